Context: an optimization exercise on an open-source flow, tuned for small area. The choices shown serve that exercise and are no tape-out recipe.
In this exercise RTL edits were held to simulation tests only and were not proved equivalent to the original.
The runs stand in the order in which they began. Some may have run side by side, so a run need not build on the results above it, and the first need not be the original design.
Not every run is shown, and edits may drop behaviour that the tests do not exercise.
Power is estimated from default activity; no workload was simulated.

## flow/design.v

```verilog
module shufflish_core (
    input  wire        clk,
    input  wire        rst_n,
    input  wire        req_valid,
    output wire        req_ready,
    input  wire        req_write,
    input  wire [7:0]  req_addr,
    input  wire [63:0] req_wdata,
    output wire        rsp_valid,
    output wire        rsp_err,
    output wire [63:0] rsp_rdata
);
    localparam [3:0] S_IDLE = 4'd0,  S_COPY = 4'd1,  S_GCD  = 4'd2,  S_CLRU = 4'd3,
                     S_REM  = 4'd4,  S_CORR = 4'd5,  S_SWAP = 4'd6,  S_EV1  = 4'd7,
                     S_EV2  = 4'd8,  S_EV3  = 4'd9,  S_P1   = 4'd10, S_P2   = 4'd11,
                     S_EVF1 = 4'd12, S_PRE  = 4'd13, S_FIN  = 4'd14;
    localparam [1:0] G_SHU = 2'd0, G_SHV = 2'd1, G_SUBV = 2'd2, G_SWP = 2'd3;
    localparam [1:0] X_U2 = 2'd0, X_U = 2'd1, X_A = 2'd2, X_ASH = 2'd3;
    localparam [1:0] Z_0 = 2'd0, Z_A = 2'd1, Z_PRE = 2'd2, Z_POST = 2'd3;
    localparam [1:0] Y_0 = 2'd0, Y_C = 2'd1, Y_NC = 2'd2;
    reg  [2:0] ph;
    wire       ph0 = (ph == 3'd0);
    wire       ph7 = (ph == 3'd7);
    reg        clr;           
    reg [63:0] opa, opb, opc, opd, res, cdom, cpri, cpre, cpost;
    reg [63:0] ra, rb, rc, rd, ru, rv;
    reg [63:0] x;
    reg [3:0]  st;
    reg [5:0]  cw;
    reg        rsv;
    reg [2:0]  ecode;
    reg [3:0]  err, last_op;
    reg        overrun, cfg_valid;
    reg [1:0]  cfg_mode;
    reg [5:0]  cnt;
    reg        con2;
    reg [1:0]  gop;
    reg        su, sa;        
    reg        c1, c2;        
    reg        cx;            
    reg        cs;            
    reg        bbit;          
    reg        a0;            
    reg        gc;            
    reg        fc;            
    reg        fvnz, funz, fun1;
    reg        bus_act, bus_rd, bus_wr, bus_bad;
    reg [3:0]  bus_idx;
    reg        rsp_q, rsp_err_q;
    wire [3:0] op   = cw[3:0];
    wire [1:0] mode = cw[5:4];
    wire blk = (st == S_PRE);
    assign req_ready = ph7 & ~bus_act & ~blk;
    wire       acc      = req_valid & req_ready;
    wire       bad      = (req_addr[2:0] != 3'd0) || (req_addr >= 8'h68);
    wire [3:0] idx      = req_addr[6:3];
    wire       eng_free = (st == S_IDLE) || (st == S_FIN);
    wire       cmd_wr   = acc & req_write & ~bad & (idx == 4'd2);
    wire       cmd_go   = cmd_wr & eng_free;
    wire       cmd_ovr  = cmd_wr & ~eng_free;
    wire       stat_clr = acc & req_write & ~bad & (idx == 4'd1) & req_wdata[3];
    assign rsp_valid = rsp_q;
    assign rsp_err   = rsp_err_q;
    assign rsp_rdata = x;
    wire busy = (st != S_IDLE);
    reg [7:0] id_d, stat_d, rdd;
    always @(*) begin
        case (ph)
            3'd2:    id_d = 8'h01;
            3'd4:    id_d = 8'h46;
            3'd5:    id_d = 8'h55;
            3'd6:    id_d = 8'h48;
            3'd7:    id_d = 8'h53;
            default: id_d = 8'h00;
        endcase
        case (ph)
            3'd0:    stat_d = {4'd0, overrun, 1'b0, cfg_valid, busy};
            3'd1:    stat_d = {4'd0, err};
            3'd2:    stat_d = {4'd0, last_op};
            default: stat_d = 8'h00;
        endcase
        case (bus_idx)
            4'd0:    rdd = id_d;
            4'd1:    rdd = stat_d;
            4'd3:    rdd = opa[7:0];
            4'd4:    rdd = opb[7:0];
            4'd5:    rdd = opc[7:0];
            4'd6:    rdd = opd[7:0];
            4'd7:    rdd = res[7:0];
            4'd8:    rdd = cdom[7:0];
            4'd9:    rdd = cpri[7:0];
            4'd10:   rdd = cpre[7:0];
            4'd11:   rdd = cpost[7:0];
            4'd12:   rdd = ph0 ? {6'd0, cfg_mode} : 8'h00;
            default: rdd = 8'h00;
        endcase
    end
    wire [7:0] xh = (bus_act & bus_rd) ? rdd : 8'h00;
    always @(posedge clk)
        x <= acc ? req_wdata : {xh, x[63:8]};
    wire [7:0] ut = ru[7:0];
    wire [7:0] vt = rv[7:0];
    wire [7:0] at = ra[7:0];
    wire [7:0] bt = rb[7:0];
    wire [7:0] ct = rc[7:0];
    wire [7:0] dt = rd[7:0];
    wire [7:0] ush = {ph7 ? 1'b0 : ru[8], ut[7:1]};    
    wire [7:0] vsh = {ph7 ? 1'b0 : rv[8], vt[7:1]};    
    wire [7:0] ash = {ph7 ? 1'b0 : ra[8], at[7:1]};    
    reg  [1:0] xsel, zsel, ysel;
    reg        xinv;
    wire [1:0] scr_m   = (st == S_EV3) ? cfg_mode : mode;
    wire       scr_neg = (scr_m == 2'd1) | ((scr_m == 2'd2) & ~a0) | ((scr_m == 2'd3) & a0);
    always @(*) begin
        xsel = X_U; zsel = Z_0; ysel = Y_0; xinv = 1'b0;
        case (st)
            S_REM, S_P1: begin
                xsel = X_U2; ysel = su ? Y_C : Y_NC;
            end
            S_CORR: begin
                xsel = X_U; ysel = su ? Y_C : Y_0;
            end
            S_EV1: begin
                xsel = X_U; zsel = Z_PRE; ysel = su ? Y_0 : Y_NC;
            end
            S_EV2: begin
                xsel = X_A; ysel = sa ? Y_C : Y_0;
            end
            S_P2: begin
                xsel = X_U; zsel = bbit ? Z_A : Z_0; ysel = su ? Y_0 : Y_NC;
            end
            S_EVF1: begin
                xsel = X_U; zsel = Z_POST; ysel = su ? Y_0 : Y_NC;
            end
            S_EV3: begin
                xsel = scr_m[1] ? X_ASH : X_A; xinv = scr_neg; ysel = scr_neg ? Y_C : Y_0;
            end
            S_FIN: begin
                if (op == 4'd2) begin
                    xsel = scr_m[1] ? X_ASH : X_A; xinv = scr_neg; ysel = scr_neg ? Y_C : Y_0;
                end else begin
                    xsel = X_U; ysel = su ? Y_C : Y_0;
                end
            end
            default: ;
        endcase
    end
    wire       inj = (st == S_REM) ? ra[63] : 1'b0;    
    reg  [7:0] xd0;
    reg        x64;
    always @(*) begin
        case (xsel)
            X_U2:    begin xd0 = {ut[6:0], ph0 ? inj : cx}; x64 = ut[7]; end
            X_U:     begin xd0 = ut;  x64 = su; end
            X_A:     begin xd0 = at;  x64 = sa; end
            default: begin xd0 = ash; x64 = 1'b0; end
        endcase
    end
    wire [7:0] xd = xd0 ^ {8{xinv}};
    reg  [7:0] zd;
    always @(*) begin
        case (zsel)
            Z_A:     zd = at;
            Z_PRE:   zd = cpre[7:0];
            Z_POST:  zd = cpost[7:0];
            default: zd = 8'h00;
        endcase
    end
    wire [7:0] yd  = (ysel == Y_C) ? ct : (ysel == Y_NC) ? ~ct : 8'h00;
    wire       y64 = (ysel == Y_NC);
    wire [8:0] s1  = {1'b0, xd} + {1'b0, zd} + {8'd0, (ph0 ? 1'b0 : c1)};
    wire [8:0] s2  = {1'b0, s1[7:0]} + {1'b0, yd} + {8'd0, (ph0 ? y64 : c2)};
    wire [7:0] alu = s2[7:0];
    wire       sgn = x64 ^ xinv ^ s1[8] ^ y64 ^ s2[8];    
    wire       swp = (gop == G_SWP);
    wire [7:0] gp  = swp ? ush : vsh;
    wire [7:0] gq  = swp ? vsh : ush;
    wire [8:0] gs  = {1'b0, gp} + {1'b0, ~gq} + {8'd0, (ph0 ? 1'b1 : gc)};
    wire [7:0] gd  = gs[7:0];
    reg [7:0] uh, vh, ah, bh, chd, dh;
    always @(*) begin
        uh = ut; vh = vt; ah = at; bh = bt; chd = ct; dh = dt;
        case (st)
            S_COPY: begin
                ah  = opa[7:0];
                bh  = (op == 4'd3) ? cpri[7:0] : opb[7:0];
                chd = (op == 4'd3) ? cdom[7:0] : opc[7:0];
                dh  = opd[7:0];
                uh  = (op == 4'd4) ? opb[7:0] : (op == 4'd2) ? opa[7:0] : 8'h00;
                vh  = opc[7:0];
            end
            S_GCD: begin
                case (gop)
                    G_SHU:   uh = ush;
                    G_SHV:   vh = vsh;
                    G_SUBV:  vh = gd;
                    default: begin uh = vt; vh = gd; end
                endcase
            end
            S_CLRU: uh = 8'h00;
            S_REM: begin
                uh = alu;
                ah = {at[6:0], ph0 ? 1'b0 : cs};
            end
            S_CORR, S_EV1: begin
                ah = alu;
                uh = 8'h00;
            end
            S_SWAP: begin
                ah = dt;
                dh = at;
            end
            S_EV2, S_EV3: ah = alu;
            S_P1: begin
                uh = alu;
                bh = {bt[6:0], ph0 ? 1'b0 : cs};
            end
            S_P2, S_EVF1: uh = alu;
            default: ;
        endcase
    end
    wire [8:0] cmp   = {1'b0, vh} + {1'b0, ~uh} + {8'd0, (ph0 ? 1'b0 : fc)};
    wire       vle_f = ~cmp[8];
    wire       vz_f  = ~((ph0 ? 1'b0 : fvnz) | (|vh));
    wire       uz_f  = ~((ph0 ? 1'b0 : funz) | (|uh));
    wire       u1_f  = ~((ph0 ? 1'b0 : fun1) | (ph0 ? (uh != 8'h01) : (|uh)));
    wire       c63_f = vh[7];
    wire       u0    = ru[8];    
    wire       v0    = rv[8];
    wire       con_ok  = (op == 4'd4) & ~rsv & (ecode == 3'd0);
    wire       inst    = (st == S_FIN) & con_ok;
    wire       fin_val = (st == S_FIN) & (ecode == 3'd0) & (op != 4'd4);
    wire       wr_pass = bus_act & bus_wr;
    wire [7:0] opa_h   = clr ? 8'h00 : (wr_pass && bus_idx == 4'd3) ? x[7:0] : opa[7:0];
    wire [7:0] opb_h   = clr ? 8'h00 : (wr_pass && bus_idx == 4'd4) ? x[7:0] : opb[7:0];
    wire [7:0] opc_h   = clr ? 8'h00 : (wr_pass && bus_idx == 4'd5) ? x[7:0] : opc[7:0];
    wire [7:0] opd_h   = clr ? 8'h00 : (wr_pass && bus_idx == 4'd6) ? x[7:0] : opd[7:0];
    wire [7:0] res_h   = (clr | (st == S_FIN)) ? (fin_val ? alu : 8'h00) : res[7:0];
    wire [7:0] cdom_h  = clr ? 8'h00 : inst ? ct : cdom[7:0];
    wire [7:0] cpri_h  = clr ? 8'h00 : inst ? bt : cpri[7:0];
    wire [7:0] cpre_h  = clr ? 8'h00 : inst ? dt : cpre[7:0];
    wire [7:0] cpost_h = clr ? 8'h00 : inst ? at : cpost[7:0];
    always @(posedge clk) begin
        opa   <= {opa_h,   opa[63:8]};
        opb   <= {opb_h,   opb[63:8]};
        opc   <= {opc_h,   opc[63:8]};
        opd   <= {opd_h,   opd[63:8]};
        res   <= {res_h,   res[63:8]};
        cdom  <= {cdom_h,  cdom[63:8]};
        cpri  <= {cpri_h,  cpri[63:8]};
        cpre  <= {cpre_h,  cpre[63:8]};
        cpost <= {cpost_h, cpost[63:8]};
        ra    <= {ah,  ra[63:8]};
        rb    <= {bh,  rb[63:8]};
        rc    <= {chd, rc[63:8]};
        rd    <= {dh,  rd[63:8]};
        ru    <= {uh,  ru[63:8]};
        rv    <= {vh,  rv[63:8]};
    end
    always @(posedge clk) begin
        c1   <= s1[8];
        c2   <= s2[8];
        cx   <= ut[7];
        cs   <= (st == S_REM) ? at[7] : bt[7];
        gc   <= gs[8];
        fc   <= cmp[8];
        fvnz <= ~vz_f;
        funz <= ~uz_f;
        fun1 <= ~u1_f;
        if (ph7) begin
            a0 <= ra[8];
            if (st == S_P1) bbit <= bt[7];
            case (st)
                S_COPY, S_CLRU:             su <= 1'b0;
                S_REM, S_P1, S_P2, S_EVF1:  su <= sgn;
                S_CORR, S_EV1:              begin sa <= sgn; su <= 1'b0; end
                S_EV2:                      sa <= sgn;
                default: ;
            endcase
            cnt <= (st == S_REM || st == S_P2) ? cnt - 6'd1 :
                   (st == S_P1) ? cnt : 6'd63;
            if (st == S_COPY) con2 <= 1'b0;
            if (st == S_SWAP) con2 <= 1'b1;
        end
        if (acc) begin
            bus_rd  <= ~req_write & ~bad;
            bus_wr  <= req_write & ~bad;
            bus_bad <= bad;
            bus_idx <= idx;
        end
        if (cmd_go) begin
            cw  <= req_wdata[5:0];
            rsv <= (req_wdata[63:6] != 58'd0);
        end
    end
    wire illegal = rsv
                 || !(op == 4'd1 || op == 4'd2 || op == 4'd3 || op == 4'd4)
                 || ((op == 4'd1 || op == 4'd3) && mode != 2'd0);
    reg [3:0] g_next;       
    reg [1:0] g_op;
    reg       g_fail;
    always @(*) begin
        g_op   = G_SUBV;
        g_fail = 1'b0;
        g_next = S_GCD;
        if (vz_f) begin
            if (u1_f) g_next = S_CLRU;
            else begin g_next = S_PRE; g_fail = 1'b1; end
        end else if (!u0 && !v0) begin
            g_next = S_PRE; g_fail = 1'b1;
        end else if (!u0) g_op = G_SHU;
        else if (!v0)     g_op = G_SHV;
        else if (vle_f)   g_op = G_SWP;
        else              g_op = G_SUBV;
    end
    always @(posedge clk) begin
        if (ph7) begin
            gop <= g_op;
            if (st == S_COPY) begin
                if (illegal) ecode <= 3'd1;
                else case (op)
                    4'd1: ecode <= vz_f ? 3'd2 : 3'd0;
                    4'd2: ecode <= (vz_f | vle_f) ? 3'd3 : 3'd0;
                    4'd3: ecode <= cfg_valid ? 3'd0 : 3'd6;
                    default: ecode <= (vz_f | c63_f) ? 3'd4 :
                                      (uz_f | vle_f | g_fail) ? 3'd5 : 3'd0;
                endcase
            end else if (st == S_GCD && g_fail)
                ecode <= 3'd5;
        end
    end
    always @(posedge clk or negedge rst_n) begin
        if (!rst_n) begin
            ph        <= 3'd0;
            clr       <= 1'b1;
            bus_act   <= 1'b0;
            rsp_q     <= 1'b0;
            rsp_err_q <= 1'b0;
            st        <= S_IDLE;
            err       <= 4'd0;
            last_op   <= 4'd0;
            overrun   <= 1'b0;
            cfg_valid <= 1'b0;
            cfg_mode  <= 2'd0;
        end else begin
            ph        <= ph + 3'd1;
            if (ph7) clr <= 1'b0;
            rsp_q     <= ph7 & bus_act;
            rsp_err_q <= ph7 & bus_act & bus_bad;
            if (acc)      bus_act <= 1'b1;
            else if (ph7) bus_act <= 1'b0;
            if (stat_clr) overrun <= 1'b0;
            if (cmd_ovr)  overrun <= 1'b1;
            if (ph7) begin
                case (st)
                    S_IDLE: if (cmd_go) st <= S_COPY;
                    S_COPY: begin
                        if (illegal) st <= S_FIN;
                        else case (op)
                            4'd1: st <= vz_f ? S_FIN : S_REM;
                            4'd2: st <= S_FIN;
                            4'd3: st <= cfg_valid ? S_REM : S_FIN;
                            default:
                                if (vz_f | c63_f | uz_f | vle_f) st <= S_FIN;
                                else st <= g_next;
                        endcase
                    end
                    S_GCD:  st <= g_next;
                    S_CLRU: st <= S_REM;
                    S_REM:  if (cnt == 6'd0) st <= (op == 4'd3) ? S_EV1 : S_CORR;
                    S_CORR: st <= (op == 4'd1) ? S_P1 : (con2 ? S_PRE : S_SWAP);
                    S_SWAP: st <= S_REM;
                    S_EV1:  st <= S_EV2;
                    S_EV2:  st <= S_EV3;
                    S_EV3:  st <= S_P1;
                    S_P1:   st <= S_P2;
                    S_P2:   if (cnt == 6'd0) st <= (op == 4'd3) ? S_EVF1 : S_PRE;
                            else st <= S_P1;
                    S_EVF1: st <= S_PRE;
                    S_PRE:  st <= S_FIN;
                    S_FIN: begin
                        err     <= {1'b0, ecode};
                        last_op <= op;
                        if (op == 4'd4 && !rsv) begin
                            cfg_valid <= (ecode == 3'd0);
                            if (ecode == 3'd0) cfg_mode <= mode;
                        end
                        st <= cmd_go ? S_COPY : S_IDLE;
                    end
                    default: st <= S_IDLE;
                endcase
            end
        end
    end
endmodule
```

## flow/run.sh

```bash
#!/bin/bash
# synth_recipe.tcl (not shown) runs the flow's synth.tcl, then flattens the netlist and writes it again
# the make line also repeats each setting of config.mk as NAME=value (left out here)
make -C /OpenROAD-flow-scripts/flow DESIGN_CONFIG=/design/flow/config.mk WORK_HOME=/design/flow/orfs CLKGATE_MAP_FILE= SYNTH_SCRIPT=/design/flow/synth_recipe.tcl finish
```

## flow/config.mk

```make
export PLATFORM = sky130hd
export DESIGN_NAME = shufflish_core
export DESIGN_NICKNAME = shufflish_core
export VERILOG_FILES = /design/flow/design.v
export SDC_FILE = /design/flow/constraint.sdc
export NUM_CORES = 4
export LEC_CHECK = 0
export CAP_MARGIN = 20
export CORE_MARGIN = 2
export CORE_UTILIZATION = 40
export SLEW_MARGIN = 20
```

## flow/constraint.sdc

```tcl
create_clock -name core_clock -period 12.0 [get_ports {clk}]
set_input_delay 2.4000 -clock core_clock [delete_from_list [all_inputs] [get_ports {clk}]]
set_output_delay 2.4000 -clock core_clock [all_outputs]
set_load 0.01 [all_outputs]
```

==> out/metrics.yaml, run 1 <==
status: "no timing/DRC/antenna violations"
placed_cells: 3359
cts_root_buffer: "clkbuf_16"
ant_nets: 0
drc: 0
port_buffers: 142
fin_crit_sh_pct: 63.3
place_hpwl_um: 54900
maxCapViolations: 0
critPathMostFrequentCell: "nor2_1"
worstSetupStartpointType: "register"
drv_slew: 0
cts_resized: 0
most-common-layout-cells: "1033 x dfxtp_1, 197 x nand2_1, 142 x clkdlybuf4s50_1"
timing_worst_slew_pin_value_ns: 1.09
post_cts_buffers: 0
antenna_found_initial: 1
ys_ff_latch: 1085
cp_slowest_cell: "dfrtp_1"
hold_class: "reg2reg"
drtIter0Drc: 1616
yosysSeqAreaShare_pct: 73.4
multi_input_area_um2: 7390
clkTransAtPathRegs_ns: 0.07
final_common_cell: "dfxtp_1"
power.density_nw_per_um2: 193
synth_edf_count: 30
cpPeakStageDelay_ns: 0.91
synth_cells: 2322
tns_ns: 0
pin_count: 143
dpl-instance-area_um2: 32500
rsz0062_at_grt: "no"
critPathBufInv: 2
die_w_um: 279
busiest_layer: "met2"
gp_congestion: 0.916
crit_family: "compound AO/OA/AOI/OAI gates"
worstPathArrival_ns: 8.14
cts_buffers: 99
synth_area_um2: 30200
crit_fanout: 29
syn_area_per_cell_um2: 13.0
setup_viol: 0
postCtsHoldBufs: 0
wire_per_inst_um: 21.6
n_fill_cell: 6532
core_um2: 74600
synth_nets: 2437
register_area_um2: 22100
routed_via_density: 5.00
grt_max_degree: 73
h-tree-depth: 3
syn_to_final_growth_pct: 19.0
grt_use_met1_pct: 26.8
routed_wirelength_um: 76400
skew_ns: 0.0326
diodes: 0
ys_warn_count: 1
gr-total-overflow: 0
min_period_ns: 7.59
setup.worst_path.class: "reg2reg"
initial_core_util_pct: 40.4
die_y_um: 279
required_ns: 12.55
final_nets: 2606
fin_cells: 3538
vdd_drop_max_v: 0.000125
end_kind: "register"
use_met2_pct: 29.8
drt_first_pass_iters: 10
fmax_mhz: 132
vias: 17690
hold_viol_final: 0
fp.dieArea_um2: 77600
cts_tree: "done"
grt_pass1_vias: 17543
fp-row-count: 100
worstSkewPairLatency_ns: 0.66
cts_buffer_depth: 3
synth-async-reset-ratio_pct: 2.03
drive_gt1_share_pct: 11.6
grt_pass1_wl_um: 112000
synth_flop_cell: "dfxtp_1"
slew_headroom_pct: 26.6
postLayoutCellArea_um2: 35900
cts_sinks: 1085
use_met3_pct: 4.37
synthDistinctLibCells: 94
track_usage_pct: 19.6
power.leakage_nw: 14.1
## metrics by stage
step | worst slack [ns] | total power [mW] | hold WS, ns | utilization [%]
after detailed placement | 4.52 | 3.80 | 0.312 | 43.5
after CTS | 4.51 | 6.99 | 0.319 | 48.1
after global routing | 3.93 | 7.14 | 0.327 | 48.1
final | 4.41 | 6.91 | 0.312 | 48.1
after global placement | 4.30 | 3.80 | 0.310 | 43.5
after floorplan | 5.17 | 3.74 | 0.310 | -
## power breakdown
group          internal [mW]  switching, mW  total, mW
registers               3.63         0.0142       3.65
clock network           1.87           1.33       3.19
logic                 0.0462         0.0288     0.0751
## cells in the mapped netlist, drive strengths merged (4+ instances only)
master / count / area (um2)
a211oi: 12 / 90.1
or2: 10 / 62.6
a22o: 14 / 124
nand3b: 8 / 60.1
xnor2: 26 / 228
dfxtp: 1033 / 20700
o21bai: 4 / 30.0
nor2b: 26 / 163
xor2: 11 / 96.3
nand3: 23 / 115
nor4: 20 / 138
a21o: 13 / 97.6
nor4b: 7 / 61.3
mux2i: 57 / 571
a21oi: 83 / 415
dfrtp: 21 / 526
nor3: 32 / 181
fa: 4 / 80.1
a32oi: 8 / 70.1
a2111oi: 6 / 58.8
mux2: 75 / 845
a221o: 8 / 81.3
a221oi: 15 / 149
ha: 35 / 438
or3: 5 / 32.5
nand2b: 21 / 131
a22oi: 29 / 218
edfxtp: 30 / 901
o31ai: 7 / 52.6
a222oi: 19 / 190
a31o: 4 / 35.0
clkbuf: 70 / 353
nand2: 197 / 739
buf: 24 / 170
inv: 43 / 161
and3: 10 / 63.8
o211ai: 14 / 105
a32o: 7 / 70.1
nor2: 129 / 484
o21ai: 79 / 395
nand4: 8 / 56.3
a31oi: 19 / 119
## path summary, 6_finish.rpt
path                        start     to  slack (ns)  depth (start not counted)
max                         st[2]  st[1]        4.41                         27
min                        rd[12]  rd[4]        0.31                          0
max reg2reg                 st[2]  st[1]        4.41                         27
min reg2reg                rd[12]  rd[4]        0.31                          0
max in group asynchronous   rst_n    clr        9.52                          2
min in group asynchronous   rst_n  rsp_q        2.14                          2
## routing by layer
| layer | vias up | share of wire [%] |
|---|---|---|
| li1 | 8348 | - |
| met1 | 8539 | 45 |
| met2 | 642 | 43 |
| met5 | - | 0 |
| met4 | 0 | 4.1 |
| met3 | 161 | 6.9 |
## worst reg2reg max path: stages, from the launching register on
cell and delay [ns]:
dfrtp_1 0.91, nand2b_1 0.47, o22a_1 0.19, nor2_1 0.04, a31oi_1 0.20, buf_4 0.23
nand2_1 0.18, o21ai_0 0.24, xor2_1 0.26, fa_1 0.22, inv_1 0.08, fa_1 0.45
a21o_1 0.20, a21oi_1 0.22, xnor2_1 0.17, ha_1 0.31, and3_1 0.20, a2111oi_1 0.77
nor2_1 0.11, nor2_1 0.18, ha_1 0.20, nand4_1 0.11, o211ai_1 0.17, a31o_2 0.26
o41ai_2 0.13, or3_2 0.47, o211a_1 0.22, o31a_1 0.29
## cells by family after synthesis
kind of cell / Yosys count / synth area share (%)
AND/OR/NAND/NOR: 517 / 8.19
adder cells (fa/ha/maj): 42 / 1.82
flip-flops: 1085 / 73.4
XOR/XNOR: 37 / 1.07
buffers and inverters: 137 / 2.27
AO/OA/AOI/OAI: 372 / 8.58
multiplexers: 132 / 4.69
## final cells by class
type                            instances  area share [%]
Clock buffer                          131            7.86
Clock inverter                         48            1.67
Multi-Input combinational cell       1100            20.6
Sequential cell                      1085            61.7
Tap cell                              969            3.38
Timing Repair Buffer                  162            4.38
Inverter                               43           0.450
==> run 2, diff against run 1 <==
--- a/flow/design.v
+++ b/flow/design.v
@@ -23,7 +23,7 @@
     wire       ph7 = (ph == 3'd7);
     reg        clr;           
     reg [63:0] opa, opb, opc, opd, res, cdom, cpri, cpre, cpost;
-    reg [63:0] ra, rb, rc, rd, ru, rv;
+    reg [63:0] ra, rb, rc, rd, ru;
     reg [63:0] x;
     reg [3:0]  st;
     reg [5:0]  cw;
@@ -62,7 +62,8 @@
     assign rsp_valid = rsp_q;
     assign rsp_err   = rsp_err_q;
     assign rsp_rdata = x;
-    wire busy = (st != S_IDLE);
+    wire busy  = (st != S_IDLE);
+    wire res_z = busy & (op == 4'd4);
     reg [7:0] id_d, stat_d, rdd;
     always @(*) begin
         case (ph)
@@ -86,7 +87,7 @@
             4'd4:    rdd = opb[7:0];
             4'd5:    rdd = opc[7:0];
             4'd6:    rdd = opd[7:0];
-            4'd7:    rdd = res[7:0];
+            4'd7:    rdd = res_z ? 8'h00 : res[7:0];
             4'd8:    rdd = cdom[7:0];
             4'd9:    rdd = cpri[7:0];
             4'd10:   rdd = cpre[7:0];
@@ -99,13 +100,13 @@
     always @(posedge clk)
         x <= acc ? req_wdata : {xh, x[63:8]};
     wire [7:0] ut = ru[7:0];
-    wire [7:0] vt = rv[7:0];
+    wire [7:0] vt = res[7:0];
     wire [7:0] at = ra[7:0];
     wire [7:0] bt = rb[7:0];
     wire [7:0] ct = rc[7:0];
     wire [7:0] dt = rd[7:0];
     wire [7:0] ush = {ph7 ? 1'b0 : ru[8], ut[7:1]};    
-    wire [7:0] vsh = {ph7 ? 1'b0 : rv[8], vt[7:1]};    
+    wire [7:0] vsh = {ph7 ? 1'b0 : res[8], vt[7:1]};   
     wire [7:0] ash = {ph7 ? 1'b0 : ra[8], at[7:1]};    
     reg  [1:0] xsel, zsel, ysel;
     reg        xinv;
@@ -226,7 +227,7 @@
     wire       u1_f  = ~((ph0 ? 1'b0 : fun1) | (ph0 ? (uh != 8'h01) : (|uh)));
     wire       c63_f = vh[7];
     wire       u0    = ru[8];    
-    wire       v0    = rv[8];
+    wire       v0    = res[8];
     wire       con_ok  = (op == 4'd4) & ~rsv & (ecode == 3'd0);
     wire       inst    = (st == S_FIN) & con_ok;
     wire       fin_val = (st == S_FIN) & (ecode == 3'd0) & (op != 4'd4);
@@ -235,7 +236,8 @@
     wire [7:0] opb_h   = clr ? 8'h00 : (wr_pass && bus_idx == 4'd4) ? x[7:0] : opb[7:0];
     wire [7:0] opc_h   = clr ? 8'h00 : (wr_pass && bus_idx == 4'd5) ? x[7:0] : opc[7:0];
     wire [7:0] opd_h   = clr ? 8'h00 : (wr_pass && bus_idx == 4'd6) ? x[7:0] : opd[7:0];
-    wire [7:0] res_h   = (clr | (st == S_FIN)) ? (fin_val ? alu : 8'h00) : res[7:0];
+    wire [7:0] res_h   = (clr | (st == S_FIN)) ? (fin_val ? alu : 8'h00) :
+                         res_z ? vh : res[7:0];
     wire [7:0] cdom_h  = clr ? 8'h00 : inst ? ct : cdom[7:0];
     wire [7:0] cpri_h  = clr ? 8'h00 : inst ? bt : cpri[7:0];
     wire [7:0] cpre_h  = clr ? 8'h00 : inst ? dt : cpre[7:0];
@@ -255,7 +257,6 @@
         rc    <= {chd, rc[63:8]};
         rd    <= {dh,  rd[63:8]};
         ru    <= {uh,  ru[63:8]};
-        rv    <= {vh,  rv[63:8]};
     end
     always @(posedge clk) begin
         c1   <= s1[8];
--- a/flow/config.mk
+++ b/flow/config.mk
@@ -5,7 +5,10 @@
 export SDC_FILE = /design/flow/constraint.sdc
 export NUM_CORES = 4
 export LEC_CHECK = 0
+export ABC_AREA = 1
 export CAP_MARGIN = 20
 export CORE_MARGIN = 2
 export CORE_UTILIZATION = 40
+export CTS_CLUSTER_DIAMETER = 100
+export CTS_CLUSTER_SIZE = 25
 export SLEW_MARGIN = 20
==> run 2 against run 1 <==
Effect of this change: routed wire length is essentially flat; setup slack better by 0.69 ns; sequential share of layout area increased by 2.9 points; cell count rose by 4.3%; critical path type unchanged; count of clock-buffer cells in the layout shrank 77; critical endpoint is now ecode[2]; maximum frequency grew 9.9%; highest routed layer is now met5; clock power shrank 44%; still clean on timing, DRC and antenna; sequential cell count shrank 64; design area fell by 10%; combinational power grew 41%; first-iteration DRC count is 17% lower.
==> out/metrics.yaml, run 2 <==
cpPeakStageDelay_ns: 0.49
track_usage_pct: 20.6
fp-row-count: 97
netlist_top_cells_count: "969 x dfxtp_1, 475 x nand2_1, 231 x inv_1"
cts_buffers: 48
grt_max_degree: 68
vias: 17857
maxCapViolations: 0
ant_nets: 0
whs_path_depth: 0
yosysSeqAreaShare_pct: 73.2
most-common-layout-cells: "969 x dfxtp_1, 474 x nand2_1, 231 x inv_1"
required_ns: 12.36
drtIter0Drc: 1344
gp_congestion: 0.910
ys_ff_latch: 1021
synth_area_leaders: "dfxtp_1 68%, nand2_1 6.3%, edfxtp_1 3.2%, o21ai_0 3.1%, inv_1 3.0%"
final_common_cell: "dfxtp_1"
synth_area_um2: 28500
grt_pass1_wl_um: 112000
antenna_found_initial: 4
worstSetupStartpointType: "register"
setup_viol: 0
ys_warn_count: 1
syn_to_final_growth_pct: 13.4
reg2regPathDepth: 37
power.leakage_nw: 13.9
synthDistinctLibCells: 56
skew_ns: 0.0387
cts_root_buffer: "clkbuf_16"
cts_sinks: 1021
synth_edf_count: 30
min_period_ns: 6.91
fmax_mhz: 145
worstSkewPairLatency_ns: 0.64
wire_per_inst_um: 20.7
synth_most_common_cell: "dfxtp_1"
end_kind: "register"
crit_cells: 37
drv_slew: 0
h-tree-depth: 2
syn_area_per_cell_um2: 11.0
routed_wirelength_um: 76400
power_mw: 5.36
postCtsHoldBufs: 0
hp-start: "rd[15]"
timing_worst_slew_pin_value_ns: 1.13
die_w_um: 271
r2r_setup_slack_ns: 5.09
fp.dieArea_um2: 73300
fin_crit_sh_pct: 57.5
r2r-start: "st[0]"
vdd_drop_max_v: 0.000117
slew_headroom_pct: 23.0
cp_slowest_cell: "o211ai_1"
status: "no timing/DRC/antenna violations"
initial_core_util_pct: 40.5
crit_fanout: 9
hold_class: "reg2reg"
cts_buffer_depth: 3
synth_flop_cell: "dfxtp_1"
clkTransAtPathRegs_ns: 0.10
cts_tree: "done"
power.density_nw_per_um2: 166
worstPathArrival_ns: 7.27
port_buffers: 142
cts_resized: 0
drc: 0
die_y_um: 271
hold_viol_final: 0
drt_first_pass_iters: 7
final_nets: 2851
gr-total-overflow: 0
rsz0062_at_grt: "no"
synth_nets: 2702
regToRegEndpoint: "ecode[2]"
post_cts_buffers: 0
core_um2: 70300
synth_area_leader_cell: "dfxtp_1"
grt_pass1_vias: 17432
tns_ns: 0
drive_gt1_share_pct: 4.59
pin_count: 143
n_fill_cell: 6490
synth_top_area_share_pct: 68.1
setup.worst_path.class: "reg2reg"
synth-async-reset-ratio_pct: 2.15
routed_via_density: 4.84
place_hpwl_um: 57200
crit_family: "simple AND/OR/NAND/NOR gates"
critPathBufInv: 7
synth_cells: 2587
hold_path_end: "rd[7]"
[run 2: cell count changes after synthesis, moves of 64 or more]
cell,before,now
o21ai_0,77,174
inv_1,43,231
mux2_2,75,4
nand2_1,197,475
dfxtp_1,1033,969
[run 2: per-layer routing]
metal	track usage, %	routed length [um]	vias to the layer above
li1	-	-	8641
met1	28.3	35300	8428
met2	31.5	32600	644
met3	4.63	5410	142
met4	7.94	3110	2
met5	0	11	-
[run 2: metrics by stage]
stage	cell area (um2)	cells	setup slack, ns	util, %	hold slack [ns]
after floorplan	28500	2587	6.40	-	0.310
after global placement	30900	3626	5.32	44.0	0.310
after detailed placement	30900	3626	5.18	44.0	0.312
after CTS	32300	3687	5.13	46.0	0.316
after global routing	32300	3687	4.29	46.0	0.320
final	32300	3689	5.09	46.0	0.317
[run 2: how the worst max path moves through the flow]
| stage | start | endpoint | slack (ns) |
|---|---|---|---|
| 3_5_place_dp | st[0] | ecode[2] | 5.18 |
| 6_report | st[0] | ecode[2] | 5.09 |
| 3_3_place_gp | st[3] | ecode[2] | 5.32 |
| 2_1_floorplan | st[0] | ecode[2] | 6.40 |
| 4_1_cts | st[0] | ecode[2] | 5.13 |
| 5_1_grt | st[3] | ecode[2] | 4.29 |
[run 2: where the power goes]
group          switching, mW  leakage [nW]  internal [mW]
Clock                   1.03         0.666          0.764
Sequential            0.0203          8.42           3.44
Combinational         0.0528          4.81         0.0535
[run 2: logic make-up (layout without fill, tap and decap cells)]
| group | after synthesis | count (layout) | synth area share [%] |
|---|---|---|---|
| flops | 1021 | 1021 | 73.2 |
| simple gates | 774 | 774 | 11.5 |
| compound gates | 426 | 426 | 8.59 |
| buf+inv | 302 | 462 | 4.12 |
| fa+ha+maj | 39 | 39 | 1.82 |
| xor+xnor | 21 | 21 | 0.646 |
| mux | 4 | 4 | 0.158 |
| other cells | 0 | 2 | 0 |
[run 2: final cells by class]
class / instances / area (um2) / area share, %
Antenna cell: 2 / 5.00 / 0.0155
Timing Repair Buffer: 156 / 1520 / 4.71
Multi-Input combinational cell: 1264 / 6470 / 20.0
Tap cell: 940 / 1180 / 3.64
Inverter: 245 / 920 / 2.85
Clock inverter: 7 / 100 / 0.310
Sequential cell: 1021 / 20900 / 64.6
Clock buffer: 54 / 1250 / 3.89
[run 2: worst reg2reg max path: cells and delay by family (launching register included)]
family                   cells  cell delay [ns]
XOR/XNOR                     2             0.33
adder cells (fa/ha/maj)      4             1.25
flip-flops                   1             0.48
AND/OR/NAND/NOR             15             2.08
buffers and inverters        7             0.78
AO/OA/AOI/OAI                9             1.76
==> run 3, diff against run 2 <==
--- a/flow/config.mk
+++ b/flow/config.mk
@@ -8,7 +8,8 @@
 export ABC_AREA = 1
 export CAP_MARGIN = 20
 export CORE_MARGIN = 2
-export CORE_UTILIZATION = 40
+export CORE_UTILIZATION = 55
 export CTS_CLUSTER_DIAMETER = 100
 export CTS_CLUSTER_SIZE = 25
+export PLACE_DENSITY = 0.75
 export SLEW_MARGIN = 20
==> run 3 against run 2 <==
Effect of this change: first-iteration DRC count up 22%; non-clock buffer count up 2; critical path type unchanged; global-route usage up 8.7 points; still clean; maximum frequency down 2.9%; largest cell class unchanged; setup slack worse by 0.20 ns; utilization up 17 points; highest routed layer is now met4; sequential power about the same; routed wire length up 2.5%; critical endpoint unchanged; synthesized area unchanged.
==> out/metrics.yaml, run 3 <==
syn_to_final_growth_pct: 12.6
fp-row-count: 83
register_area_um2: 20900
timing_worst_slew_pin_value_ns: 1.25
port_buffers: 142
grt_pass1_wl_um: 115000
clkTransAtPathRegs_ns: 0.11
synth_cells: 2587
final_common_cell: "dfxtp_1"
synth_area_leaders: "dfxtp_1 68%, nand2_1 6.3%, edfxtp_1 3.2%, o21ai_0 3.1%, inv_1 3.0%"
ys_warn_count: 1
cts_sinks: 1021
hold_viol_final: 0
cts_root_buffer: "clkbuf_16"
synth_flop_cell: "dfxtp_1"
synth_compound_area_share_pct: 8.59
synth_edf_count: 30
fin_cells: 3435
status: "no timing/DRC/antenna violations"
most-common-layout-cells: "969 x dfxtp_1, 474 x nand2_1, 231 x inv_1"
h-tree-depth: 2
cts_buffers: 49
fmax_mhz: 141
slew_headroom_pct: 16.6
required_ns: 12.37
synth_area_leader_cell: "dfxtp_1"
ys_ff_latch: 1021
synthDistinctLibCells: 56
gp_congestion: 0.936
track_usage_pct: 29.3
setup.worst_path.class: "reg2reg"
syn_area_per_cell_um2: 11.0
multi_input_area_um2: 6470
netlist_top_cells_count: "969 x dfxtp_1, 475 x nand2_1, 231 x inv_1"
grt_max_degree: 67
synth_most_common_cell: "dfxtp_1"
power.density_nw_per_um2: 169
power.leakage_nw: 13.9
yosysSeqAreaShare_pct: 73.2
synth_top_area_share_pct: 68.1
drc: 0
drtIter0Drc: 1640
pin_count: 143
muxShareOfSynthArea_pct: 0.158
synth_comb_area_leader: "simple AND/OR/NAND/NOR gates"
synth-async-reset-ratio_pct: 2.15
cp_slowest_cell: "o211ai_1"
fin_crit_sh_pct: 59.3
vdd_drop_max_v: 0.000144
pre_cts_ws_ns: 5.02
wire_per_inst_um: 22.8
rsz0062_at_grt: "no"
worstSetupStartpointType: "register"
n_fill_cell: 4045
die_w_um: 232
cts_resized: 0
post_cts_buffers: 0
synth-xor-area-share_pct: 0.646
place_hpwl_um: 56700
final_nets: 2854
placed_cells: 3368
setup_viol: 0
routed_wirelength_um: 78400
worstSkewPairLatency_ns: 0.67
critPathMostFrequentCell: "nand2_1"
synth_nets: 2702
initial_core_util_pct: 55.5
drv_slew: 0
hold_class: "reg2reg"
tns_ns: 0
crit_fanout: 9
antenna_found_initial: 1
maxCapViolations: 0
cts_tree: "done"
grt_pass1_vias: 18072
cts_buffer_depth: 3
vias: 18293
routed_via_density: 5.33
drive_gt1_share_pct: 4.65
yosys.area_share.adder_pct: 1.82
end_kind: "register"
cpPeakStageDelay_ns: 0.59
worstPathArrival_ns: 7.48
gr-total-overflow: 0
skew_ns: 0.0740
fp.dieArea_um2: 53600
postCtsHoldBufs: 0
drt_first_pass_iters: 5
die_y_um: 232
synthSimpleGateAreaFrac_pct: 11.5
core_um2: 51300
fin_ws_ns: 4.89
ant_nets: 0
synth_area_um2: 28500
min_period_ns: 7.11
==> run 3: cell counts after synthesis <==
No cell type changed its count.
==> run 3: logic make-up after synthesis <==
group / Yosys count
flip-flops: 1021
AND/OR/NAND/NOR: 774
AO/OA/AOI/OAI: 426
buffers and inverters: 302
adder cells (fa/ha/maj): 39
XOR/XNOR: 21
multiplexers: 4
==> run 3: worst paths after layout <==
check,from,end,slack [ns],depth (start not counted)
setup / recovery,st[3],ecode[2],4.89,36
hold / removal,cpre[9],cpre[1],0.29,0
max in group asynchronous,rst_n,st[3],9.44,2
hold reg to reg,cpre[9],cpre[1],0.29,0
setup reg to reg,st[3],ecode[2],4.89,36
min in group asynchronous,rst_n,rsp_q,2.07,1
==> run 3: stage by stage <==
stage / hold slack [ns] / utilization (%) / power (mW) / instance area [um2]
after floorplan: 0.310 / - / 3.57 / 28500
after global placement: 0.310 / 59.7 / 3.65 / 30600
after detailed placement: 0.312 / 59.7 / 3.65 / 30600
after CTS: 0.290 / 62.5 / 5.43 / 32000
after global routing: 0.297 / 62.5 / 5.56 / 32100
final: 0.293 / 62.5 / 5.41 / 32100
==> run 3: worst max-delay path: cells and delay by family, from the launching register on <==
kind / cells / cell delay [ns]
compound gates: 9 / 1.88
xor+xnor: 2 / 0.34
fa+ha+maj: 4 / 1.23
buf+inv: 6 / 0.64
flops: 1 / 0.55
simple gates: 15 / 2.17
==> run 3: layout make-up <==
cell class                      instances  area share, %
Clock buffer                           57           3.92
Antenna cell                            1        0.00781
Timing Repair Buffer                  158           4.83
Clock inverter                          9          0.496
Sequential cell                      1021           65.0
Inverter                              245           2.87
Tap cell                              680           2.65
Multi-Input combinational cell       1264           20.2
==> run 3: power by group <==
| part | internal [mW] | total, mW | leakage (nW) | switching [mW] |
|---|---|---|---|---|
| registers | 3.44 | 3.47 | 8.42 | 0.0212 |
| logic | 0.0540 | 0.107 | 4.83 | 0.0532 |
| clock network | 0.770 | 1.84 | 0.683 | 1.07 |
==> run 3: per-layer routing <==
layer | up-vias | GRT usage, % | share of wire, %
met3 | 111 | 5.11 | 6.8
met1 | 8829 | 41.1 | 45
li1 | 8650 | - | -
met5 | - | 0 | 0
met2 | 703 | 46.7 | 45
met4 | 0 | 8.79 | 3.0
==> run 4, diff against run 3 <==
--- a/flow/design.v
+++ b/flow/design.v
@@ -22,6 +22,8 @@
     wire       ph0 = (ph == 3'd0);
     wire       ph7 = (ph == 3'd7);
     reg        clr;           
+    reg        cfg_z;         
+    reg        res_zero;      
     reg [63:0] opa, opb, opc, opd, res, cdom, cpri, cpre, cpost;
     reg [63:0] ra, rb, rc, rd, ru;
     reg [63:0] x;
@@ -87,18 +89,18 @@
             4'd4:    rdd = opb[7:0];
             4'd5:    rdd = opc[7:0];
             4'd6:    rdd = opd[7:0];
-            4'd7:    rdd = res_z ? 8'h00 : res[7:0];
-            4'd8:    rdd = cdom[7:0];
-            4'd9:    rdd = cpri[7:0];
-            4'd10:   rdd = cpre[7:0];
-            4'd11:   rdd = cpost[7:0];
+            4'd7:    rdd = (res_z | res_zero) ? 8'h00 : res[7:0];
+            4'd8:    rdd = cfg_z ? 8'h00 : cdom[7:0];
+            4'd9:    rdd = cfg_z ? 8'h00 : cpri[7:0];
+            4'd10:   rdd = cfg_z ? 8'h00 : cpre[7:0];
+            4'd11:   rdd = cfg_z ? 8'h00 : cpost[7:0];
             4'd12:   rdd = ph0 ? {6'd0, cfg_mode} : 8'h00;
             default: rdd = 8'h00;
         endcase
     end
     wire [7:0] xh = (bus_act & bus_rd) ? rdd : 8'h00;
     always @(posedge clk)
-        x <= acc ? req_wdata : {xh, x[63:8]};
+        x <= {xh, x[63:8]} | (acc ? req_wdata : 64'd0);
     wire [7:0] ut = ru[7:0];
     wire [7:0] vt = res[7:0];
     wire [7:0] at = ra[7:0];
@@ -236,12 +238,12 @@
     wire [7:0] opb_h   = clr ? 8'h00 : (wr_pass && bus_idx == 4'd4) ? x[7:0] : opb[7:0];
     wire [7:0] opc_h   = clr ? 8'h00 : (wr_pass && bus_idx == 4'd5) ? x[7:0] : opc[7:0];
     wire [7:0] opd_h   = clr ? 8'h00 : (wr_pass && bus_idx == 4'd6) ? x[7:0] : opd[7:0];
-    wire [7:0] res_h   = (clr | (st == S_FIN)) ? (fin_val ? alu : 8'h00) :
+    wire [7:0] res_h   = (st == S_FIN) ? (fin_val ? alu : 8'h00) :
                          res_z ? vh : res[7:0];
-    wire [7:0] cdom_h  = clr ? 8'h00 : inst ? ct : cdom[7:0];
-    wire [7:0] cpri_h  = clr ? 8'h00 : inst ? bt : cpri[7:0];
-    wire [7:0] cpre_h  = clr ? 8'h00 : inst ? dt : cpre[7:0];
-    wire [7:0] cpost_h = clr ? 8'h00 : inst ? at : cpost[7:0];
+    wire [7:0] cdom_h  = inst ? ct : cdom[7:0];
+    wire [7:0] cpri_h  = inst ? bt : cpri[7:0];
+    wire [7:0] cpre_h  = inst ? dt : cpre[7:0];
+    wire [7:0] cpost_h = inst ? at : cpost[7:0];
     always @(posedge clk) begin
         opa   <= {opa_h,   opa[63:8]};
         opb   <= {opb_h,   opb[63:8]};
@@ -334,6 +336,8 @@
         if (!rst_n) begin
             ph        <= 3'd0;
             clr       <= 1'b1;
+            cfg_z     <= 1'b1;
+            res_zero  <= 1'b1;
             bus_act   <= 1'b0;
             rsp_q     <= 1'b0;
             rsp_err_q <= 1'b0;
@@ -380,6 +384,8 @@
                     S_EVF1: st <= S_PRE;
                     S_PRE:  st <= S_FIN;
                     S_FIN: begin
+                        res_zero <= 1'b0;
+                        if (con_ok) cfg_z <= 1'b0;
                         err     <= {1'b0, ecode};
                         last_op <= op;
                         if (op == 4'd4 && !rsv) begin
==> flow/flow/run.sh (new file) <==
#!/bin/bash
# Layout flow: the standard flow, except that the port buffers are the
# smallest buffer cell (sky130_fd_sc_hd__buf_1) rather than the one
# buffer_ports picks by default. Each step's full output goes to its own log.
set -euo pipefail
bash standard.sh synth > synth.log 2>&1
bash standard.sh finish 'BUFFER_PORTS_ARGS=-buffer_cell sky130_fd_sc_hd__buf_1' > layout.log 2>&1
==> flow/standard.sh (new file) <==
#!/bin/bash
# synth_recipe.tcl (not shown) runs the flow's synth.tcl, then flattens the netlist and writes it again
# the make line also repeats each setting of config.mk as NAME=value (left out here)
make -C /OpenROAD-flow-scripts/flow DESIGN_CONFIG=/design/flow/config.mk WORK_HOME=/design/flow/orfs CLKGATE_MAP_FILE= SYNTH_SCRIPT=/design/flow/synth_recipe.tcl "${@:-finish}"
--- a/flow/config.mk
+++ b/flow/config.mk
@@ -8,8 +8,7 @@
 export ABC_AREA = 1
 export CAP_MARGIN = 20
 export CORE_MARGIN = 2
-export CORE_UTILIZATION = 55
+export CORE_UTILIZATION = 40
 export CTS_CLUSTER_DIAMETER = 100
 export CTS_CLUSTER_SIZE = 25
-export PLACE_DENSITY = 0.75
 export SLEW_MARGIN = 20
removed: flow/run.sh
==> run 4 against run 3 <==
Effect of this change: count of clock-buffer cells in the layout increased by 1; global-route usage is 9.3 points lower; maximum frequency rose by 4.9%; critical path depth increased by 2; cell count rose by 4.9%; clock power is 3% lower; utilization down 18 points; critical endpoint unchanged.
==> out/metrics.yaml, run 4 <==
grt_pass1_vias: 17067
cpPeakStageDelay_ns: 0.48
synth_flop_cell: "dfxtp_1"
reg2regPathDepth: 38
postCtsHoldBufs: 0
fin_crit_sh_pct: 56.5
cts_tree: "done"
place_hpwl_um: 55200
vias: 17518
track_usage_pct: 20.0
slew_headroom_pct: 41.6
core_um2: 70100
min_period_ns: 6.78
whs_path_depth: 0
synth_cells: 2502
initial_core_util_pct: 40.5
hold_viol_final: 0
tns_ns: 0
status: "no timing/DRC/antenna violations"
worstPathArrival_ns: 7.11
drtIter0Drc: 1444
wire_per_inst_um: 20.6
grt_max_degree: 65
worstSetupStartpointType: "register"
synth_top_area_share_pct: 68.3
maxCapViolations: 0
power.density_nw_per_um2: 170
grt_use_met1_pct: 27.5
required_ns: 12.33
fp.dieArea_um2: 73200
synth-async-reset-ratio_pct: 2.35
routed_via_density: 4.86
use_met3_pct: 2.94
cts_sinks: 1023
final_common_cell: "dfxtp_1"
die_y_um: 271
die_w_um: 271
fmax_mhz: 148
routed_wirelength_um: 74300
cp_slowest_cell: "dfrtp_1"
timing_worst_slew_pin_value_ns: 0.876
netlist_top_cells_count: "969 x dfxtp_1, 341 x nand2_1, 261 x inv_1"
gr-total-overflow: 0
clkTransAtPathRegs_ns: 0.10
setup.worst_path.class: "reg2reg"
setup_viol: 0
drive_gt1_share_pct: 5.67
hold_class: "reg2reg"
use_met2_pct: 32.6
syn_to_final_growth_pct: 10.3
synth_edf_count: 30
most-common-layout-cells: "969 x dfxtp_1, 341 x nand2_1, 261 x inv_1"
ys_ff_latch: 1023
antenna_found_initial: 0
grt_pass1_wl_um: 109000
syn_area_per_cell_um2: 11.4
power_mw: 5.34
fp-row-count: 97
crit_fanout: 11
cts_root_buffer: "clkbuf_16"
drt_first_pass_iters: 5
yosysSeqAreaShare_pct: 73.6
gp_congestion: 0.922
synth_area_leader_cell: "dfxtp_1"
busiest_layer: "met2"
pin_count: 143
critPathMostFrequentCell: "nand2_1"
cts_resized: 0
synth_area_leaders: "dfxtp_1 68%, nand2_1 4.5%, inv_1 3.4%, o21ai_0 3.3%, edfxtp_1 3.2%"
ys_warn_count: 1
synth_most_common_cell: "dfxtp_1"
vdd_drop_max_v: 0.000128
final_nets: 2764
drc: 0
ant_nets: 0
skew_ns: 0.0258
power.leakage_nw: 13.3
drv_slew: 0
synth_nets: 2616
post_cts_buffers: 0
end_kind: "register"
n_fill_cell: 6634
cts_buffers: 48
cts_buffer_depth: 3
diodes: 0
synthDistinctLibCells: 54
rsz0062_at_grt: "no"
worstSkewPairLatency_ns: 0.63
h-tree-depth: 2
port_buffers: 142
synth_area_um2: 28400
[run 4: cell types whose count changed in the layout (fill, tap and decap cells not counted), moves of 13 or more]
cell / previous run / this run
inv_1: 231 / 261
o21bai_1: 2 / 30
a31o_2: 0 / 27
buf_1: 0 / 142
a21oi_1: 140 / 126
o21ai_0: 174 / 187
nand2_1: 474 / 341
clkdlybuf4s50_1: 142 / 0
nor2_1: 138 / 112
[run 4: worst max-delay path: cells and delay by family, from the launching register on]
kind | cells | cell delay, ns
AOI/OAI and AO/OA | 9 | 1.39
xor gates and xnor gates | 2 | 0.34
adders and majority gates | 4 | 1.30
buffers and inverters | 7 | 0.67
DFF | 1 | 0.48
and+or+nand+nor | 16 | 2.27
[run 4: stage by stage]
| stage | utilization [%] | cell area, um2 | hold slack [ns] | std cells | setup WS, ns |
|---|---|---|---|---|---|
| final | 44.7 | 31300 | 0.315 | 3605 | 5.22 |
| after global routing | 44.7 | 31300 | 0.318 | 3605 | 4.57 |
| after CTS | 44.7 | 31300 | 0.318 | 3605 | 5.23 |
| after detailed placement | 42.7 | 30000 | 0.312 | 3540 | 5.27 |
| after global placement | 42.7 | 30000 | 0.310 | 3540 | 5.39 |
| after floorplan | - | 28400 | 0.310 | 2502 | 6.47 |
[run 4: power by group]
group | switching (mW) | internal, mW
Sequential | 0.0210 | 3.45
Clock | 1.04 | 0.754
Combinational | 0.0521 | 0.0257
Total | 1.11 | 4.23
[run 4: path summary, 6_finish.rpt]
path / startpoint / endpoint / slack (ns)
worst max-delay path: st[2] / ecode[2] / 5.22
worst min-delay path: cpri[43] / cpri[35] / 0.31
worst max register to register: st[2] / ecode[2] / 5.22
worst min register to register: cpri[43] / cpri[35] / 0.31
max in group asynchronous: rst_n / res_zero / 9.90
min in group asynchronous: rst_n / rsp_q / 1.77
[run 4: routing by layer]
metal	routed length, um	vias to the layer above
met4	2130	0
met3	3920	107
li1	-	8410
met2	34100	533
met5	0	-
met1	34100	8468
[run 4: kinds of logic (layout without fill, tap and decap cells)]
kind of cell               count (synthesis)  in the layout  share of synthesized area [%]
buffers and inverters                    333            496                           4.52
and+or+nand+nor                          601            601                           9.14
xor gates and xnor gates                  23             23                          0.709
AOI/OAI and AO/OA                        484            484                           10.3
DFF                                     1023           1023                           73.6
adders and majority gates                 38             38                           1.78
[run 4: layout make-up]
type	count	area, um2	area share [%]
Sequential cell	1023	20900	66.7
Multi-Input combinational cell	1146	6240	19.9
Clock buffer	58	1240	3.95
Tap cell	940	1180	3.75
Inverter	278	1040	3.33
Timing Repair Buffer	153	616	1.96
Clock inverter	7	129	0.411
==> run 5, diff against run 4 <==
==> flow/design.v (replaced) <==
module shufflish_core (
    input  wire        clk,
    input  wire        rst_n,
    input  wire        req_valid,
    output wire        req_ready,
    input  wire        req_write,
    input  wire [7:0]  req_addr,
    input  wire [63:0] req_wdata,
    output wire        rsp_valid,
    output wire        rsp_err,
    output wire [63:0] rsp_rdata
);
    localparam integer W  = 4;            
    localparam integer P  = 64 / W;       
    localparam integer PB = 4;            
    localparam [PB-1:0] PLAST = P - 1;
    localparam [63:0] ID_VALUE = 64'h5348_5546_0001_0000;
    localparam [3:0] S_IDLE = 4'd0,  S_COPY = 4'd1,  S_GCD  = 4'd2,  S_CLRU = 4'd3,
                     S_REM  = 4'd4,  S_CORR = 4'd5,  S_EV1  = 4'd7,
                     S_EV2  = 4'd8,  S_EV3  = 4'd9,  S_P1   = 4'd10, S_P2   = 4'd11,
                     S_EVF1 = 4'd12, S_FIN  = 4'd14;
    localparam [1:0] G_SHU = 2'd0, G_SHV = 2'd1, G_SUBV = 2'd2, G_SWP = 2'd3;
    localparam [1:0] X_U2 = 2'd0, X_U = 2'd1, X_A = 2'd2, X_ASH = 2'd3;
    localparam [1:0] Z_0 = 2'd0, Z_A = 2'd1, Z_PRE = 2'd2, Z_POST = 2'd3;
    localparam [1:0] Y_0 = 2'd0, Y_C = 2'd1, Y_NC = 2'd2;
    reg  [PB-1:0] ph;
    wire          phf = (ph == {PB{1'b0}});    
    wire          phl = (ph == PLAST);         
    reg           clr;        
    reg           cfg_z;      
    reg           res_zero;   
    reg [63:0] opa, opb, opc, opd, res, cdom, cpri, cpre, cpost;
    reg [63:0] ra, rb, rc, rd, ru;
    reg [63:0] x;
    reg [3:0]  st;
    reg [5:0]  cw;
    reg        rsv;
    reg [2:0]  ecode;
    reg [3:0]  err, last_op;
    reg        overrun, cfg_valid;
    reg [1:0]  cfg_mode;
    reg [5:0]  cnt;
    reg [1:0]  gop;
    reg        su, sa, sv;    
    reg        c1, c2, c3;    
    reg        cx, cx2;       
    reg        cs, cs2;       
    reg        bbit;          
    reg        a0;            
    reg        gc;            
    reg        fc;            
    reg        fvnz, funz, fun1;
    reg        bus_act, bus_rd, bus_wr, bus_bad;
    reg [3:0]  bus_idx;
    reg        rsp_q, rsp_err_q;
    wire [3:0] op   = cw[3:0];
    wire [1:0] mode = cw[5:4];
    wire       con  = (op == 4'd4);
    assign req_ready = phl & ~bus_act;
    wire       acc      = req_valid & req_ready;
    wire       bad      = (req_addr[2:0] != 3'd0) || (req_addr >= 8'h68);
    wire [3:0] idx      = req_addr[6:3];
    wire       eng_free = (st == S_IDLE) || (st == S_FIN);
    wire       cmd_wr   = acc & req_write & ~bad & (idx == 4'd2);
    wire       cmd_go   = cmd_wr & eng_free;
    wire       cmd_ovr  = cmd_wr & ~eng_free;
    wire       stat_clr = acc & req_write & ~bad & (idx == 4'd1) & req_wdata[3];
    assign rsp_valid = rsp_q;
    assign rsp_err   = rsp_err_q;
    assign rsp_rdata = x;
    wire busy  = (st != S_IDLE);
    wire res_z = busy & con;
    wire [63:0] id_w   = ID_VALUE;
    wire [63:0] stat_w = {44'd0, last_op, 4'd0, err, 4'd0, overrun, 1'b0, cfg_valid, busy};
    wire [63:0] mode_w = {62'd0, cfg_mode};
    reg  [W-1:0] rdd;
    always @(*) begin
        case (bus_idx)
            4'd0:    rdd = id_w[ph*W +: W];
            4'd1:    rdd = stat_w[ph*W +: W];
            4'd3:    rdd = opa[W-1:0];
            4'd4:    rdd = opb[W-1:0];
            4'd5:    rdd = opc[W-1:0];
            4'd6:    rdd = opd[W-1:0];
            4'd7:    rdd = (res_z | res_zero) ? {W{1'b0}} : res[W-1:0];
            4'd8:    rdd = cfg_z ? {W{1'b0}} : cdom[W-1:0];
            4'd9:    rdd = cfg_z ? {W{1'b0}} : cpri[W-1:0];
            4'd10:   rdd = cfg_z ? {W{1'b0}} : cpre[W-1:0];
            4'd11:   rdd = cfg_z ? {W{1'b0}} : cpost[W-1:0];
            4'd12:   rdd = mode_w[ph*W +: W];
            default: rdd = {W{1'b0}};
        endcase
    end
    wire [W-1:0] xh = (bus_act & bus_rd) ? rdd : {W{1'b0}};
    always @(posedge clk)
        x <= {xh, x[63:W]} | (acc ? req_wdata : 64'd0);
    wire [W-1:0] ut = ru[W-1:0];
    wire [W-1:0] vt = res[W-1:0];
    wire [W-1:0] at = ra[W-1:0];
    wire [W-1:0] bt = rb[W-1:0];
    wire [W-1:0] ct = rc[W-1:0];
    wire [W-1:0] dt = rd[W-1:0];
    wire [W-1:0] ush = {phl ? 1'b0 : ru[W],  ut[W-1:1]};    
    wire [W-1:0] vsh = {phl ? 1'b0 : res[W], vt[W-1:1]};    
    wire [W-1:0] ash = {phl ? 1'b0 : ra[W],  at[W-1:1]};    
    reg  [1:0] xsel, zsel, ysel;
    reg        xinv;
    wire [1:0] scr_m   = (st == S_EV3) ? cfg_mode : mode;
    wire       scr_neg = (scr_m == 2'd1) | ((scr_m == 2'd2) & ~a0) | ((scr_m == 2'd3) & a0);
    always @(*) begin
        xsel = X_U; zsel = Z_0; ysel = Y_0; xinv = 1'b0;
        case (st)
            S_REM, S_P1: begin
                xsel = X_U2; ysel = su ? Y_C : Y_NC;
            end
            S_CORR: begin
                xsel = X_U; ysel = su ? Y_C : Y_0;
            end
            S_EV1: begin
                xsel = X_U; zsel = Z_PRE; ysel = su ? Y_0 : Y_NC;
            end
            S_EV2: begin
                xsel = X_A; ysel = sa ? Y_C : Y_0;
            end
            S_P2: begin
                xsel = X_U; zsel = bbit ? Z_A : Z_0; ysel = su ? Y_0 : Y_NC;
            end
            S_EVF1: begin
                xsel = X_U; zsel = Z_POST; ysel = su ? Y_0 : Y_NC;
            end
            S_EV3: begin
                xsel = scr_m[1] ? X_ASH : X_A; xinv = scr_neg; ysel = scr_neg ? Y_C : Y_0;
            end
            S_FIN: begin
                if (op == 4'd2) begin
                    xsel = scr_m[1] ? X_ASH : X_A; xinv = scr_neg; ysel = scr_neg ? Y_C : Y_0;
                end else begin
                    xsel = X_U; ysel = su ? Y_C : Y_0;
                end
            end
            default: ;
        endcase
    end
    wire         inj = (st == S_REM) ? ra[63] : 1'b0;    
    reg  [W-1:0] xd0;
    reg          x64;
    always @(*) begin
        case (xsel)
            X_U2:    begin xd0 = {ut[W-2:0], phf ? inj : cx}; x64 = ut[W-1]; end
            X_U:     begin xd0 = ut;  x64 = su; end
            X_A:     begin xd0 = at;  x64 = sa; end
            default: begin xd0 = ash; x64 = 1'b0; end
        endcase
    end
    wire [W-1:0] xd = xd0 ^ {W{xinv}};
    reg  [W-1:0] zd;
    always @(*) begin
        case (zsel)
            Z_A:     zd = at;
            Z_PRE:   zd = cpre[W-1:0];
            Z_POST:  zd = cpost[W-1:0];
            default: zd = {W{1'b0}};
        endcase
    end
    wire [W-1:0] yd  = (ysel == Y_C) ? ct : (ysel == Y_NC) ? ~ct : {W{1'b0}};
    wire         y64 = (ysel == Y_NC);
    wire [W:0]   s1  = {1'b0, xd} + {1'b0, zd} + {{W{1'b0}}, (phf ? 1'b0 : c1)};
    wire [W:0]   s2  = {1'b0, s1[W-1:0]} + {1'b0, yd} + {{W{1'b0}}, (phf ? y64 : c2)};
    wire [W-1:0] alu = s2[W-1:0];
    wire         sgn = x64 ^ xinv ^ s1[W] ^ y64 ^ s2[W];    
    wire         rem2 = (st == S_REM);
    wire [W-1:0] x2d  = rem2 ? {vt[W-2:0], phf ? rd[63] : cx2} : vt;
    wire         x2_64 = rem2 ? vt[W-1] : sv;
    wire         y2n  = rem2 & ~sv;                  
    wire [W-1:0] y2d  = y2n ? ~ct : (sv ? ct : {W{1'b0}});
    wire [W:0]   s3   = {1'b0, x2d} + {1'b0, y2d} + {{W{1'b0}}, (phf ? y2n : c3)};
    wire [W-1:0] alu2 = s3[W-1:0];
    wire         sgn2 = x2_64 ^ y2n ^ s3[W];
    wire         swp = (gop == G_SWP);
    wire [W-1:0] gp  = swp ? ush : vsh;
    wire [W-1:0] gq  = swp ? vsh : ush;
    wire [W:0]   gs  = {1'b0, gp} + {1'b0, ~gq} + {{W{1'b0}}, (phf ? 1'b1 : gc)};
    wire [W-1:0] gd  = gs[W-1:0];
    reg [W-1:0] uh, vh, ah, bh, chd, dh;
    always @(*) begin
        uh = ut; vh = vt; ah = at; bh = bt; chd = ct; dh = dt;
        case (st)
            S_COPY: begin
                ah  = opa[W-1:0];
                bh  = (op == 4'd3) ? cpri[W-1:0] : opb[W-1:0];
                chd = (op == 4'd3) ? cdom[W-1:0] : opc[W-1:0];
                dh  = opd[W-1:0];
                uh  = con ? opb[W-1:0] : (op == 4'd2) ? opa[W-1:0] : {W{1'b0}};
                vh  = opc[W-1:0];
            end
            S_GCD: begin
                case (gop)
                    G_SHU:   uh = ush;
                    G_SHV:   vh = vsh;
                    G_SUBV:  vh = gd;
                    default: begin uh = vt; vh = gd; end
                endcase
            end
            S_CLRU: begin
                uh = {W{1'b0}};
                vh = {W{1'b0}};
            end
            S_REM: begin
                uh = alu;
                ah = {at[W-2:0], phf ? 1'b0 : cs};
                vh = alu2;
                dh = {dt[W-2:0], phf ? 1'b0 : cs2};
            end
            S_CORR: begin
                ah = alu;
                uh = {W{1'b0}};
                dh = alu2;
            end
            S_EV1: begin
                ah = alu;
                uh = {W{1'b0}};
            end
            S_EV2, S_EV3: ah = alu;
            S_P1: begin
                uh = alu;
                bh = {bt[W-2:0], phf ? 1'b0 : cs};
            end
            S_P2, S_EVF1: uh = alu;
            default: ;
        endcase
    end
    wire [W:0] cmp   = {1'b0, vh} + {1'b0, ~uh} + {{W{1'b0}}, (phf ? 1'b0 : fc)};
    wire       vle_f = ~cmp[W];
    wire       vz_f  = ~((phf ? 1'b0 : fvnz) | (|vh));
    wire       uz_f  = ~((phf ? 1'b0 : funz) | (|uh));
    wire       u1_f  = ~((phf ? 1'b0 : fun1) | (phf ? (uh != {{(W-1){1'b0}}, 1'b1}) : (|uh)));
    wire       c63_f = vh[W-1];
    wire       u0    = ru[W];     
    wire       v0    = res[W];
    wire       con_ok  = con & ~rsv & (ecode == 3'd0);
    wire       inst    = (st == S_FIN) & con_ok;
    wire       fin_val = (st == S_FIN) & (ecode == 3'd0) & ~con;
    wire       wr_pass = bus_act & bus_wr;
    wire [W-1:0] opa_h   = clr ? {W{1'b0}} : (wr_pass && bus_idx == 4'd3) ? x[W-1:0] : opa[W-1:0];
    wire [W-1:0] opb_h   = clr ? {W{1'b0}} : (wr_pass && bus_idx == 4'd4) ? x[W-1:0] : opb[W-1:0];
    wire [W-1:0] opc_h   = clr ? {W{1'b0}} : (wr_pass && bus_idx == 4'd5) ? x[W-1:0] : opc[W-1:0];
    wire [W-1:0] opd_h   = clr ? {W{1'b0}} : (wr_pass && bus_idx == 4'd6) ? x[W-1:0] : opd[W-1:0];
    wire [W-1:0] res_h   = (st == S_FIN) ? (fin_val ? alu : {W{1'b0}}) :
                           res_z ? vh : res[W-1:0];
    wire [W-1:0] cdom_h  = inst ? ct : cdom[W-1:0];
    wire [W-1:0] cpri_h  = inst ? bt : cpri[W-1:0];
    wire [W-1:0] cpre_h  = inst ? at : cpre[W-1:0];
    wire [W-1:0] cpost_h = inst ? dt : cpost[W-1:0];
    always @(posedge clk) begin
        opa   <= {opa_h,   opa[63:W]};
        opb   <= {opb_h,   opb[63:W]};
        opc   <= {opc_h,   opc[63:W]};
        opd   <= {opd_h,   opd[63:W]};
        res   <= {res_h,   res[63:W]};
        cdom  <= {cdom_h,  cdom[63:W]};
        cpri  <= {cpri_h,  cpri[63:W]};
        cpre  <= {cpre_h,  cpre[63:W]};
        cpost <= {cpost_h, cpost[63:W]};
        ra    <= {ah,  ra[63:W]};
        rb    <= {bh,  rb[63:W]};
        rc    <= {chd, rc[63:W]};
        rd    <= {dh,  rd[63:W]};
        ru    <= {uh,  ru[63:W]};
    end
    always @(posedge clk) begin
        c1   <= s1[W];
        c2   <= s2[W];
        c3   <= s3[W];
        cx   <= ut[W-1];
        cx2  <= vt[W-1];
        cs   <= (st == S_REM) ? at[W-1] : bt[W-1];
        cs2  <= dt[W-1];
        gc   <= gs[W];
        fc   <= cmp[W];
        fvnz <= ~vz_f;
        funz <= ~uz_f;
        fun1 <= ~u1_f;
        if (phl) begin
            a0 <= ra[W];
            if (st == S_P1) bbit <= bt[W-1];
            case (st)
                S_COPY:                     su <= 1'b0;
                S_CLRU:                     begin su <= 1'b0; sv <= 1'b0; end
                S_REM:                      begin su <= sgn; sv <= sgn2; end
                S_P1, S_P2, S_EVF1:         su <= sgn;
                S_CORR, S_EV1:              begin sa <= sgn; su <= 1'b0; end
                S_EV2:                      sa <= sgn;
                default: ;
            endcase
            cnt <= (st == S_REM || st == S_P2) ? cnt - 6'd1 :
                   (st == S_P1) ? cnt : 6'd63;
        end
        if (acc) begin
            bus_rd  <= ~req_write & ~bad;
            bus_wr  <= req_write & ~bad;
            bus_bad <= bad;
            bus_idx <= idx;
        end
        if (cmd_go) begin
            cw  <= req_wdata[5:0];
            rsv <= (req_wdata[63:6] != 58'd0);
        end
    end
    wire illegal = rsv
                 || !(op == 4'd1 || op == 4'd2 || op == 4'd3 || op == 4'd4)
                 || ((op == 4'd1 || op == 4'd3) && mode != 2'd0);
    reg [3:0] g_next;       
    reg [1:0] g_op;
    reg       g_fail;
    always @(*) begin
        g_op   = G_SUBV;
        g_fail = 1'b0;
        g_next = S_GCD;
        if (vz_f) begin
            if (u1_f) g_next = S_CLRU;
            else begin g_next = S_FIN; g_fail = 1'b1; end
        end else if (!u0 && !v0) begin
            g_next = S_FIN; g_fail = 1'b1;
        end else if (!u0) g_op = G_SHU;
        else if (!v0)     g_op = G_SHV;
        else if (vle_f)   g_op = G_SWP;
        else              g_op = G_SUBV;
    end
    always @(posedge clk) begin
        if (phl) begin
            gop <= g_op;
            if (st == S_COPY) begin
                if (illegal) ecode <= 3'd1;
                else case (op)
                    4'd1: ecode <= vz_f ? 3'd2 : 3'd0;
                    4'd2: ecode <= (vz_f | vle_f) ? 3'd3 : 3'd0;
                    4'd3: ecode <= cfg_valid ? 3'd0 : 3'd6;
                    default: ecode <= (vz_f | c63_f) ? 3'd4 :
                                      (uz_f | vle_f | g_fail) ? 3'd5 : 3'd0;
                endcase
            end else if (st == S_GCD && g_fail)
                ecode <= 3'd5;
        end
    end
    always @(posedge clk or negedge rst_n) begin
        if (!rst_n) begin
            ph        <= {PB{1'b0}};
            clr       <= 1'b1;
            cfg_z     <= 1'b1;
            res_zero  <= 1'b1;
            bus_act   <= 1'b0;
            rsp_q     <= 1'b0;
            rsp_err_q <= 1'b0;
            st        <= S_IDLE;
            err       <= 4'd0;
            last_op   <= 4'd0;
            overrun   <= 1'b0;
            cfg_valid <= 1'b0;
            cfg_mode  <= 2'd0;
        end else begin
            ph        <= ph + 1'b1;
            if (phl) clr <= 1'b0;
            rsp_q     <= phl & bus_act;
            rsp_err_q <= phl & bus_act & bus_bad;
            if (acc)      bus_act <= 1'b1;
            else if (phl) bus_act <= 1'b0;
            if (stat_clr) overrun <= 1'b0;
            if (cmd_ovr)  overrun <= 1'b1;
            if (phl) begin
                case (st)
                    S_IDLE: if (cmd_go) st <= S_COPY;
                    S_COPY: begin
                        if (illegal) st <= S_FIN;
                        else case (op)
                            4'd1: st <= vz_f ? S_FIN : S_REM;
                            4'd2: st <= S_FIN;
                            4'd3: st <= cfg_valid ? S_REM : S_FIN;
                            default:
                                if (vz_f | c63_f | uz_f | vle_f) st <= S_FIN;
                                else st <= g_next;
                        endcase
                    end
                    S_GCD:  st <= g_next;
                    S_CLRU: st <= S_REM;
                    S_REM:  if (cnt == 6'd0) st <= (op == 4'd3) ? S_EV1 : S_CORR;
                    S_CORR: st <= con ? S_FIN : S_P1;
                    S_EV1:  st <= S_EV2;
                    S_EV2:  st <= S_EV3;
                    S_EV3:  st <= S_P1;
                    S_P1:   st <= S_P2;
                    S_P2:   if (cnt == 6'd0) st <= (op == 4'd3) ? S_EVF1 : S_FIN;
                            else st <= S_P1;
                    S_EVF1: st <= S_FIN;
                    S_FIN: begin
                        res_zero <= 1'b0;
                        if (con_ok) cfg_z <= 1'b0;
                        err     <= {1'b0, ecode};
                        last_op <= op;
                        if (con && !rsv) begin
                            cfg_valid <= (ecode == 3'd0);
                            if (ecode == 3'd0) cfg_mode <= mode;
                        end
                        st <= cmd_go ? S_COPY : S_IDLE;
                    end
                    default: st <= S_IDLE;
                endcase
            end
        end
    end
endmodule
==> run 5 against run 4 <==
Effect of this change: sequential power about the same; non-clock buffer count shrank 2; still clean; power down 0.64%; largest cell class unchanged; synthesized area decreased by 6.8%.
==> out/metrics.yaml, run 5 <==
skew_ns: 0.0508
synth_area_leader_cell: "dfxtp_1"
gr-total-overflow: 0
pin_count: 143
worstPathArrival_ns: 6.42
synth_edf_count: 30
port_buffers: 142
routed_wirelength_um: 58300
grt_pass1_vias: 14047
final_common_cell: "dfxtp_1"
clkTransAtPathRegs_ns: 0.10
wire_per_inst_um: 18.6
ys_ff_latch: 1027
drv_slew: 0
synth_area_um2: 26500
critPathMostFrequentCell: "nand2_1"
synth_area_leaders: "dfxtp_1 74%, nand2_1 3.5%, edfxtp_1 3.4%, inv_1 2.7%, dfrtp_1 2.1%"
setup.worst_path.class: "reg2reg"
fin_crit_sh_pct: 49.3
worstSetupStartpointType: "register"
routed_via_density: 4.60
fp.dieArea_um2: 68200
initial_core_util_pct: 40.3
slew_headroom_pct: 44.6
setup_viol: 0
tns_ns: 0
cts_tree: "done"
place_hpwl_um: 42800
postCtsHoldBufs: 0
min_period_ns: 5.91
die_w_um: 261
post_cts_buffers: 0
power.density_nw_per_um2: 180
maxCapViolations: 0
crit_family: "simple AND/OR/NAND/NOR gates"
muxShareOfSynthArea_pct: 0.0851
fmax_mhz: 169
dpl-instance-area_um2: 28000
diodes: 0
ys_warn_count: 1
h-tree-depth: 2
synth-xor-area-share_pct: 0.563
cts_root_buffer: "clkbuf_16"
cp_slowest_cell: "dfrtp_1"
postLayoutCellArea_um2: 29500
yosysSeqAreaShare_pct: 79.3
synthSimpleGateAreaFrac_pct: 8.45
drtIter0Drc: 864
synth_most_common_cell: "dfxtp_1"
synth_nets: 2181
yosys.area_share.adder_pct: 1.54
cts_sinks: 1027
synth_compound_area_share_pct: 6.73
synth_flop_cell: "dfxtp_1"
cpPeakStageDelay_ns: 0.46
cts_resized: 0
antenna_found_initial: 0
r2r_setup_slack_ns: 6.09
most-common-layout-cells: "972 x dfxtp_1, 244 x nand2_1, 188 x inv_1"
ant_nets: 0
critPathBufInv: 5
vdd_drop_max_v: 0.000125
rsz0062_at_grt: "no"
synth-async-reset-ratio_pct: 2.43
vias: 14386
gp_congestion: 0.913
syn_to_final_growth_pct: 11.3
status: "no timing/DRC/antenna violations"
synth_cells: 2076
final_nets: 2352
timing_worst_slew_pin_value_ns: 0.824
synth_comb_area_leader: "simple AND/OR/NAND/NOR gates"
cts_buffers: 50
hold_viol_final: 0
cts_buffer_depth: 3
synthDistinctLibCells: 57
power.leakage_nw: 12.2
drc: 0
end_kind: "register"
fp-row-count: 94
required_ns: 12.51
grt_max_degree: 37
grt_pass1_wl_um: 86800
syn_area_per_cell_um2: 12.7
crit_fanout: 21
synth_top_area_share_pct: 73.5
drt_first_pass_iters: 7
track_usage_pct: 17.1
netlist_top_cells_count: "972 x dfxtp_1, 244 x nand2_1, 188 x inv_1"
drive_gt1_share_pct: 6.89
hold_class: "reg2reg"
worstSkewPairLatency_ns: 0.63
die_y_um: 261
core_um2: 65600
[run 5: cell types whose count changed in the layout (fill, tap and decap cells not counted), moves of 7 or more]
cell and change:
o21ai_0 -111, nand2_1 -97, a21oi_1 -86, inv_1 -73, o221ai_1 -27, a211oi_1 +11, ha_1 -11, nor2_1 -10
o211ai_1 -9, o22ai_1 -7
[run 5: worst reg2reg max path, delay by kind of cell (launching register included)]
| family | cells | cell delay (ns) |
|---|---|---|
| AOI/OAI and AO/OA | 5 | 1.20 |
| xor gates and xnor gates | 2 | 0.42 |
| adders and majority gates | 4 | 1.30 |
| buffers and inverters | 5 | 0.55 |
| DFF | 1 | 0.46 |
| and+or+nand+nor | 18 | 1.86 |
[run 5: metrics by stage]
step / setup WS (ns) / hold WS (ns) / total power, mW / util, % / instances
after floorplan: 7.26 / 0.310 / 3.54 / - / 2076
after global placement: 6.14 / 0.310 / 3.57 / 42.7 / 3059
after detailed placement: 6.15 / 0.312 / 3.57 / 42.7 / 3059
after CTS: 6.10 / 0.304 / 5.38 / 44.9 / 3129
after global routing: 5.62 / 0.313 / 5.50 / 44.9 / 3129
final: 6.09 / 0.309 / 5.31 / 44.9 / 3129
[run 5: kinds of logic after synthesis]
group           after synthesis
flops                      1027
fa+ha+maj                    29
mux                           2
compound gates              269
simple gates                502
buf+inv                     230
xor+xnor                     17
[run 5: path summary, 6_finish.rpt]
| kind | cells after the start | startpoint | endpoint |
|---|---|---|---|
| setup / recovery | 34 | st[1] | ecode[2] |
| hold / removal | 0 | res[59] | res[55] |
| setup reg to reg | 34 | st[1] | ecode[2] |
| hold reg to reg | 0 | res[59] | res[55] |
| max in group asynchronous | 2 | rst_n | cfg_z |
| min in group asynchronous | 2 | rst_n | st[0] |
[run 5: layout make-up]
cell class              count  area (um2)
repair buffers            151         601
multi-input cells         819        4600
well taps                 864        1080
fillers                  6034       36200
clock inverters            11         155
flip-flops and latches   1027       21000
inverters                 198         746
clock buffers              59        1280
[run 5: per-layer routing]
metal	wire, um	track usage (%)	vias to the layer above
met3	2670	2.98	79
met4	1470	4.43	0
met1	27200	23.3	6931
met5	0	0	-
li1	-	-	7017
met2	26900	28.2	359
[run 5: report_power, final]
group	switching [mW]	total (mW)	internal, mW
sequential	0.00882	3.44	3.43
combinational	0.0292	0.0468	0.0175
clock	1.03	1.82	0.786
==> run 6, diff against run 5 <==
--- a/flow/design.v
+++ b/flow/design.v
@@ -14,6 +14,7 @@
     localparam integer P  = 64 / W;       
     localparam integer PB = 4;            
     localparam [PB-1:0] PLAST = P - 1;
+    localparam [PB-1:0] PPEN  = P - 2;
     localparam [63:0] ID_VALUE = 64'h5348_5546_0001_0000;
     localparam [3:0] S_IDLE = 4'd0,  S_COPY = 4'd1,  S_GCD  = 4'd2,  S_CLRU = 4'd3,
                      S_REM  = 4'd4,  S_CORR = 4'd5,  S_EV1  = 4'd7,
@@ -26,6 +27,7 @@
     reg  [PB-1:0] ph;
     wire          phf = (ph == {PB{1'b0}});    
     wire          phl = (ph == PLAST);         
+    wire          php = (ph == PPEN);          
     reg           clr;        
     reg           cfg_z;      
     reg           res_zero;   
@@ -39,7 +41,9 @@
     reg [3:0]  err, last_op;
     reg        overrun, cfg_valid;
     reg [1:0]  cfg_mode;
-    reg [5:0]  cnt;
+    reg        fst;           
+    reg        fmz;           
+    reg        lastp;         
     reg [1:0]  gop;
     reg        su, sa, sv;    
     reg        c1, c2, c3;    
@@ -50,7 +54,7 @@
     reg        gc;            
     reg        fc;            
     reg        fvnz, funz, fun1;
-    reg        bus_act, bus_rd, bus_wr, bus_bad;
+    reg        bus_act, bus_wr;
     reg [3:0]  bus_idx;
     reg        rsp_q, rsp_err_q;
     wire [3:0] op   = cw[3:0];
@@ -67,17 +71,34 @@
     wire       stat_clr = acc & req_write & ~bad & (idx == 4'd1) & req_wdata[3];
     assign rsp_valid = rsp_q;
     assign rsp_err   = rsp_err_q;
-    assign rsp_rdata = x;
     wire busy  = (st != S_IDLE);
     wire res_z = busy & con;
-    wire [63:0] id_w   = ID_VALUE;
-    wire [63:0] stat_w = {44'd0, last_op, 4'd0, err, 4'd0, overrun, 1'b0, cfg_valid, busy};
-    wire [63:0] mode_w = {62'd0, cfg_mode};
+    reg  [W-1:0] id_d, stat_d;
+    always @(*) begin
+        case (ph)
+            4'd4:    id_d = 4'h1;
+            4'd8:    id_d = 4'h6;
+            4'd9:    id_d = 4'h4;
+            4'd10:   id_d = 4'h5;
+            4'd11:   id_d = 4'h5;
+            4'd12:   id_d = 4'h8;
+            4'd13:   id_d = 4'h4;
+            4'd14:   id_d = 4'h3;
+            4'd15:   id_d = 4'h5;
+            default: id_d = 4'h0;
+        endcase
+        case (ph)
+            4'd0:    stat_d = {overrun, 1'b0, cfg_valid, busy};
+            4'd2:    stat_d = err;
+            4'd4:    stat_d = last_op;
+            default: stat_d = 4'h0;
+        endcase
+    end
     reg  [W-1:0] rdd;
     always @(*) begin
         case (bus_idx)
-            4'd0:    rdd = id_w[ph*W +: W];
-            4'd1:    rdd = stat_w[ph*W +: W];
+            4'd0:    rdd = id_d;
+            4'd1:    rdd = stat_d;
             4'd3:    rdd = opa[W-1:0];
             4'd4:    rdd = opb[W-1:0];
             4'd5:    rdd = opc[W-1:0];
@@ -87,11 +108,12 @@
             4'd9:    rdd = cfg_z ? {W{1'b0}} : cpri[W-1:0];
             4'd10:   rdd = cfg_z ? {W{1'b0}} : cpre[W-1:0];
             4'd11:   rdd = cfg_z ? {W{1'b0}} : cpost[W-1:0];
-            4'd12:   rdd = mode_w[ph*W +: W];
-            default: rdd = {W{1'b0}};
+            4'd12:   rdd = phf ? {2'b00, cfg_mode} : 4'h0;
+            default: rdd = {W{1'b0}};    
         endcase
     end
-    wire [W-1:0] xh = (bus_act & bus_rd) ? rdd : {W{1'b0}};
+    wire [W-1:0] xh = (bus_act & ~bus_wr) ? rdd : {W{1'b0}};
+    assign rsp_rdata = {xh, x[63:W]};
     always @(posedge clk)
         x <= {xh, x[63:W]} | (acc ? req_wdata : 64'd0);
     wire [W-1:0] ut = ru[W-1:0];
@@ -207,7 +229,7 @@
             end
             S_REM: begin
                 uh = alu;
-                ah = {at[W-2:0], phf ? 1'b0 : cs};
+                ah = {at[W-2:0], phf ? fst : cs};
                 vh = alu2;
                 dh = {dt[W-2:0], phf ? 1'b0 : cs2};
             end
@@ -223,7 +245,7 @@
             S_EV2, S_EV3: ah = alu;
             S_P1: begin
                 uh = alu;
-                bh = {bt[W-2:0], phf ? 1'b0 : cs};
+                bh = {bt[W-2:0], phf ? fst : cs};
             end
             S_P2, S_EVF1: uh = alu;
             default: ;
@@ -235,6 +257,9 @@
     wire       uz_f  = ~((phf ? 1'b0 : funz) | (|uh));
     wire       u1_f  = ~((phf ? 1'b0 : fun1) | (phf ? (uh != {{(W-1){1'b0}}, 1'b1}) : (|uh)));
     wire       c63_f = vh[W-1];
+    wire [W-1:0] mks   = (st == S_REM) ? ah : bh;
+    wire       mk_nz = (phf ? 1'b0 : fmz) | (phl ? (|mks[W-2:0]) : (|mks));
+    wire       mk_end = ~mk_nz & mks[W-1];
     wire       u0    = ru[W];     
     wire       v0    = res[W];
     wire       con_ok  = con & ~rsv & (ecode == 3'd0);
@@ -280,6 +305,7 @@
         fvnz <= ~vz_f;
         funz <= ~uz_f;
         fun1 <= ~u1_f;
+        fmz  <= mk_nz;
         if (phl) begin
             a0 <= ra[W];
             if (st == S_P1) bbit <= bt[W-1];
@@ -292,14 +318,12 @@
                 S_EV2:                      sa <= sgn;
                 default: ;
             endcase
-            cnt <= (st == S_REM || st == S_P2) ? cnt - 6'd1 :
-                   (st == S_P1) ? cnt : 6'd63;
+            fst <= ~(st == S_REM || st == S_P1 || st == S_P2);
+            if (st == S_P1) lastp <= mk_end;
         end
         if (acc) begin
-            bus_rd  <= ~req_write & ~bad;
-            bus_wr  <= req_write & ~bad;
-            bus_bad <= bad;
-            bus_idx <= idx;
+            bus_wr  <= req_write;
+            bus_idx <= bad ? 4'hF : idx;
         end
         if (cmd_go) begin
             cw  <= req_wdata[5:0];
@@ -360,8 +384,8 @@
         end else begin
             ph        <= ph + 1'b1;
             if (phl) clr <= 1'b0;
-            rsp_q     <= phl & bus_act;
-            rsp_err_q <= phl & bus_act & bus_bad;
+            rsp_q     <= php & bus_act;
+            rsp_err_q <= php & bus_act & (bus_idx == 4'hF);
             if (acc)      bus_act <= 1'b1;
             else if (phl) bus_act <= 1'b0;
             if (stat_clr) overrun <= 1'b0;
@@ -382,13 +406,13 @@
                     end
                     S_GCD:  st <= g_next;
                     S_CLRU: st <= S_REM;
-                    S_REM:  if (cnt == 6'd0) st <= (op == 4'd3) ? S_EV1 : S_CORR;
+                    S_REM:  if (mk_end) st <= (op == 4'd3) ? S_EV1 : S_CORR;
                     S_CORR: st <= con ? S_FIN : S_P1;
                     S_EV1:  st <= S_EV2;
                     S_EV2:  st <= S_EV3;
                     S_EV3:  st <= S_P1;
                     S_P1:   st <= S_P2;
-                    S_P2:   if (cnt == 6'd0) st <= (op == 4'd3) ? S_EVF1 : S_FIN;
+                    S_P2:   if (lastp) st <= (op == 4'd3) ? S_EVF1 : S_FIN;
                             else st <= S_P1;
                     S_EVF1: st <= S_FIN;
                     S_FIN: begin
==> run 6 against run 5 <==
Effect of this change: clock power is 2% lower; critical path depth is 2 lower; routed wire length is 1.2% lower; sequential cell count is 5 lower; first-iteration DRC count is 5.3% higher; synthesized cell count is 1.1% higher; utilization is 0.64 points lower; synthesized area is 1.0% higher; non-clock buffer count is 1 lower; setup slack better by 0.41 ns.
==> out/metrics.yaml, run 6 <==
rsz0062_at_grt: "no"
hold_class: "reg2reg"
status: "no timing/DRC/antenna violations"
power.density_nw_per_um2: 180
clkTransAtPathRegs_ns: 0.11
cpPeakStageDelay_ns: 0.51
place_hpwl_um: 42300
dr_wl_met2_um: 26800
synth_area_leader_cell: "dfxtp_1"
min_period_ns: 5.50
synth_top_area_share_pct: 72.9
cp_slowest_cell: "dfrtp_1"
setup_viol: 0
timing_worst_slew_pin_value_ns: 0.928
regToRegEndpoint: "ecode[2]"
ant_nets: 0
final_nets: 2307
h-tree-depth: 2
ys_ff_latch: 1022
antenna_found_initial: 1
final_common_cell: "dfxtp_1"
die_y_um: 263
hold_viol_final: 0
fp-row-count: 94
cts_resized: 0
drv_slew: 0
crit_family: "adder cells"
gr-total-overflow: 0
syn_to_final_growth_pct: 9.21
tns_ns: 0
drt_first_pass_iters: 5
synth_edf_count: 24
grt_pass1_vias: 14235
worstPathArrival_ns: 5.99
gp_congestion: 0.925
synth-async-reset-ratio_pct: 2.45
post_cts_buffers: 0
final_core_util_pct: 44.2
routed_wirelength_um: 57600
end_kind: "register"
cts_buffers: 49
dr_wl_met3_um: 3370
maxCapViolations: 0
vias: 14247
die_w_um: 263
worstSkewPairLatency_ns: 0.63
power_mw: 5.25
critPathLaunch: "st[0]"
yosysSeqAreaShare_pct: 77.9
pre_cts_ws_ns: 6.59
postCtsHoldBufs: 0
grt_max_degree: 63
track_usage_pct: 16.6
r2r_setup_slack_ns: 6.50
drive_gt1_share_pct: 9.48
setup.worst_path.class: "reg2reg"
syn_area_per_cell_um2: 12.7
crit_cells: 32
port_buffers: 142
synth_most_common_cell: "dfxtp_1"
pin_count: 143
skew_ns: 0.0441
core_um2: 66000
fp.dieArea_um2: 68900
synth_area_leaders: "dfxtp_1 73%, nand2_1 3.5%, edfxtp_1 2.7%, inv_1 2.1%, dfrtp_1 2.1%"
required_ns: 12.49
fin_crit_sh_pct: 45.9
routed_via_density: 4.62
most-common-layout-cells: "973 x dfxtp_1, 251 x nand2_1, 149 x inv_1"
top_layer: "met4"
synth_flop_cell: "dfxtp_1"
slew_headroom_pct: 37.6
cts_root_buffer: "clkbuf_16"
cts_tree: "done"
critPathMostFrequentCell: "nand2_1"
grt_pass1_wl_um: 86600
ys_warn_count: 1
r2r-start: "st[0]"
wire_per_inst_um: 18.7
worstSetupStartpointType: "register"
vdd_drop_max_v: 0.000115
met1_length_um: 26000
crit_fanout: 8
power.leakage_nw: 12.0
drc: 0
synth_nets: 2203
synth_cells: 2099
synthDistinctLibCells: 57
initial_core_util_pct: 40.5
cts_sinks: 1022
cp-endpoint: "ecode[2]"
fmax_mhz: 182
synth_area_um2: 26700
reg2regPathDepth: 32
fin_ws_ns: 6.50
netlist_top_cells_count: "973 x dfxtp_1, 251 x nand2_1, 149 x inv_1"
drtIter0Drc: 910
critPathBufInv: 4
cts_buffer_depth: 3
run 6: cell count changes after synthesis, sizes merged, moves of 10 or more:
cell    before  now
a31o        31   61
buf          9   72
inv        197  165
nand2      261  271
nand3       73   62
nor2       115  103
o21bai      36    2
run 6: final cells by class:
cell class	count	area (um2)
Multi-Input combinational cell	814	4670
Fill cell	6090	36800
Sequential cell	1022	20800
Tap cell	864	1080
Timing Repair Buffer	150	594
Clock buffer	55	1270
Clock inverter	9	116
Antenna cell	1	2.50
Inverter	166	628
run 6: worst min path at each step:
stage	cells past startpoint	end	startpoint
floorplan	0	cdom[0]	cdom[4]
global placement	0	cdom[17]	cdom[21]
detailed placement	0	cpre[15]	cpre[19]
CTS	0	opd[5]	opd[9]
global route	0	opd[5]	opd[9]
finish	0	opd[5]	opd[9]
run 6: cell families (layout without fill, tap and decap cells):
group	Yosys count	after routing	share of synthesized area, %
AND/OR/NAND/NOR	507	507	8.96
other	0	1	0
adder cells (fa/ha/maj)	28	28	1.48
multiplexers	2	2	0.0842
AO/OA/AOI/OAI	262	262	6.45
XOR/XNOR	15	15	0.491
buffers and inverters	263	380	4.62
flip-flops	1022	1022	77.9
run 6: worst reg2reg max path, delay by kind of cell (launching register included):
| family | cells | cell delay [ns] |
|---|---|---|
| compound gates | 7 | 1.22 |
| xor+xnor | 2 | 0.26 |
| fa+ha+maj | 4 | 1.56 |
| buf+inv | 4 | 0.36 |
| flops | 1 | 0.51 |
| simple gates | 15 | 1.45 |
run 6: per-layer routing:
metal | track usage [%] | up-vias
li1 | - | 6940
met2 | 27.8 | 432
met1 | 21.4 | 6794
met4 | 4.80 | 0
met5 | 0 | -
met3 | 3.70 | 81
run 6: metrics by stage:
stage	hold WS (ns)	instances	instance area (um2)
2_1_floorplan	0.310	2099	26700
3_3_place_gp	0.310	3016	27800
3_5_place_dp	0.312	3016	27800
4_1_cts	0.311	3080	29200
5_1_grt	0.320	3080	29200
6_report	0.316	3081	29200
run 6: power by group:
part / internal [mW] / switching [mW] / leakage [nW]
combinational: 0.0174 / 0.0288 / 2.92
clock: 0.773 / 1.01 / 0.679
sequential: 3.41 / 0.00826 / 8.41
total: 4.20 / 1.04 / 12.0
==> run 7, diff against run 6 <==
--- a/flow/design.v
+++ b/flow/design.v
@@ -33,7 +33,6 @@
     reg           res_zero;   
     reg [63:0] opa, opb, opc, opd, res, cdom, cpri, cpre, cpost;
     reg [63:0] ra, rb, rc, rd, ru;
-    reg [63:0] x;
     reg [3:0]  st;
     reg [5:0]  cw;
     reg        rsv;
@@ -113,9 +112,13 @@
         endcase
     end
     wire [W-1:0] xh = (bus_act & ~bus_wr) ? rdd : {W{1'b0}};
-    assign rsp_rdata = {xh, x[63:W]};
-    always @(posedge clk)
-        x <= {xh, x[63:W]} | (acc ? req_wdata : 64'd0);
+    reg  [63-W:0] xr;      
+    reg  [W-1:0]  xl;      
+    assign rsp_rdata = {xh, xr};
+    always @(posedge clk) begin
+        xr <= {xh, xr[63-W:W]} | (acc ? req_wdata[63:W] : {(64-W){1'b0}});
+        xl <= xr[W-1:0] | (acc ? req_wdata[W-1:0] : {W{1'b0}});
+    end
     wire [W-1:0] ut = ru[W-1:0];
     wire [W-1:0] vt = res[W-1:0];
     wire [W-1:0] at = ra[W-1:0];
@@ -266,10 +269,10 @@
     wire       inst    = (st == S_FIN) & con_ok;
     wire       fin_val = (st == S_FIN) & (ecode == 3'd0) & ~con;
     wire       wr_pass = bus_act & bus_wr;
-    wire [W-1:0] opa_h   = clr ? {W{1'b0}} : (wr_pass && bus_idx == 4'd3) ? x[W-1:0] : opa[W-1:0];
-    wire [W-1:0] opb_h   = clr ? {W{1'b0}} : (wr_pass && bus_idx == 4'd4) ? x[W-1:0] : opb[W-1:0];
-    wire [W-1:0] opc_h   = clr ? {W{1'b0}} : (wr_pass && bus_idx == 4'd5) ? x[W-1:0] : opc[W-1:0];
-    wire [W-1:0] opd_h   = clr ? {W{1'b0}} : (wr_pass && bus_idx == 4'd6) ? x[W-1:0] : opd[W-1:0];
+    wire [W-1:0] opa_h   = clr ? {W{1'b0}} : (wr_pass && bus_idx == 4'd3) ? xl : opa[W-1:0];
+    wire [W-1:0] opb_h   = clr ? {W{1'b0}} : (wr_pass && bus_idx == 4'd4) ? xl : opb[W-1:0];
+    wire [W-1:0] opc_h   = clr ? {W{1'b0}} : (wr_pass && bus_idx == 4'd5) ? xl : opc[W-1:0];
+    wire [W-1:0] opd_h   = clr ? {W{1'b0}} : (wr_pass && bus_idx == 4'd6) ? xl : opd[W-1:0];
     wire [W-1:0] res_h   = (st == S_FIN) ? (fin_val ? alu : {W{1'b0}}) :
                            res_z ? vh : res[W-1:0];
     wire [W-1:0] cdom_h  = inst ? ct : cdom[W-1:0];
==> run 7 against run 6 <==
Effect of this change: global-route usage down 0.22 points; still clean on timing, DRC and antenna; power down 0.66%; first-iteration DRC count down 8.5%; sequential share of layout area up 0.32 points; highest routed layer unchanged; design area down 0.45%; non-clock buffer count up 2; synthesized cell count down 1.7%; synthesized area down 2.0%; sequential cell count unchanged; via count down 0.29%.
==> out/metrics.yaml, run 7 <==
initial_core_util_pct: 40.5
maxCapViolations: 0
synth_nets: 2167
wire_per_inst_um: 17.6
vdd_drop_max_v: 0.000107
post_cts_buffers: 0
grt_max_degree: 41
cts_buffers: 47
cts_resized: 0
synth_top_area_share_pct: 74.4
rsz0062_at_grt: "no"
hold_class: "reg2reg"
gr-total-overflow: 0
fp-row-count: 93
ant_nets: 0
placed_cells: 3038
cts_buffer_depth: 3
synth_flop_cell: "dfxtp_1"
worstSkewPairLatency_ns: 0.62
postLayoutCellArea_um2: 29100
vias: 14206
port_buffers: 142
end_kind: "register"
cts_sinks: 1022
drive_gt1_share_pct: 6.20
synth_cells: 2063
p_comb_share_pct: 0.9
drv_slew: 0
crit_fanout: 24
switching_share_pct: 19.5
synth_edf_count: 24
power_mw: 5.21
syn_to_final_growth_pct: 11.0
synth_area_leaders: "dfxtp_1 74%, nand2_1 3.7%, edfxtp_1 2.8%, inv_1 2.7%, dfrtp_1 2.1%"
pin_count: 143
synth-async-reset-ratio_pct: 2.45
seqPwrFrac_pct: 65.6
cts_root_buffer: "clkbuf_16"
clkPwrFrac_pct: 33.5
final_nets: 2336
drt_first_pass_iters: 5
ys_warn_count: 1
fp.dieArea_um2: 67500
postCtsHoldBufs: 0
status: "no timing/DRC/antenna violations"
diodes: 0
routed_via_density: 4.59
timing_worst_slew_pin_value_ns: 0.906
hold_viol_final: 0
die_y_um: 260
fin_cells: 3098
dpl-instance-area_um2: 27700
die_w_um: 260
synth_area_um2: 26200
antenna_found_initial: 0
slew_headroom_pct: 39.4
cts_tree: "done"
tns_ns: 0
drc: 0
power.density_nw_per_um2: 179
clkTransAtPathRegs_ns: 0.10
p_sw_mw: 1.02
min_period_ns: 5.81
final_common_cell: "dfxtp_1"
synth_area_leader_cell: "dfxtp_1"
internal-power_mw: 4.20
synthDistinctLibCells: 55
fin_crit_sh_pct: 48.4
worstSetupStartpointType: "register"
power.leakage_nw: 12.1
cp_slowest_cell: "dfrtp_1"
critPathMostFrequentCell: "nand2_1"
h-tree-depth: 2
gp_congestion: 0.923
core_um2: 64600
place_hpwl_um: 40100
yosysSeqAreaShare_pct: 79.5
drtIter0Drc: 833
ys_ff_latch: 1022
required_ns: 12.47
grt_pass1_vias: 14142
setup.worst_path.class: "reg2reg"
syn_area_per_cell_um2: 12.7
worstPathArrival_ns: 6.28
synth_most_common_cell: "dfxtp_1"
most-common-layout-cells: "973 x dfxtp_1, 255 x nand2_1, 188 x inv_1"
cpPeakStageDelay_ns: 0.48
fmax_mhz: 172
routed_wirelength_um: 54600
setup_viol: 0
skew_ns: 0.0335
grt_pass1_wl_um: 83100
track_usage_pct: 16.3
netlist_top_cells_count: "973 x dfxtp_1, 255 x nand2_1, 188 x inv_1"
run 7: cell count changes in the layout (fill, tap and decap cells not counted), moves of 7 or more:
cell | before | now
a31o_2 | 61 | 25
inv_1 | 149 | 188
nand3_1 | 52 | 66
nor2_1 | 83 | 98
nor2_2 | 12 | 5
nor4_1 | 17 | 9
o21bai_1 | 2 | 37
o221ai_1 | 3 | 10
run 7: final cells by class:
| class | count | area (um2) |
|---|---|---|
| clock inverter | 5 | 80.1 |
| inverter | 199 | 747 |
| sequential | 1022 | 20800 |
| tap | 855 | 1070 |
| clock buffer | 55 | 1250 |
| multi-input combinational | 810 | 4480 |
| fill | 5924 | 35500 |
| timing repair buffer | 152 | 608 |
run 7: final timing paths:
| path | from | endpoint | slack (ns) | cells past startpoint |
|---|---|---|---|---|
| max | st[0] | ecode[1] | 6.19 | 28 |
| min | rd[50] | rd[46] | 0.31 | 0 |
| max reg2reg | st[0] | ecode[1] | 6.19 | 28 |
| min reg2reg | rd[50] | rd[46] | 0.31 | 0 |
| max in group asynchronous | rst_n | clr | 9.89 | 2 |
| min in group asynchronous | rst_n | bus_act | 1.78 | 2 |
run 7: power by group through the flow:
stage	Combinational, mW	Clock (mW)	Sequential, mW
after detailed placement	0.0458	0	3.50
final	0.0452	1.75	3.42
after floorplan	0.0141	0	3.50
after global placement	0.0465	0	3.50
after CTS	0.0459	1.82	3.42
after global routing	0.0498	1.94	3.42
run 7: per-stage QoR:
step	setup WS (ns)	hold WS, ns	utilization (%)
floorplan	7.35	0.310	-
global placement	6.27	0.310	42.9
detailed placement	6.25	0.312	42.9
CTS	6.21	0.312	45.0
global route	5.63	0.318	45.0
finish	6.19	0.313	45.0
run 7: routing by layer:
metal / wire length (um) / global-route usage (%)
met1: 24600 / 21.3
met2: 25000 / 27.1
met3: 3270 / 3.36
met4: 1730 / 5.60
met5: 0 / 0
run 7: logic make-up (layout without fill, tap and decap cells):
group	after synthesis	after routing	share of synthesized area, %
flops	1022	1022	79.5
simple gates	505	505	8.59
compound gates	260	260	6.44
buf+inv	231	411	3.34
fa+ha+maj	28	28	1.51
xor+xnor	16	16	0.535
mux	1	1	0.0430
run 7: critical path: cells and delay by family (launching register included):
| kind | cells | cell delay, ns |
|---|---|---|
| AOI/OAI and AO/OA | 6 | 0.95 |
| xor gates and xnor gates | 3 | 0.68 |
| adders and majority gates | 4 | 1.33 |
| buffers and inverters | 2 | 0.20 |
| DFF | 1 | 0.48 |
| and+or+nand+nor | 13 | 2.03 |
==> run 8, diff against run 7 <==
==> flow/flow/run.sh (replaced) <==
#!/bin/bash
# Layout flow: the standard flow (standard synthesis, floorplan, power
# grid, placement, routing) with two changes:
#  - the port buffers are the smallest buffer cell, sky130_fd_sc_hd__buf_1,
#    rather than the one buffer_ports picks by default;
#  - clock tree synthesis inserts no dummy loads and uses smaller buffers for
#    the upper levels of the tree (clkbuf_8 root, clkbuf_4 tree); the leaf
#    buffers and their sink clusters stay as TritonCTS chooses them.
# Each step's full output goes to its own log file in this folder.
set -euo pipefail
bash standard.sh synth > synth.log 2>&1
bash standard.sh finish \
  'BUFFER_PORTS_ARGS=-buffer_cell sky130_fd_sc_hd__buf_1' \
  'CTS_ARGS=-sink_clustering_enable -repair_clock_nets -dont_use_dummy_load -sink_clustering_size 28 -sink_clustering_max_diameter 90 -tree_buf sky130_fd_sc_hd__clkbuf_4 -root_buf sky130_fd_sc_hd__clkbuf_8' \
  > layout.log 2>&1
--- a/flow/config.mk
+++ b/flow/config.mk
@@ -9,6 +9,6 @@
 export CAP_MARGIN = 20
 export CORE_MARGIN = 2
 export CORE_UTILIZATION = 40
-export CTS_CLUSTER_DIAMETER = 100
-export CTS_CLUSTER_SIZE = 25
+export CTS_CLUSTER_DIAMETER = 90
+export CTS_CLUSTER_SIZE = 28
 export SLEW_MARGIN = 20
==> run 8 against run 7 <==
Effect of this change: maximum frequency increased by 0.41%; sequential share of layout area increased by 0.64 points; setup slack improved by 0.024 ns; still clean; largest power group unchanged; clock skew increased by 0.037 ns; first-iteration DRC count decreased by 1.7%; die area unchanged; sequential cell count unchanged; critical path depth unchanged; cell count decreased by 0.48%; clock power decreased by about 10%; synthesized cell count unchanged.
==> out/metrics.yaml, run 8 <==
synth_edf_count: 24
worstPathArrival_ns: 6.31
fp-row-count: 93
drv_slew: 0
yosysSeqAreaShare_pct: 79.5
rsz0062_at_grt: "no"
critPathBufInv: 2
routed_via_density: 4.58
n_fill_cell: 5936
track_usage_pct: 16.3
synth_area_leaders: "dfxtp_1 74%, nand2_1 3.7%, edfxtp_1 2.8%, inv_1 2.7%, dfrtp_1 2.1%"
gp_congestion: 0.923
fp.dieArea_um2: 67500
cts_sinks: 1022
synthDistinctLibCells: 55
fin_cells: 3083
cts_resized: 0
h-tree-depth: 2
grt_pass1_vias: 14011
setup_viol: 0
synth_area_um2: 26200
critPathMostFrequentCell: "nand2_1"
ys_warn_count: 1
drc: 0
cts_tree: "done"
hold_class: "reg2reg"
gr-total-overflow: 0
place_hpwl_um: 40100
die_y_um: 260
whs_path_depth: 0
port_buffers: 142
final_common_cell: "dfxtp_1"
drt_first_pass_iters: 5
crit_fanout: 24
reg2regPathDepth: 28
grt_max_degree: 41
cts_buffers: 45
worstSkewPairLatency_ns: 0.72
final_nets: 2334
status: "no timing/DRC/antenna violations"
pin_count: 143
postCtsHoldBufs: 0
cp_slowest_cell: "dfrtp_1"
core_um2: 64600
clkTransAtPathRegs_ns: 0.10
vdd_drop_max_v: 0.000128
synth_nets: 2167
maxCapViolations: 0
fmax_mhz: 173
drtIter0Drc: 819
hp-start: "opc[30]"
routed_wirelength_um: 54600
synth_cells: 2063
initial_core_util_pct: 40.5
synth_flop_cell: "dfxtp_1"
synth_area_leader_cell: "dfxtp_1"
diodes: 0
netlist_top_cells_count: "973 x dfxtp_1, 255 x nand2_1, 188 x inv_1"
hold_viol_final: 0
hold_path_end: "opc[26]"
timing_worst_slew_pin_value_ns: 0.867
vias: 14116
required_ns: 12.53
slew_headroom_pct: 42.0
post_cts_buffers: 0
placed_cells: 3038
crit_family: "simple AND/OR/NAND/NOR gates"
grt_pass1_wl_um: 82600
cts_buffer_depth: 3
power.leakage_nw: 12.0
synth-async-reset-ratio_pct: 2.45
ys_ff_latch: 1022
wire_per_inst_um: 17.7
r2r-start: "st[0]"
syn_to_final_growth_pct: 10.0
drive_gt1_share_pct: 5.83
end_kind: "register"
fin_crit_sh_pct: 48.2
cts_root_buffer: "clkbuf_8"
regToRegEndpoint: "ecode[1]"
min_period_ns: 5.79
worstSetupStartpointType: "register"
power.density_nw_per_um2: 175
tns_ns: 0
most-common-layout-cells: "973 x dfxtp_1, 255 x nand2_1, 188 x inv_1"
r2r_setup_slack_ns: 6.21
skew_ns: 0.0702
ant_nets: 0
syn_area_per_cell_um2: 12.7
cpPeakStageDelay_ns: 0.46
die_w_um: 260
synth_top_area_share_pct: 74.4
setup.worst_path.class: "reg2reg"
antenna_found_initial: 1
synth_most_common_cell: "dfxtp_1"
==> run 8: logic make-up after synthesis <==
family	Yosys count	synth area share, %
fa+ha+maj	28	1.51
simple gates	505	8.59
mux	1	0.0430
flops	1022	79.5
xor+xnor	16	0.535
compound gates	260	6.44
buf+inv	231	3.34
==> run 8: area by class of cell <==
class | count | area (um2) | area share [%]
Sequential cell | 1022 | 20800 | 72.3
Multi-Input combinational cell | 810 | 4480 | 15.6
Clock buffer | 45 | 1070 | 3.71
Tap cell | 855 | 1070 | 3.71
Inverter | 199 | 747 | 2.59
Timing Repair Buffer | 152 | 608 | 2.11
==> run 8: metrics by stage <==
stage	power [mW]	instance area (um2)	setup slack [ns]	hold WS [ns]	utilization, %
floorplan	3.52	26200	7.35	0.310	-
global placement	3.55	27700	6.27	0.310	42.9
detailed placement	3.55	27700	6.25	0.312	42.9
CTS	5.10	28800	6.22	0.252	44.6
global route	5.23	28800	5.65	0.249	44.6
finish	5.04	28800	6.21	0.252	44.6
==> run 8: worst max-delay path by stage <==
stage / from / endpoint / slack, ns / cells after the start
6_report: st[0] / ecode[1] / 6.21 / 28
5_1_grt: st[0] / ecode[1] / 5.65 / 28
4_1_cts: ph[0] / rsp_rdata[60] / 6.22 / 12
3_5_place_dp: st[0] / ecode[1] / 6.25 / 28
3_3_place_gp: st[0] / ecode[2] / 6.27 / 30
2_1_floorplan: st[0] / ecode[2] / 7.35 / 30
==> run 8: power by group <==
part	switching [mW]	internal [mW]	total, mW
Combinational	0.0282	0.0170	0.0453
Clock	0.941	0.629	1.57
Sequential	0.00873	3.41	3.42
Total	0.978	4.06	5.04
==> run 8: routing by layer <==
metal,vias up,wire length (um),global-route usage [%]
li1,6908,-,-
met1,6669,24800,21.4
met2,431,24800,26.7
met3,106,3090,3.07
met4,2,1990,6.00
met5,-,10,0
==> run 9, diff against run 8 <==
--- a/flow/design.v
+++ b/flow/design.v
@@ -42,7 +42,6 @@
     reg [1:0]  cfg_mode;
     reg        fst;           
     reg        fmz;           
-    reg        lastp;         
     reg [1:0]  gop;
     reg        su, sa, sv;    
     reg        c1, c2, c3;    
@@ -260,7 +259,7 @@
     wire       uz_f  = ~((phf ? 1'b0 : funz) | (|uh));
     wire       u1_f  = ~((phf ? 1'b0 : fun1) | (phf ? (uh != {{(W-1){1'b0}}, 1'b1}) : (|uh)));
     wire       c63_f = vh[W-1];
-    wire [W-1:0] mks   = (st == S_REM) ? ah : bh;
+    wire [W-1:0] mks   = (st == S_REM) ? ah : bt;
     wire       mk_nz = (phf ? 1'b0 : fmz) | (phl ? (|mks[W-2:0]) : (|mks));
     wire       mk_end = ~mk_nz & mks[W-1];
     wire       u0    = ru[W];     
@@ -322,7 +321,6 @@
                 default: ;
             endcase
             fst <= ~(st == S_REM || st == S_P1 || st == S_P2);
-            if (st == S_P1) lastp <= mk_end;
         end
         if (acc) begin
             bus_wr  <= req_write;
@@ -415,7 +413,7 @@
                     S_EV2:  st <= S_EV3;
                     S_EV3:  st <= S_P1;
                     S_P1:   st <= S_P2;
-                    S_P2:   if (lastp) st <= (op == 4'd3) ? S_EVF1 : S_FIN;
+                    S_P2:   if (mk_end) st <= (op == 4'd3) ? S_EVF1 : S_FIN;
                             else st <= S_P1;
                     S_EVF1: st <= S_FIN;
                     S_FIN: begin
--- a/flow/flow/run.sh
+++ b/flow/flow/run.sh
@@ -3,9 +3,9 @@
 # grid, placement, routing) with two changes:
 #  - the port buffers are the smallest buffer cell, sky130_fd_sc_hd__buf_1,
 #    rather than the one buffer_ports picks by default;
-#  - clock tree synthesis inserts no dummy loads and uses smaller buffers for
-#    the upper levels of the tree (clkbuf_8 root, clkbuf_4 tree); the leaf
-#    buffers and their sink clusters stay as TritonCTS chooses them.
+#  - clock tree synthesis inserts no dummy loads, clusters up to 28 sinks
+#    within 90 um per leaf buffer, and uses smaller buffers for the upper
+#    levels of the tree (clkbuf_8 root, clkbuf_4 tree).
 # Each step's full output goes to its own log file in this folder.
 set -euo pipefail
 bash standard.sh synth > synth.log 2>&1
==> run 9 against run 8 <==
Effect of this change: synthesized cell count stayed put; clock skew is 0.042 ns higher; count of clock-buffer cells in the layout is 1 higher; still clean.
==> out/metrics.yaml, run 9 <==
gr-total-overflow: 0
r2r-start: "st[0]"
vdd_drop_max_v: 0.000103
fp.dieArea_um2: 67400
holdWs_ns: 0.277
track_usage_pct: 16.4
vias: 14078
fp-row-count: 93
ant_nets: 0
drive_gt1_share_pct: 5.78
power.density_nw_per_um2: 175
power.leakage_nw: 12.0
core_um2: 64600
maxCapViolations: 0
yosysSeqAreaShare_pct: 79.6
ys_ff_latch: 1021
seqPwrFrac_pct: 67.8
fmax_mhz: 169
ys_warn_count: 1
reg2regPathDepth: 29
internal-power_mw: 4.07
clkTransAtPathRegs_ns: 0.09
timing_worst_slew_pin_value_ns: 0.819
grt_pass1_wl_um: 82700
synth_most_common_cell: "dfxtp_1"
hold_viol_final: 0
p_sw_mw: 0.972
slew_headroom_pct: 45.2
final_common_cell: "dfxtp_1"
critPathLaunch: "st[0]"
power_mw: 5.04
drtIter0Drc: 960
clkPwrFrac_pct: 31.3
most-common-layout-cells: "973 x dfxtp_1, 256 x nand2_1, 193 x inv_1"
worstPathArrival_ns: 6.48
cts_tree: "done"
drt_first_pass_iters: 6
r2r_setup_slack_ns: 6.09
synth_cells: 2063
postCtsHoldBufs: 0
setup_viol: 0
postLayoutCellArea_um2: 28800
synthDistinctLibCells: 53
worstSkewPairLatency_ns: 0.74
port_buffers: 142
tns_ns: 0
h-tree-depth: 2
synth_area_um2: 26100
die_w_um: 260
switching_share_pct: 19.3
drc: 0
gp_congestion: 0.944
antenna_found_initial: 1
synth_nets: 2167
cp_slowest_cell: "fa_1"
post_cts_buffers: 0
rsz0062_at_grt: "no"
routed_wirelength_um: 55200
synth_flop_cell: "dfxtp_1"
synth_edf_count: 23
cts_resized: 0
die_y_um: 260
p_comb_share_pct: 0.9
cts_sinks: 1021
critPathMostFrequentCell: "nand2_1"
routed_via_density: 4.56
cp-endpoint: "ecode[1]"
required_ns: 12.57
cts_buffers: 46
syn_to_final_growth_pct: 10.2
place_hpwl_um: 40500
cts_root_buffer: "clkbuf_8"
wire_per_inst_um: 17.9
synth_area_leader_cell: "dfxtp_1"
drv_slew: 0
skew_ns: 0.112
crit_fanout: 8
hold_class: "reg2reg"
synth-async-reset-ratio_pct: 2.45
setup.worst_path.class: "reg2reg"
initial_core_util_pct: 40.5
end_kind: "register"
grt_max_degree: 42
synth_top_area_share_pct: 74.5
min_period_ns: 5.91
grt_pass1_vias: 13837
pin_count: 143
netlist_top_cells_count: "973 x dfxtp_1, 256 x nand2_1, 193 x inv_1"
final_nets: 2338
regToRegEndpoint: "ecode[1]"
dpl-instance-area_um2: 27700
syn_area_per_cell_um2: 12.7
status: "no timing/DRC/antenna violations"
synth_area_leaders: "dfxtp_1 75%, nand2_1 3.7%, inv_1 2.8%, edfxtp_1 2.6%, dfrtp_1 2.1%"
cpPeakStageDelay_ns: 0.48
fin_crit_sh_pct: 49.3
cts_buffer_depth: 3
worstSetupStartpointType: "register"
==> run 9: cell type report <==
class / count / area, um2
antenna: 2 / 5.00
clock buffer: 46 / 1090
fill: 6013 / 35800
inverter: 200 / 752
multi-input combinational: 812 / 4460
sequential: 1021 / 20800
tap: 855 / 1070
timing repair buffer: 153 / 616
==> run 9: metal layers <==
metal / up-vias / track usage [%] / share of wire, %
met1: 6683 / 21.8 / 46
met4: 0 / 5.36 / 3.0
met3: 80 / 3.22 / 5.9
met2: 419 / 26.8 / 45
met5: - / 0 / 0
li1: 6896 / - / -
==> run 9: through the flow <==
stage / util (%) / setup slack (ns) / cells
after floorplan: - / 7.14 / 2063
after global placement: 42.9 / 6.27 / 3041
after detailed placement: 42.9 / 6.18 / 3041
after CTS: 44.6 / 6.18 / 3087
after global routing: 44.6 / 5.62 / 3088
final: 44.6 / 6.09 / 3089
==> run 9: power groups by stage <==
stage	clock, mW	sequential (mW)	combinational (mW)
finish	1.58	3.42	0.0456
global route	1.76	3.42	0.0499
CTS	1.64	3.42	0.0461
detailed placement	0	3.49	0.0460
global placement	0	3.50	0.0469
floorplan	0	3.50	0.0131
==> run 9: worst min path at each step <==
stage / slack, ns / endpoint / from / cells after the start
CTS: 0.27 / rd[57] / rd[61] / 0
floorplan: 0.31 / cdom[0] / cdom[4] / 0
global route: 0.27 / rd[57] / rd[61] / 0
global placement: 0.31 / cpri[15] / cpri[19] / 0
detailed placement: 0.31 / ru[52] / ru[56] / 0
finish: 0.28 / rd[57] / rd[61] / 0
==> run 9: worst max-delay path: cells and delay by family, from the launching register on <==
family | cells | cell delay (ns)
AND/OR/NAND/NOR | 13 | 1.60
adder cells (fa/ha/maj) | 4 | 1.56
flip-flops | 1 | 0.47
buffers and inverters | 3 | 0.28
AO/OA/AOI/OAI | 7 | 1.51
XOR/XNOR | 2 | 0.34
==> run 9: cell families after synthesis <==
logic type / count (synthesis) / share of synthesized area, %
adder cells (fa/ha/maj): 28 / 1.51
AO/OA/AOI/OAI: 262 / 6.50
flip-flops: 1021 / 79.6
multiplexers: 2 / 0.0861
buffers and inverters: 230 / 3.39
AND/OR/NAND/NOR: 504 / 8.39
XOR/XNOR: 16 / 0.565
==> run 10, diff against run 9 <==
--- a/flow/config.mk
+++ b/flow/config.mk
@@ -11,4 +11,5 @@
 export CORE_UTILIZATION = 40
 export CTS_CLUSTER_DIAMETER = 90
 export CTS_CLUSTER_SIZE = 28
+export PLACE_DENSITY = 0.85
 export SLEW_MARGIN = 20
==> run 10 against run 9 <==
Effect of this change: still clean; synthesized cell count stayed put; sequential power hardly changed; synthesized area stayed put; worst hold slack worse by 0.064 ns; first-iteration DRC count is 28% higher; sequential share of layout area is 0.25 points higher; utilization is 0.15 points lower; routed wire length is 7.0% lower; largest cell class unchanged.
==> out/metrics.yaml, run 10 <==
drc: 0
pin_count: 143
syn_to_final_growth_pct: 9.77
netlist_top_cells_count: "973 x dfxtp_1, 256 x nand2_1, 193 x inv_1"
n_fill_cell: 5706
yosysSeqAreaShare_pct: 79.6
worstSkewPairLatency_ns: 0.75
routed_via_density: 4.63
grt_pass1_wl_um: 77200
skew_ns: 0.138
yosys.area_share.adder_pct: 1.51
synth-xor-area-share_pct: 0.565
placed_cells: 3037
fmax_mhz: 170
gr-total-overflow: 0
fp.dieArea_um2: 67400
min_period_ns: 5.90
maxCapViolations: 0
internal-power_mw: 4.03
critPathMostFrequentCell: "nand2_1"
rsz0062_at_grt: "no"
ys_ff_latch: 1021
status: "no timing/DRC/antenna violations"
clkPwrFrac_pct: 30.6
required_ns: 12.59
crit_fanout: 15
cpPeakStageDelay_ns: 0.47
antenna_found_initial: 2
die_w_um: 260
syn_area_per_cell_um2: 12.7
end_kind: "register"
postCtsHoldBufs: 0
synth-async-reset-ratio_pct: 2.45
synth_top_area_share_pct: 74.5
crit_family: "simple AND/OR/NAND/NOR gates"
slew_headroom_pct: 47.7
cts_buffers: 43
synth_flop_cell: "dfxtp_1"
post_cts_buffers: 0
synth_nets: 2167
cts_resized: 0
final_nets: 2331
clkTransAtPathRegs_ns: 0.11
port_buffers: 142
vdd_drop_max_v: 0.000140
track_usage_pct: 15.1
routed_wirelength_um: 51300
synthSimpleGateAreaFrac_pct: 8.39
synth_area_leader_cell: "dfxtp_1"
ys_warn_count: 1
seqPwrFrac_pct: 68.5
grt_max_degree: 42
die_y_um: 260
drtIter0Drc: 1230
synth_most_common_cell: "dfxtp_1"
grt_pass1_vias: 13909
h-tree-depth: 2
fp-row-count: 93
cp_slowest_cell: "dfrtp_1"
cts_sinks: 1021
fin_cells: 3082
worstSetupStartpointType: "register"
muxShareOfSynthArea_pct: 0.0861
power.density_nw_per_um2: 174
setup.worst_path.class: "reg2reg"
holdWs_ns: 0.212
fin_crit_sh_pct: 49.1
synth_compound_area_share_pct: 6.50
switching_share_pct: 19.2
synth_cells: 2063
synthDistinctLibCells: 53
synth_edf_count: 23
hold_class: "reg2reg"
hold_viol_final: 0
initial_core_util_pct: 40.5
timing_worst_slew_pin_value_ns: 0.784
cts_tree: "done"
cts_buffer_depth: 3
cts_root_buffer: "clkbuf_8"
p_sw_mw: 0.960
critPathBufInv: 4
core_um2: 64600
tns_ns: 0
drv_slew: 0
gp_congestion: 0.958
synth_comb_area_leader: "simple AND/OR/NAND/NOR gates"
final_common_cell: "dfxtp_1"
power.leakage_nw: 12.0
wire_per_inst_um: 16.6
ant_nets: 0
drive_gt1_share_pct: 5.48
most-common-layout-cells: "973 x dfxtp_1, 256 x nand2_1, 193 x inv_1"
vias: 14285
place_hpwl_um: 36600
drt_first_pass_iters: 5
synth_area_um2: 26100
worstPathArrival_ns: 6.49
p_comb_share_pct: 0.9
synth_area_leaders: "dfxtp_1 75%, nand2_1 3.7%, inv_1 2.8%, edfxtp_1 2.6%, dfrtp_1 2.1%"
setup_viol: 0
## run 10: cell counts after synthesis
No cell type changed its count.
## run 10: area by class of cell
class | count | area (um2) | area share [%]
flip-flops and latches | 1021 | 20800 | 72.5
clock buffers | 43 | 1020 | 3.55
well taps | 855 | 1070 | 3.73
repair buffers | 149 | 586 | 2.04
diodes | 2 | 5.00 | 0.0174
inverters | 200 | 752 | 2.62
multi-input cells | 812 | 4470 | 15.6
## run 10: final timing paths
path,cells past startpoint,from,slack (ns),end
max,31,st[2],6.10,ecode[1]
min,0,ru[54],0.21,ru[50]
max reg2reg,31,st[2],6.10,ecode[1]
min reg2reg,0,ru[54],0.21,ru[50]
max in group asynchronous,2,rst_n,10.03,cfg_z
min in group asynchronous,2,rst_n,1.63,err[1]
## run 10: kinds of logic after synthesis
kind of cell / Yosys count
flip-flops: 1021
AND/OR/NAND/NOR: 504
AO/OA/AOI/OAI: 262
buffers and inverters: 230
adder cells (fa/ha/maj): 28
XOR/XNOR: 16
multiplexers: 2
## run 10: per-layer routing
layer / GRT usage (%) / share of wire (%) / vias up
met2: 24.4 / 45 / 599
li1: - / - / 6887
met4: 7.28 / 4.7 / 0
met3: 3.06 / 7.4 / 131
met1: 19.4 / 43 / 6668
met5: 0 / 0 / -
## run 10: power by group through the flow
stage                     sequential (mW)  combinational (mW)  clock (mW)
final                                3.42              0.0440        1.53
after floorplan                      3.50              0.0131           0
after global placement               3.49              0.0430           0
after CTS                            3.42              0.0439        1.57
after global routing                 3.42              0.0477        1.68
after detailed placement             3.49              0.0439           0
## run 10: metrics by stage
| step | setup WS, ns | total power [mW] | area (um2) | util [%] |
|---|---|---|---|---|
| finish | 6.10 | 4.99 | 28700 | 44.4 |
| global placement | 6.38 | 3.54 | 27700 | 42.8 |
| CTS | 6.23 | 5.03 | 28700 | 44.4 |
| floorplan | 7.14 | 3.51 | 26100 | - |
| global route | 5.59 | 5.15 | 28700 | 44.4 |
| detailed placement | 6.28 | 3.54 | 27700 | 42.8 |

-- static timing again, ports no longer ideal --
The results above use ideal ports. As a check the final layouts listed here were re-extracted and re-timed, cells and wires unchanged. Step 1: set_driving_cell puts a clkbuf_16 on clk and a buf_2 on each other input, an assumption about the parent block. Step 2 adds t to the input delays and takes it off the output delays; t is the mean of the earliest and latest rising clock arrival at the registers after step 1. Input paths then give back, and output paths get back, about the clock's delay inside the block. Slacks: ideal / step 1 / step 2; pairs: ideal / step 1.
| run | t, ns | setup WS [ns] | latest minus earliest clock arrival (ns) |
|---|---|---|---|
| run 1 | 0.709 | 4.409 / 4.409 / 4.409 | 0.033 / 0.034 |
| run 2 | 0.684 | 5.094 / 5.094 / 5.094 | 0.042 / 0.041 |
| run 3 | 0.695 | 4.889 / 4.889 / 4.889 | 0.076 / 0.077 |
| run 4 | 0.682 | 5.223 / 5.223 / 5.223 | 0.027 / 0.027 |
| run 5 | 0.661 | 6.088 / 6.088 / 6.088 | 0.052 / 0.053 |
| run 6 | 0.665 | 6.497 / 6.471 / 6.497 | 0.047 / 0.047 |
| run 7 | 0.663 | 6.189 / 6.189 / 6.189 | 0.042 / 0.043 |
| run 8 | 0.740 | 6.212 / 6.212 / 6.212 | 0.075 / 0.074 |
| run 9 | 0.736 | 6.088 / 6.088 / 6.088 | 0.115 / 0.116 |
| run 10 | 0.727 | 6.102 / 6.102 / 6.102 | 0.162 / 0.163 |
After both steps every run listed still meets setup and hold.
